This is an optimization exercise on Yosys and OpenROAD, whose aim is a short achievable clock period and few clock cycles, not a production implementation.
Only simulation tests tie the RTL to the original design; equivalence was not proved.
Runs are listed by start time; runs that overlapped did not see each other's results, and the first one shown may already differ from the original design.
Not every run is shown, and edits may drop behaviour that the tests do not exercise.
No activity file was given, so power comes from the tool's default toggle rates.

[design/flow/run.sh]
#!/bin/bash
# synth_recipe.tcl (not shown) runs the flow's synth.tcl, then flattens the netlist and writes it again
# the make line also repeats each setting of config.mk as NAME=value (left out here)
make -C /OpenROAD-flow-scripts/flow DESIGN_CONFIG=/design/flow/config.mk WORK_HOME=/design/flow/orfs CLKGATE_MAP_FILE= SYNTH_SCRIPT=/design/flow/synth_recipe.tcl finish
[design/flow/config.mk]
export PLATFORM = sky130hd
export DESIGN_NAME = framer
export DESIGN_NICKNAME = framer
export VERILOG_FILES = /design/flow/design.v
export SDC_FILE = /design/flow/constraint.sdc
export NUM_CORES = 4
export LEC_CHECK = 0
export CAP_MARGIN = 20
export CORE_MARGIN = 2
export CORE_UTILIZATION = 40
export SLEW_MARGIN = 20
[design/flow/constraint.sdc]
create_clock -name core_clock -period 10.0 [get_ports {clk}]
set_input_delay 2.0000 -clock core_clock [delete_from_list [all_inputs] [get_ports {clk}]]
set_output_delay 2.0000 -clock core_clock [all_outputs]
set_load 0.01 [all_outputs]
[design/flow/design.v]
module i2f64 (
    input  wire [31:0] x,
    output reg  [63:0] f
);
    reg [31:0] mag;
    reg [4:0]  msb;
    reg [63:0] shifted;
    integer    i;
    always @(*) begin
        mag = x[31] ? (~x + 32'd1) : x;
        msb = 5'd0;
        for (i = 0; i < 32; i = i + 1)
            if (mag[i])
                msb = i[4:0];
        shifted = {32'd0, mag} << (6'd52 - {1'b0, msb});
        if (mag == 32'd0)
            f = 64'd0;
        else
            f = {x[31], 11'd1023 + {6'd0, msb}, shifted[51:0]};
    end
endmodule
module fdiv64_seq (
    input  wire        clk,
    input  wire        rst,
    input  wire        start,    
    input  wire [63:0] a,        
    input  wire [63:0] b,        
    output wire        busy,
    output reg         done,     
    output reg  [63:0] q
);
    localparam S_IDLE  = 2'd0;
    localparam S_RUN   = 2'd1;
    localparam S_ROUND = 2'd2;
    reg  [1:0]  state;
    reg  [5:0]  cnt;
    reg         sign;
    reg         zero;
    reg  [12:0] exp0;      
    reg  [52:0] mb;        
    reg  [53:0] rem;       
    reg  [55:0] quo;       
    assign busy = (state != S_IDLE);
    wire        ge       = (rem >= {1'b0, mb});
    wire [53:0] rem_sub  = ge ? (rem - {1'b0, mb}) : rem;
    wire        top      = quo[55];
    wire [52:0] mant     = top ? quo[55:3] : quo[54:2];
    wire        guard    = top ? quo[2] : quo[1];
    wire        sticky   = (top ? (|quo[1:0]) : quo[0]) | (|rem);
    wire [12:0] exp1     = top ? exp0 : (exp0 - 13'd1);
    wire        round_up = guard & (sticky | mant[0]);
    wire [53:0] mant_r   = {1'b0, mant} + {53'd0, round_up};
    wire [12:0] exp2     = mant_r[53] ? (exp1 + 13'd1) : exp1;
    wire [51:0] frac     = mant_r[53] ? mant_r[52:1] : mant_r[51:0];
    always @(posedge clk) begin
        if (rst) begin
            state <= S_IDLE;
            done  <= 1'b0;
            q     <= 64'd0;
        end else begin
            done <= 1'b0;
            case (state)
                S_IDLE: begin
                    if (start) begin
                        sign  <= a[63] ^ b[63];
                        zero  <= (a[62:52] == 11'd0);
                        exp0  <= {2'b00, a[62:52]} - {2'b00, b[62:52]} + 13'd1023;
                        mb    <= {1'b1, b[51:0]};
                        rem   <= {1'b0, 1'b1, a[51:0]};
                        quo   <= 56'd0;
                        cnt   <= 6'd0;
                        state <= S_RUN;
                    end
                end
                S_RUN: begin
                    quo <= {quo[54:0], ge};
                    rem <= {rem_sub[52:0], 1'b0};
                    cnt <= cnt + 6'd1;
                    if (cnt == 6'd55)
                        state <= S_ROUND;
                end
                S_ROUND: begin
                    if (zero)
                        q <= {sign, 63'd0};
                    else
                        q <= {sign, exp2[10:0], frac};
                    done  <= 1'b1;
                    state <= S_IDLE;
                end
                default: state <= S_IDLE;
            endcase
        end
    end
endmodule
module framer (
    input  wire        clk,
    input  wire        rst,         
    input  wire        bus_we,
    input  wire [7:0]  bus_addr,
    input  wire [31:0] bus_wdata,
    output reg  [31:0] bus_rdata,
    output wire [7:0]  tx_data,
    output wire        tx_last,
    output wire        tx_valid,
    input  wire        tx_ready
);
    localparam [5:0] R_CMD = 6'h00, R_STATUS = 6'h01, R_ERRARG = 6'h02,
                     R_CFG = 6'h03, R_RPM_L = 6'h04, R_RPM_R = 6'h05,
                     R_RXD = 6'h06, R_CKRES = 6'h07, R_M1_RPM = 6'h08,
                     R_M1_STAT = 6'h09, R_M1_POS = 6'h0A, R_M2_RPM = 6'h0B,
                     R_M2_STAT = 6'h0C, R_M2_POS = 6'h0D, R_IO1 = 6'h0E,
                     R_IO2 = 6'h0F, R_IO1_FLAGS = 6'h10, R_M1_ROT_LO = 6'h11,
                     R_M1_ROT_HI = 6'h12, R_M2_ROT_LO = 6'h13,
                     R_M2_ROT_HI = 6'h14;
    localparam [3:0] OP_ENC_INIT = 4'h1, OP_STATUS_POLL = 4'h2,
                     OP_RPM_SET = 4'h3, OP_PARSE = 4'h4, OP_CKSUM = 4'h5;
    localparam [3:0] E_RPM_RANGE = 4'd1, E_UNKNOWN_LAYOUT = 4'd2,
                     E_TRUNCATED = 4'd3, E_CHECKSUM = 4'd4, E_ILLEGAL = 4'd5;
    localparam [2:0] PH_IDLE = 3'd0,   
                     PH_TX   = 3'd1,   
                     PH_RX   = 3'd2,   
                     PH_CHK  = 3'd3,   
                     PH_DIV  = 3'd4,   
                     PH_FIN  = 3'd5;   
    localparam [63:0] F64_6535 = 64'h40B9870000000000;
    localparam [63:0] F64_100  = 64'h4059000000000000;
    reg  [2:0]  phase;
    reg         cfg_vck;
    reg  [31:0] rpm_l, rpm_r;
    reg         done, err, ign;
    reg  [3:0]  errcode, lastop;
    reg  [31:0] errarg;
    reg  [7:0]  ckres;
    reg  [1:0]  layout;
    reg  [15:0] m1_rpm, m2_rpm, io1, io2;
    reg  [7:0]  m1_stat, m2_stat;
    reg  [31:0] m1_pos, m2_pos;
    reg  [63:0] m1_rot, m2_rot;
    reg  [7:0]  txbuf [0:12];
    reg  [3:0]  txlen, txidx;
    reg         rx_cksum;       
    reg         vck;
    reg  [7:0]  rxb [0:22];
    reg  [4:0]  rxcnt;
    reg  [7:0]  rxsum;
    reg  [7:0]  rxlast;
    reg         pend_err;
    reg  [3:0]  pend_code;
    reg  [31:0] pend_arg;
    reg  [1:0]  pend_layout;
    reg  [1:0]  job;            
    reg         job_started;
    integer i;
    wire [5:0] widx   = bus_addr[7:2];
    wire       wr_cmd = bus_we && (widx == R_CMD);
    wire       wr_sts = bus_we && (widx == R_STATUS);
    wire       wr_cfg = bus_we && (widx == R_CFG);
    wire       wr_rl  = bus_we && (widx == R_RPM_L);
    wire       wr_rr  = bus_we && (widx == R_RPM_R);
    wire       wr_rxd = bus_we && (widx == R_RXD);
    wire [3:0] op       = bus_wdata[3:0];
    wire [7:0] rx_data  = bus_wdata[7:0];
    wire       rx_end   = bus_wdata[8];
    wire       rx_nodat = bus_wdata[9];
    wire       busy = (phase != PH_IDLE);
    wire l_oor = (rpm_l[31:15] != {17{rpm_l[15]}});
    wire r_oor = (rpm_r[31:15] != {17{rpm_r[15]}});
    wire [7:0] rpm_body_sum = 8'hB7 + 8'hB8 + 8'h01 + 8'hCF + 8'h07 + 8'h01
                            + rpm_l[7:0] + rpm_l[15:8] + 8'h01
                            + rpm_r[7:0] + rpm_r[15:8] + 8'h00;
    wire [7:0] rpm_ck = 8'd0 - rpm_body_sum;
    wire [7:0] decl_len   = rxb[4];
    wire       lay14      = (decl_len == 8'd14);
    wire       lay16      = (decl_len == 8'd16);
    wire [4:0] need_n     = lay14 ? 5'd20 : 5'd24;
    wire [7:0] expect_ck  = rxlast - rxsum;    
    wire [63:0] pos1_f, pos2_f;
    i2f64 u_i2f1 (.x({rxb[11], rxb[10], rxb[9],  rxb[8]}),  .f(pos1_f));
    i2f64 u_i2f2 (.x({rxb[18], rxb[17], rxb[16], rxb[15]}), .f(pos2_f));
    reg  [63:0] div_a, div_b;
    wire        div_start = (phase == PH_DIV) && !job_started;
    wire        div_busy, div_done;
    wire [63:0] div_q;
    always @(*) begin
        case (job)
            2'd0: div_a = pos1_f;
            2'd1: div_a = m1_rot;
            2'd2: div_a = pos2_f;
            default: div_a = m2_rot;
        endcase
        div_b = job[0] ? F64_100 : F64_6535;
    end
    fdiv64_seq u_div (
        .clk(clk), .rst(rst), .start(div_start), .a(div_a), .b(div_b),
        .busy(div_busy), .done(div_done), .q(div_q)
    );
    always @(posedge clk) begin
        if (rst) begin
            phase       <= PH_IDLE;
            cfg_vck     <= 1'b0;
            rpm_l       <= 32'd0;
            rpm_r       <= 32'd0;
            done        <= 1'b0;
            err         <= 1'b0;
            ign         <= 1'b0;
            errcode     <= 4'd0;
            lastop      <= 4'd0;
            errarg      <= 32'd0;
            ckres       <= 8'd0;
            layout      <= 2'd0;
            txlen       <= 4'd0;
            txidx       <= 4'd0;
            rx_cksum    <= 1'b0;
            vck         <= 1'b0;
            rxcnt       <= 5'd0;
            rxsum       <= 8'd0;
            rxlast      <= 8'd0;
            pend_err    <= 1'b0;
            pend_code   <= 4'd0;
            pend_arg    <= 32'd0;
            pend_layout <= 2'd0;
            job         <= 2'd0;
            job_started <= 1'b0;
        end else begin
            if (wr_sts && bus_wdata[3])
                ign <= 1'b0;
            if (wr_cfg)
                cfg_vck <= bus_wdata[0];
            if (wr_rl)
                rpm_l <= bus_wdata;
            if (wr_rr)
                rpm_r <= bus_wdata;
            if (wr_cmd) begin
                if (busy) begin
                    ign <= 1'b1;
                end else begin
                    done      <= 1'b0;
                    err       <= 1'b0;
                    errcode   <= 4'd0;
                    errarg    <= 32'd0;
                    ckres     <= 8'd0;
                    layout    <= 2'd0;
                    lastop    <= op;
                    pend_err  <= 1'b0;
                    pend_code <= 4'd0;
                    pend_arg  <= 32'd0;
                    txidx     <= 4'd0;
                    case (op)
                        OP_ENC_INIT: begin
                            txbuf[0] <= 8'hB7; txbuf[1] <= 8'hB8; txbuf[2] <= 8'h01;
                            txbuf[3] <= 8'h0A; txbuf[4] <= 8'h01; txbuf[5] <= 8'h0A;
                            txbuf[6] <= 8'h7B;
                            txlen <= 4'd7;
                            phase <= PH_TX;
                        end
                        OP_STATUS_POLL: begin
                            txbuf[0] <= 8'hB7; txbuf[1] <= 8'hB8; txbuf[2] <= 8'h01;
                            txbuf[3] <= 8'h04; txbuf[4] <= 8'h01; txbuf[5] <= 8'hD8;
                            txbuf[6] <= 8'hB3;
                            txlen <= 4'd7;
                            phase <= PH_TX;
                        end
                        OP_RPM_SET: begin
                            if (l_oor || r_oor) begin
                                pend_err  <= 1'b1;
                                pend_code <= E_RPM_RANGE;
                                pend_arg  <= {30'd0, r_oor, l_oor};
                                phase     <= PH_FIN;
                            end else begin
                                txbuf[0]  <= 8'hB7;        txbuf[1]  <= 8'hB8;
                                txbuf[2]  <= 8'h01;        txbuf[3]  <= 8'hCF;
                                txbuf[4]  <= 8'h07;        txbuf[5]  <= 8'h01;
                                txbuf[6]  <= rpm_l[7:0];   txbuf[7]  <= rpm_l[15:8];
                                txbuf[8]  <= 8'h01;
                                txbuf[9]  <= rpm_r[7:0];   txbuf[10] <= rpm_r[15:8];
                                txbuf[11] <= 8'h00;        txbuf[12] <= rpm_ck;
                                txlen <= 4'd13;
                                phase <= PH_TX;
                            end
                        end
                        OP_PARSE, OP_CKSUM: begin
                            rx_cksum <= (op == OP_CKSUM);
                            vck      <= cfg_vck;
                            rxcnt    <= 5'd0;
                            rxsum    <= 8'd0;
                            rxlast   <= 8'd0;
                            phase    <= PH_RX;
                        end
                        default: begin
                            pend_err  <= 1'b1;
                            pend_code <= E_ILLEGAL;
                            pend_arg  <= {28'd0, op};
                            phase     <= PH_FIN;
                        end
                    endcase
                end
            end
            if (wr_rxd) begin
                if (phase != PH_RX) begin
                    ign <= 1'b1;
                end else begin
                    if (!rx_nodat) begin
                        if (rxcnt < 5'd23)
                            rxb[rxcnt] <= rx_data;
                        if (rxcnt != 5'd31)
                            rxcnt <= rxcnt + 5'd1;
                        rxsum  <= rxsum + rx_data;
                        rxlast <= rx_data;
                    end
                    if (rx_end)
                        phase <= PH_CHK;
                end
            end
            case (phase)
                PH_TX: begin
                    if (tx_ready) begin
                        txidx <= txidx + 4'd1;
                        if (txidx == txlen - 4'd1)
                            phase <= PH_FIN;
                    end
                end
                PH_CHK: begin
                    if (rx_cksum) begin
                        phase <= PH_FIN;
                    end else if (rxcnt < 5'd5) begin
                        pend_err  <= 1'b1;
                        pend_code <= E_TRUNCATED;
                        pend_arg  <= {27'd0, rxcnt};
                        phase     <= PH_FIN;
                    end else if (!lay14 && !lay16) begin
                        pend_err  <= 1'b1;
                        pend_code <= E_UNKNOWN_LAYOUT;
                        pend_arg  <= {24'd0, decl_len};
                        phase     <= PH_FIN;
                    end else if (rxcnt < need_n) begin
                        pend_err  <= 1'b1;
                        pend_code <= E_TRUNCATED;
                        pend_arg  <= {27'd0, rxcnt};
                        phase     <= PH_FIN;
                    end else if (vck && (rxsum != 8'd0)) begin
                        pend_err  <= 1'b1;
                        pend_code <= E_CHECKSUM;
                        pend_arg  <= {16'd0, expect_ck, rxlast};
                        phase     <= PH_FIN;
                    end else begin
                        pend_layout <= lay14 ? 2'd1 : 2'd2;
                        job         <= 2'd0;
                        job_started <= 1'b0;
                        phase       <= PH_DIV;
                    end
                end
                PH_DIV: begin
                    if (!job_started) begin
                        job_started <= 1'b1;
                    end else if (div_done) begin
                        if (job[1])
                            m2_rot <= div_q;
                        else
                            m1_rot <= div_q;
                        job_started <= 1'b0;
                        if (job == 2'd3 || (job == 2'd2 && pend_layout == 2'd2))
                            phase <= PH_FIN;
                        else if (pend_layout == 2'd1)
                            job <= job + 2'd1;
                        else
                            job <= job + 2'd2;
                    end
                end
                PH_FIN: begin
                    done    <= 1'b1;
                    err     <= pend_err;
                    errcode <= pend_code;
                    errarg  <= pend_arg;
                    if (lastop == OP_CKSUM)
                        ckres <= 8'd0 - rxsum;
                    if (lastop == OP_PARSE && !pend_err) begin
                        layout  <= pend_layout;
                        m1_rpm  <= {rxb[6], rxb[5]};
                        m1_stat <= rxb[7];
                        m1_pos  <= {rxb[11], rxb[10], rxb[9], rxb[8]};
                        m2_rpm  <= {rxb[13], rxb[12]};
                        m2_stat <= rxb[14];
                        m2_pos  <= {rxb[18], rxb[17], rxb[16], rxb[15]};
                        io1     <= {rxb[20], rxb[19]};
                        io2     <= {rxb[22], rxb[21]};
                    end
                    phase <= PH_IDLE;
                end
                default: ;
            endcase
        end
    end
    assign tx_valid = (phase == PH_TX);
    assign tx_data  = txbuf[txidx];
    assign tx_last  = (txidx == txlen - 4'd1);
    wire tel_ok = (layout != 2'd0);
    wire l16_ok = (layout == 2'd2);
    always @(*) begin
        case (bus_addr[7:2])
            R_STATUS:    bus_rdata = {16'd0, lastop, 2'b00, layout, errcode,
                                      ign, err, done, busy};
            R_ERRARG:    bus_rdata = errarg;
            R_CFG:       bus_rdata = {31'd0, cfg_vck};
            R_RPM_L:     bus_rdata = rpm_l;
            R_RPM_R:     bus_rdata = rpm_r;
            R_CKRES:     bus_rdata = {24'd0, ckres};
            R_M1_RPM:    bus_rdata = tel_ok ? {{16{m1_rpm[15]}}, m1_rpm} : 32'd0;
            R_M1_STAT:   bus_rdata = tel_ok ? {24'd0, m1_stat} : 32'd0;
            R_M1_POS:    bus_rdata = tel_ok ? m1_pos : 32'd0;
            R_M2_RPM:    bus_rdata = tel_ok ? {{16{m2_rpm[15]}}, m2_rpm} : 32'd0;
            R_M2_STAT:   bus_rdata = tel_ok ? {24'd0, m2_stat} : 32'd0;
            R_M2_POS:    bus_rdata = tel_ok ? m2_pos : 32'd0;
            R_IO1:       bus_rdata = l16_ok ? {{16{io1[15]}}, io1} : 32'd0;
            R_IO2:       bus_rdata = l16_ok ? {{16{io2[15]}}, io2} : 32'd0;
            R_IO1_FLAGS: bus_rdata = l16_ok ? {25'd0, io1[6:0]} : 32'd0;
            R_M1_ROT_LO: bus_rdata = tel_ok ? m1_rot[31:0]  : 32'd0;
            R_M1_ROT_HI: bus_rdata = tel_ok ? m1_rot[63:32] : 32'd0;
            R_M2_ROT_LO: bus_rdata = tel_ok ? m2_rot[31:0]  : 32'd0;
            R_M2_ROT_HI: bus_rdata = tel_ok ? m2_rot[63:32] : 32'd0;
            default:     bus_rdata = 32'd0;    
        endcase
    end
endmodule
==> out/metrics.cfg, run 1 <==
[synthesis]
postSynthNetCount=4831
synth_cell_types=122
synthFlopType=edfxtp_1
synth-edff-count=601
synth.yosys.seq_area_share=0.488
post_synth.cell_area_avg_um2=10.1
asr_flop_ratio_synth=0
postSynthRegisterBits=861
syn_area_mm2=0.0477
yosys_warnings=4
synthesis.instances=4698

[clock_network]
cts-hold-fix-buffers=0
cts.path.max_buffers=3
cts_htree_levels=3
worst_setup_hold_path_clk_slew_ns=0.06
cts.repair_timing.setup_buffer_count=0
root_buffer=clkbuf_16
cts_made_buffers=92
clk-insertion-delay-late_ns=0.72
numClockSinks=861
cts_tree=done
post_cts.resized_instances=0

[setup_path]
critical_path.max_stage_delay_ns=0.74
rr_startpoint=rxb[15][0]$_DFFE_PP_
crit_top_cell=ha_1
cp_slowest_cell=o311ai_0
crit_required_ns=10.41
r2r_slack_ns=1.71
crit_path_start_kind=register
worstReg2RegEnd=u_div.exp0[10]$_DFFE_PP_
worst-path-max-fanout=29
worst-endpoint-arrival_ns=8.70
timing.setup.critical_path_class=reg2reg
worstSetupEndpointType=register
worst_reg2reg_path_depth=29

[timing]
timing.final.max_slew_violations=0
fin_crit_ns=8.29
max_slew.worst_pin.slew_ns=1.14
fin_setup_tns_ns=0
timing.slew.headroom=0.234
layout_worst_path_cycle_share=0.829
max_clock_freq_ghz=0.121
rsz0062_at_grt=false
report.final.hold_viol_count=0
worst_clock_skew_ns=0.0625
setup_viol_count_final=0

[detailed_routing]
route.detailed.drc=0
routed-via-count=39636
post_drt_via_cell_ratio=6.33
wl_um=180000
detail_route.wl_per_cell_um=28.7
drt-pass1-iter-count=10
drt_first_iter_violations=5090
antenna_left=0

[placed_design]
i_o_buffers=83
gp_congestion=1.06
hpwl_um=132000
placed_cell_count=6085

[hold_path]
timing.hold.worst.class=reg2reg
min_to=io1[1]$_DFFE_PP_
hp-start=rxb[19][1]$_DFFE_PP_
worst_hold_path.num_cells=0

[power_and_ir_drop]
power_switching_share=0.215
internal-power_mw=5.87
leakage_nw=17.3
p_seq_frac=0.506
vdd.ir_drop.worst_uv=117
combinationalPowerShare=0.018
cellPowerDensity_mw_per_mm2=141
power.switching_mw=1.61
clockPowerShare=0.476

[global_routing]
grt.total_usage=0.287
grt_overflow=0
grt_max_degree=145
antenna_found_initial=7
grt_pass1_wl_um=258000
grt_pass1_vias=36384

[job]
max_cap_viol_count=0

[floorplan]
floorplan.die_area_mm2=0.122
dieHeight_um=349
die_boundary_width_um=349
num_rows=126
design.core.area_mm2=0.118
top_level_ports=86
initial_core_util=0.404

[cells_and_area]
layout_commonest_cell=edfxtp_1
synthToLayoutAreaGrowth_pct=11.5
antennaDiodeCount=0
commonest_cells_after_routing_fill_and_taps_aside=edfxtp_1, nand2_1, nor2_1, a21oi_1, dfxtp_1
fillCellCount=11051
fraction_of_layout_cells_with_a_size_suffix_above_1=0.0978
final_nets=4776
final_cells=6259

[outcome]
run_status=no timing/DRC/antenna violations

## power by group through the flow
stage | Sequential [mW] | Combinational (mW) | Clock [mW]
floorplan | 3.86 | 0.0541 | 0
global placement | 3.86 | 0.134 | 0
detailed placement | 3.86 | 0.135 | 0
CTS | 3.78 | 0.135 | 3.61
global route | 3.78 | 0.143 | 3.76
finish | 3.78 | 0.137 | 3.56
## area by class of cell
| type | count | area (um2) | area share |
|---|---|---|---|
| well taps | 1536 | 1920 | 0.0362 |
| repair buffers | 179 | 1570 | 0.0296 |
| inverters | 117 | 439 | 0.00827 |
| flip-flops and latches | 861 | 23300 | 0.438 |
| clock buffers | 122 | 2520 | 0.0474 |
| clock inverters | 52 | 669 | 0.0126 |
| multi-input cells | 3392 | 22800 | 0.428 |
## cells in the mapped netlist, drive strengths merged, types with 41 or more instances
| cell | number | area, um2 |
|---|---|---|
| a211oi | 41 | 320 |
| a21oi | 288 | 1470 |
| a221oi | 71 | 634 |
| a22o | 53 | 464 |
| a22oi | 164 | 1230 |
| a31oi | 70 | 459 |
| and2 | 99 | 619 |
| buf | 78 | 455 |
| clkbuf | 250 | 940 |
| dfxtp | 260 | 5200 |
| edfxtp | 601 | 18000 |
| ha | 71 | 888 |
| inv | 116 | 435 |
| mux2 | 44 | 495 |
| mux2i | 120 | 1240 |
| nand2 | 509 | 1910 |
| nand3 | 149 | 763 |
| nand4 | 41 | 297 |
| nor2 | 371 | 1390 |
| nor3 | 118 | 611 |
| nor4 | 65 | 533 |
| o21ai | 206 | 1070 |
| or3 | 67 | 429 |
| xnor2 | 124 | 1090 |
| xor2 | 102 | 935 |
## cells by family (layout without fill, tap and decap cells)
family,Yosys count,count (layout),share of synthesized area
compound gates,1263,1263,0.187
xor+xnor,226,226,0.0424
flops,861,861,0.488
mux,194,194,0.0506
buf+inv,445,470,0.0385
fa+ha+maj,89,89,0.0262
simple gates,1620,1620,0.168
## per-layer routing
layer / vias up / global-route usage / routed length [um]
met2: 1966 / 0.429 / 78400
met1: 19728 / 0.410 / 77400
li1: 17643 / - / -
met5: - / 0 / 13
met3: 297 / 0.0476 / 15700
met4: 2 / 0.122 / 8300
## worst max-delay path: cells and delay by family, from the launching register on
family	cells	cell delay (ns)
AND/OR/NAND/NOR	9	2.12
buffers and inverters	2	0.28
AO/OA/AOI/OAI	10	2.66
adder cells (fa/ha/maj)	5	1.56
XOR/XNOR	3	0.78
flip-flops	1	0.57
## metrics by stage
step | hold WS, ns | area [um2] | power (mW) | worst slack (ns) | utilization
final | 0.394 | 53100 | 7.48 | 1.71 | 0.450
after global routing | 0.404 | 53100 | 7.69 | 1.41 | 0.450
after floorplan | 0.400 | 47700 | 3.91 | 2.10 | -
after CTS | 0.379 | 53100 | 7.53 | 2.04 | 0.450
after detailed placement | 0.405 | 49900 | 4.00 | 2.10 | 0.423
after global placement | 0.401 | 49900 | 3.99 | 2.09 | 0.423
## worst max-delay path by stage
stage	from	end	cells past startpoint	slack [ns]
floorplan	rst	u_div.cnt[0]$_SDFFCE_PN0P_	3	2.10
global placement	bus_addr[3]	bus_rdata[10]	10	2.09
detailed placement	rxb[16][0]$_DFFE_PP_	u_div.exp0[10]$_DFFE_PP_	26	2.10
CTS	rxb[15][0]$_DFFE_PP_	u_div.exp0[10]$_DFFE_PP_	29	2.04
global route	rxb[16][0]$_DFFE_PP_	u_div.exp0[10]$_DFFE_PP_	26	1.41
finish	rxb[15][0]$_DFFE_PP_	u_div.exp0[10]$_DFFE_PP_	29	1.71
## sequential cells by signal (all words and copies together), names as in the netlist, 11 cells and up
name        cells
m1_rpm         16
io2            16
m2_rot         64
rpm_r          32
u_div.exp0     11
pend_arg       32
u_div.quo      56
rxb           152
errarg         32
u_div.q        64
rpm_l          32
m1_pos         32
io1            16
txbuf          47
m2_rpm         16
u_div.rem      54
m1_rot         64
m2_pos         32
Testbench counts, summed over its fixed seeds: cycles 83,180.
==> inputs of run 2 (changes only) <==
==> design/flow/design.v (replaced) <==
module clz24 (
    input  wire [23:0] v,
    output reg  [4:0]  n
);
    integer k;
    always @(*) begin
        n = 5'd24;
        for (k = 0; k < 24; k = k + 1)
            if (v[k]) n = 5'd23 - k[4:0];
    end
endmodule
module rot_unit (
    input  wire        clk,
    input  wire        lda,
    input  wire        ld,
    input  wire [7:0]  din,
    input  wire [7:0]  b0, b1, b2,
    output reg  [63:0] q1,
    output wire [63:0] q2_c
);
    reg [95:0] t0l;
    always @(*) begin
        case (b0[3:0])
            4'd0: t0l = 96'h0;
            4'd1: t0l = 96'h140e92968159fb60a5;
            4'd2: t0l = 96'h281d252d02b3f6c14a;
            4'd3: t0l = 96'h3c2bb7c3840df221ef;
            4'd4: t0l = 96'h503a4a5a0567ed8294;
            4'd5: t0l = 96'h6448dcf086c1e8e339;
            4'd6: t0l = 96'h78576f87081be443de;
            4'd7: t0l = 96'h8c66021d8975dfa483;
            4'd8: t0l = 96'ha07494b40acfdb0528;
            4'd9: t0l = 96'hb483274a8c29d665cd;
            4'd10: t0l = 96'hc891b9e10d83d1c672;
            4'd11: t0l = 96'hdca04c778eddcd2717;
            4'd12: t0l = 96'hf0aedf0e1037c887bc;
            4'd13: t0l = 96'h104bd71a49191c3e861;
            4'd14: t0l = 96'h118cc043b12ebbf4906;
            4'd15: t0l = 96'h12cda96d19445baa9ab;
            default: t0l = 96'd0;
        endcase
    end
    reg [95:0] t0h;
    always @(*) begin
        case (b0[7:4])
            4'd0: t0h = 96'h0;
            4'd1: t0h = 96'h140e92968159fb60a50;
            4'd2: t0h = 96'h281d252d02b3f6c14a0;
            4'd3: t0h = 96'h3c2bb7c3840df221ef0;
            4'd4: t0h = 96'h503a4a5a0567ed82940;
            4'd5: t0h = 96'h6448dcf086c1e8e3390;
            4'd6: t0h = 96'h78576f87081be443de0;
            4'd7: t0h = 96'h8c66021d8975dfa4830;
            4'd8: t0h = 96'ha07494b40acfdb05280;
            4'd9: t0h = 96'hb483274a8c29d665cd0;
            4'd10: t0h = 96'hc891b9e10d83d1c6720;
            4'd11: t0h = 96'hdca04c778eddcd27170;
            4'd12: t0h = 96'hf0aedf0e1037c887bc0;
            4'd13: t0h = 96'h104bd71a49191c3e8610;
            4'd14: t0h = 96'h118cc043b12ebbf49060;
            4'd15: t0h = 96'h12cda96d19445baa9ab0;
            default: t0h = 96'd0;
        endcase
    end
    reg [95:0] t1l;
    always @(*) begin
        case (b1[3:0])
            4'd0: t1l = 96'h0;
            4'd1: t1l = 96'h140e92968159fb60a500;
            4'd2: t1l = 96'h281d252d02b3f6c14a00;
            4'd3: t1l = 96'h3c2bb7c3840df221ef00;
            4'd4: t1l = 96'h503a4a5a0567ed829400;
            4'd5: t1l = 96'h6448dcf086c1e8e33900;
            4'd6: t1l = 96'h78576f87081be443de00;
            4'd7: t1l = 96'h8c66021d8975dfa48300;
            4'd8: t1l = 96'ha07494b40acfdb052800;
            4'd9: t1l = 96'hb483274a8c29d665cd00;
            4'd10: t1l = 96'hc891b9e10d83d1c67200;
            4'd11: t1l = 96'hdca04c778eddcd271700;
            4'd12: t1l = 96'hf0aedf0e1037c887bc00;
            4'd13: t1l = 96'h104bd71a49191c3e86100;
            4'd14: t1l = 96'h118cc043b12ebbf490600;
            4'd15: t1l = 96'h12cda96d19445baa9ab00;
            default: t1l = 96'd0;
        endcase
    end
    reg [95:0] t1h;
    always @(*) begin
        case (b1[7:4])
            4'd0: t1h = 96'h0;
            4'd1: t1h = 96'h140e92968159fb60a5000;
            4'd2: t1h = 96'h281d252d02b3f6c14a000;
            4'd3: t1h = 96'h3c2bb7c3840df221ef000;
            4'd4: t1h = 96'h503a4a5a0567ed8294000;
            4'd5: t1h = 96'h6448dcf086c1e8e339000;
            4'd6: t1h = 96'h78576f87081be443de000;
            4'd7: t1h = 96'h8c66021d8975dfa483000;
            4'd8: t1h = 96'ha07494b40acfdb0528000;
            4'd9: t1h = 96'hb483274a8c29d665cd000;
            4'd10: t1h = 96'hc891b9e10d83d1c672000;
            4'd11: t1h = 96'hdca04c778eddcd2717000;
            4'd12: t1h = 96'hf0aedf0e1037c887bc000;
            4'd13: t1h = 96'h104bd71a49191c3e861000;
            4'd14: t1h = 96'h118cc043b12ebbf4906000;
            4'd15: t1h = 96'h12cda96d19445baa9ab000;
            default: t1h = 96'd0;
        endcase
    end
    reg [95:0] t2l;
    always @(*) begin
        case (din[3:0])
            4'd0: t2l = 96'h0;
            4'd1: t2l = 96'h140e92968159fb60a50000;
            4'd2: t2l = 96'h281d252d02b3f6c14a0000;
            4'd3: t2l = 96'h3c2bb7c3840df221ef0000;
            4'd4: t2l = 96'h503a4a5a0567ed82940000;
            4'd5: t2l = 96'h6448dcf086c1e8e3390000;
            4'd6: t2l = 96'h78576f87081be443de0000;
            4'd7: t2l = 96'h8c66021d8975dfa4830000;
            4'd8: t2l = 96'ha07494b40acfdb05280000;
            4'd9: t2l = 96'hb483274a8c29d665cd0000;
            4'd10: t2l = 96'hc891b9e10d83d1c6720000;
            4'd11: t2l = 96'hdca04c778eddcd27170000;
            4'd12: t2l = 96'hf0aedf0e1037c887bc0000;
            4'd13: t2l = 96'h104bd71a49191c3e8610000;
            4'd14: t2l = 96'h118cc043b12ebbf49060000;
            4'd15: t2l = 96'h12cda96d19445baa9ab0000;
            default: t2l = 96'd0;
        endcase
    end
    reg [95:0] t2h;
    always @(*) begin
        case (din[7:4])
            4'd0: t2h = 96'h0;
            4'd1: t2h = 96'h140e92968159fb60a500000;
            4'd2: t2h = 96'h281d252d02b3f6c14a00000;
            4'd3: t2h = 96'h3c2bb7c3840df221ef00000;
            4'd4: t2h = 96'h503a4a5a0567ed829400000;
            4'd5: t2h = 96'h6448dcf086c1e8e33900000;
            4'd6: t2h = 96'h78576f87081be443de00000;
            4'd7: t2h = 96'h8c66021d8975dfa48300000;
            4'd8: t2h = 96'ha07494b40acfdb052800000;
            4'd9: t2h = 96'hb483274a8c29d665cd00000;
            4'd10: t2h = 96'hc891b9e10d83d1c67200000;
            4'd11: t2h = 96'hdca04c778eddcd271700000;
            4'd12: t2h = 96'hf0aedf0e1037c887bc00000;
            4'd13: t2h = 96'h104bd71a49191c3e86100000;
            4'd14: t2h = 96'h118cc043b12ebbf490600000;
            4'd15: t2h = 96'h12cda96d19445baa9ab00000;
            default: t2h = 96'd0;
        endcase
    end
    wire [95:0] aa_s0_0 = t0l ^ t0h ^ t1l;
    wire [95:0] aa_m0_0 = (t0l & t0h) | (t0l & t1l) | (t0h & t1l);
    wire [95:0] aa_c0_0 = {aa_m0_0[94:0], 1'b0};
    wire [95:0] aa_s1_0 = aa_s0_0 ^ aa_c0_0 ^ t1h;
    wire [95:0] aa_m1_0 = (aa_s0_0 & aa_c0_0) | (aa_s0_0 & t1h) | (aa_c0_0 & t1h);
    wire [95:0] aa_c1_0 = {aa_m1_0[94:0], 1'b0};
    wire [95:0] ab_s0_0 = aa_s1_0 ^ aa_c1_0 ^ t2l;
    wire [95:0] ab_m0_0 = (aa_s1_0 & aa_c1_0) | (aa_s1_0 & t2l) | (aa_c1_0 & t2l);
    wire [95:0] ab_c0_0 = {ab_m0_0[94:0], 1'b0};
    wire [95:0] ab_s1_0 = ab_s0_0 ^ ab_c0_0 ^ t2h;
    wire [95:0] ab_m1_0 = (ab_s0_0 & ab_c0_0) | (ab_s0_0 & t2h) | (ab_c0_0 & t2h);
    wire [95:0] ab_c1_0 = {ab_m1_0[94:0], 1'b0};
    reg  [95:0] ap_s, ap_c;
    always @(posedge clk) begin
        if (lda) begin
            ap_s <= ab_s1_0;
            ap_c <= ab_c1_0;
        end
    end
    wire        sg  = din[7];
    wire [6:0]  cm  = din[6:0] ^ {7{sg}};      
    wire [100:0] dr_s = {5'd0, ap_s} ^ {101{sg}};
    wire [100:0] dr_c = {5'd0, ap_c} ^ {101{sg}};
    reg [100:0] hr0;
    always @(*) begin
        case ({din[7], din[3:0]})
            5'd0: hr0 = 101'h0;
            5'd1: hr0 = 101'h140e92968159fb60a5000000;
            5'd2: hr0 = 101'h281d252d02b3f6c14a000000;
            5'd3: hr0 = 101'h3c2bb7c3840df221ef000000;
            5'd4: hr0 = 101'h503a4a5a0567ed8294000000;
            5'd5: hr0 = 101'h6448dcf086c1e8e339000000;
            5'd6: hr0 = 101'h78576f87081be443de000000;
            5'd7: hr0 = 101'h8c66021d8975dfa483000000;
            5'd8: hr0 = 101'ha07494b40acfdb0528000000;
            5'd9: hr0 = 101'hb483274a8c29d665cd000000;
            5'd10: hr0 = 101'hc891b9e10d83d1c672000000;
            5'd11: hr0 = 101'hdca04c778eddcd2717000000;
            5'd12: hr0 = 101'hf0aedf0e1037c887bc000000;
            5'd13: hr0 = 101'h104bd71a49191c3e861000000;
            5'd14: hr0 = 101'h118cc043b12ebbf4906000000;
            5'd15: hr0 = 101'h12cda96d19445baa9ab000000;
            5'd16: hr0 = 101'h140e92968159fb60a50000002;
            5'd17: hr0 = 101'h12cda96d19445baa9ab000002;
            5'd18: hr0 = 101'h118cc043b12ebbf4906000002;
            5'd19: hr0 = 101'h104bd71a49191c3e861000002;
            5'd20: hr0 = 101'hf0aedf0e1037c887bc000002;
            5'd21: hr0 = 101'hdca04c778eddcd2717000002;
            5'd22: hr0 = 101'hc891b9e10d83d1c672000002;
            5'd23: hr0 = 101'hb483274a8c29d665cd000002;
            5'd24: hr0 = 101'ha07494b40acfdb0528000002;
            5'd25: hr0 = 101'h8c66021d8975dfa483000002;
            5'd26: hr0 = 101'h78576f87081be443de000002;
            5'd27: hr0 = 101'h6448dcf086c1e8e339000002;
            5'd28: hr0 = 101'h503a4a5a0567ed8294000002;
            5'd29: hr0 = 101'h3c2bb7c3840df221ef000002;
            5'd30: hr0 = 101'h281d252d02b3f6c14a000002;
            5'd31: hr0 = 101'h140e92968159fb60a5000002;
            default: hr0 = 101'd0;
        endcase
    end
    reg [100:0] hr1;
    always @(*) begin
        case (din[7:4])
            4'd0: hr1 = 101'h0;
            4'd1: hr1 = 101'h140e92968159fb60a50000000;
            4'd2: hr1 = 101'h281d252d02b3f6c14a0000000;
            4'd3: hr1 = 101'h3c2bb7c3840df221ef0000000;
            4'd4: hr1 = 101'h503a4a5a0567ed82940000000;
            4'd5: hr1 = 101'h6448dcf086c1e8e3390000000;
            4'd6: hr1 = 101'h78576f87081be443de0000000;
            4'd7: hr1 = 101'h8c66021d8975dfa4830000000;
            4'd8: hr1 = 101'h8c66021d8975dfa4830000000;
            4'd9: hr1 = 101'h78576f87081be443de0000000;
            4'd10: hr1 = 101'h6448dcf086c1e8e3390000000;
            4'd11: hr1 = 101'h503a4a5a0567ed82940000000;
            4'd12: hr1 = 101'h3c2bb7c3840df221ef0000000;
            4'd13: hr1 = 101'h281d252d02b3f6c14a0000000;
            4'd14: hr1 = 101'h140e92968159fb60a50000000;
            4'd15: hr1 = 101'h0;
            default: hr1 = 101'd0;
        endcase
    end
    wire [100:0] p_s0_0 = hr0 ^ hr1 ^ dr_s;
    wire [100:0] p_m0_0 = (hr0 & hr1) | (hr0 & dr_s) | (hr1 & dr_s);
    wire [100:0] p_c0_0 = {p_m0_0[99:0], 1'b0};
    wire [100:0] p_s1_0 = p_s0_0 ^ p_c0_0 ^ dr_c;
    wire [100:0] p_m1_0 = (p_s0_0 & p_c0_0) | (p_s0_0 & dr_c) | (p_c0_0 & dr_c);
    wire [100:0] p_c1_0 = {p_m1_0[99:0], 1'b0};
    wire [23:0] lw  = {b2, b1, b0};
    wire [23:0] nlw = 24'd0 - lw;
    wire        lwz = (lw == 24'd0);
    wire [4:0]  lzl, lzn;
    clz24 u_clzl (.v(lw),  .n(lzl));
    clz24 u_clzn (.v(nlw), .n(lzn));
    wire [7:0]  mt  = (sg && lwz) ? (8'd0 - din) : {1'b0, cm};
    reg  [5:0]  lz;
    always @(*) begin
        if (mt[7]) lz = 6'd0;
        else if (mt[6]) lz = 6'd1;
        else if (mt[5]) lz = 6'd2;
        else if (mt[4]) lz = 6'd3;
        else if (mt[3]) lz = 6'd4;
        else if (mt[2]) lz = 6'd5;
        else if (mt[1]) lz = 6'd6;
        else if (mt[0]) lz = 6'd7;
        else lz = 6'd8 + {1'b0, (sg ? lzn : lzl)};
    end
    reg  [100:0] p_s, p_c;
    reg  [4:0]   lz1;
    reg          sg1, zr1;
    always @(posedge clk) begin
        if (ld) begin
            p_s <= p_s1_0;
            p_c <= p_c1_0;
            lz1 <= lz[4:0];
            sg1 <= sg;
            zr1 <= lz[5];
        end
    end
    wire [100:0] z_sum = (p_s << lz1) + (p_c << lz1);
    reg  [55:0]  z2;
    reg  [4:0]   lz2;
    reg          sg2, zr2;
    always @(posedge clk) begin
        z2  <= z_sum[100:45];
        lz2 <= lz1;
        sg2 <= sg1;
        zr2 <= zr1;
    end
    wire        top = z2[55];
    wire [53:0] xz  = z2[55:2];
    wire        gg  = top ? z2[2] : z2[1];
    wire [54:0] xg  = {1'b0, xz} + {54'd0, gg};
    wire [53:0] m1  = top ? xg[54:1] : xg[53:0];
    wire [10:0] e1  = 11'd1041 + {10'd0, top} - {6'd0, lz2};    
    wire [10:0] e1r = e1 + {10'd0, m1[53]};
    wire [116:0] m_s0_0 = ({63'd0, xz} << 1) ^ ~({63'd0, xz} << 5) ^ ~({63'd0, xz} << 8);
    wire [116:0] m_m0_0 = (({63'd0, xz} << 1) & ~({63'd0, xz} << 5)) | (({63'd0, xz} << 1) & ~({63'd0, xz} << 8)) | (~({63'd0, xz} << 5) & ~({63'd0, xz} << 8));
    wire [116:0] m_c0_0 = {m_m0_0[115:0], 1'b0};
    wire [116:0] m_s0_3 = ~({63'd0, xz} << 10) ^ ({63'd0, xz} << 15) ^ ({63'd0, xz} << 18);
    wire [116:0] m_m0_3 = (~({63'd0, xz} << 10) & ({63'd0, xz} << 15)) | (~({63'd0, xz} << 10) & ({63'd0, xz} << 18)) | (({63'd0, xz} << 15) & ({63'd0, xz} << 18));
    wire [116:0] m_c0_3 = {m_m0_3[115:0], 1'b0};
    wire [116:0] m_s0_6 = ({63'd0, xz} << 20) ^ ~({63'd0, xz} << 25) ^ ~({63'd0, xz} << 28);
    wire [116:0] m_m0_6 = (({63'd0, xz} << 20) & ~({63'd0, xz} << 25)) | (({63'd0, xz} << 20) & ~({63'd0, xz} << 28)) | (~({63'd0, xz} << 25) & ~({63'd0, xz} << 28));
    wire [116:0] m_c0_6 = {m_m0_6[115:0], 1'b0};
    wire [116:0] m_s0_9 = ~({63'd0, xz} << 30) ^ ({63'd0, xz} << 35) ^ ({63'd0, xz} << 38);
    wire [116:0] m_m0_9 = (~({63'd0, xz} << 30) & ({63'd0, xz} << 35)) | (~({63'd0, xz} << 30) & ({63'd0, xz} << 38)) | (({63'd0, xz} << 35) & ({63'd0, xz} << 38));
    wire [116:0] m_c0_9 = {m_m0_9[115:0], 1'b0};
    wire [116:0] m_s0_12 = ({63'd0, xz} << 40) ^ ~({63'd0, xz} << 45) ^ ~({63'd0, xz} << 48);
    wire [116:0] m_m0_12 = (({63'd0, xz} << 40) & ~({63'd0, xz} << 45)) | (({63'd0, xz} << 40) & ~({63'd0, xz} << 48)) | (~({63'd0, xz} << 45) & ~({63'd0, xz} << 48));
    wire [116:0] m_c0_12 = {m_m0_12[115:0], 1'b0};
    wire [116:0] m_s0_15 = ~({63'd0, xz} << 50) ^ ({63'd0, xz} << 55) ^ ({63'd0, xz} << 58);
    wire [116:0] m_m0_15 = (~({63'd0, xz} << 50) & ({63'd0, xz} << 55)) | (~({63'd0, xz} << 50) & ({63'd0, xz} << 58)) | (({63'd0, xz} << 55) & ({63'd0, xz} << 58));
    wire [116:0] m_c0_15 = {m_m0_15[115:0], 1'b0};
    wire [116:0] m_s0_18 = ({63'd0, xz} << 60) ^ ({117{gg}} & 117'h147ae147ae147ae2) ^ 117'h9;
    wire [116:0] m_m0_18 = (({63'd0, xz} << 60) & ({117{gg}} & 117'h147ae147ae147ae2)) | (({63'd0, xz} << 60) & 117'h9) | (({117{gg}} & 117'h147ae147ae147ae2) & 117'h9);
    wire [116:0] m_c0_18 = {m_m0_18[115:0], 1'b0};
    wire [116:0] m_s1_0 = m_s0_0 ^ m_c0_0 ^ m_s0_3;
    wire [116:0] m_m1_0 = (m_s0_0 & m_c0_0) | (m_s0_0 & m_s0_3) | (m_c0_0 & m_s0_3);
    wire [116:0] m_c1_0 = {m_m1_0[115:0], 1'b0};
    wire [116:0] m_s1_3 = m_c0_3 ^ m_s0_6 ^ m_c0_6;
    wire [116:0] m_m1_3 = (m_c0_3 & m_s0_6) | (m_c0_3 & m_c0_6) | (m_s0_6 & m_c0_6);
    wire [116:0] m_c1_3 = {m_m1_3[115:0], 1'b0};
    wire [116:0] m_s1_6 = m_s0_9 ^ m_c0_9 ^ m_s0_12;
    wire [116:0] m_m1_6 = (m_s0_9 & m_c0_9) | (m_s0_9 & m_s0_12) | (m_c0_9 & m_s0_12);
    wire [116:0] m_c1_6 = {m_m1_6[115:0], 1'b0};
    wire [116:0] m_s1_9 = m_c0_12 ^ m_s0_15 ^ m_c0_15;
    wire [116:0] m_m1_9 = (m_c0_12 & m_s0_15) | (m_c0_12 & m_c0_15) | (m_s0_15 & m_c0_15);
    wire [116:0] m_c1_9 = {m_m1_9[115:0], 1'b0};
    wire [116:0] m_s2_0 = m_s1_0 ^ m_c1_0 ^ m_s1_3;
    wire [116:0] m_m2_0 = (m_s1_0 & m_c1_0) | (m_s1_0 & m_s1_3) | (m_c1_0 & m_s1_3);
    wire [116:0] m_c2_0 = {m_m2_0[115:0], 1'b0};
    wire [116:0] m_s2_3 = m_c1_3 ^ m_s1_6 ^ m_c1_6;
    wire [116:0] m_m2_3 = (m_c1_3 & m_s1_6) | (m_c1_3 & m_c1_6) | (m_s1_6 & m_c1_6);
    wire [116:0] m_c2_3 = {m_m2_3[115:0], 1'b0};
    wire [116:0] m_s2_6 = m_s1_9 ^ m_c1_9 ^ m_s0_18;
    wire [116:0] m_m2_6 = (m_s1_9 & m_c1_9) | (m_s1_9 & m_s0_18) | (m_c1_9 & m_s0_18);
    wire [116:0] m_c2_6 = {m_m2_6[115:0], 1'b0};
    wire [116:0] m_s3_0 = m_s2_0 ^ m_c2_0 ^ m_s2_3;
    wire [116:0] m_m3_0 = (m_s2_0 & m_c2_0) | (m_s2_0 & m_s2_3) | (m_c2_0 & m_s2_3);
    wire [116:0] m_c3_0 = {m_m3_0[115:0], 1'b0};
    wire [116:0] m_s3_3 = m_c2_3 ^ m_s2_6 ^ m_c2_6;
    wire [116:0] m_m3_3 = (m_c2_3 & m_s2_6) | (m_c2_3 & m_c2_6) | (m_s2_6 & m_c2_6);
    wire [116:0] m_c3_3 = {m_m3_3[115:0], 1'b0};
    wire [116:0] m_s4_0 = m_s3_0 ^ m_c3_0 ^ m_s3_3;
    wire [116:0] m_m4_0 = (m_s3_0 & m_c3_0) | (m_s3_0 & m_s3_3) | (m_c3_0 & m_s3_3);
    wire [116:0] m_c4_0 = {m_m4_0[115:0], 1'b0};
    wire [116:0] m_s5_0 = m_s4_0 ^ m_c4_0 ^ m_c3_3;
    wire [116:0] m_m5_0 = (m_s4_0 & m_c4_0) | (m_s4_0 & m_c3_3) | (m_c4_0 & m_c3_3);
    wire [116:0] m_c5_0 = {m_m5_0[115:0], 1'b0};
    wire [116:0] m_s6_0 = m_s5_0 ^ m_c5_0 ^ m_c0_18;
    wire [116:0] m_m6_0 = (m_s5_0 & m_c5_0) | (m_s5_0 & m_c0_18) | (m_c5_0 & m_c0_18);
    wire [116:0] m_c6_0 = {m_m6_0[115:0], 1'b0};
    reg  [116:0] m_s, m_c;
    reg  [10:0]  e3, e3a, e3b;      
    reg          top3, sg3, zr3;
    always @(posedge clk) begin
        q1   <= zr2 ? 64'd0 : {sg2, e1r, m1[51:0]};
        m_s  <= m_s6_0;
        m_c  <= m_c6_0;
        e3   <= e1 - 11'd7;
        e3a  <= e1 - 11'd6;
        e3b  <= e1 - 11'd5;
        top3 <= top;
        sg3  <= sg2;
        zr3  <= zr2;
    end
    wire [59:0]  sml = {1'b0, m_s[58:0]} + {1'b0, m_c[58:0]};
    wire         cl  = sml[59];
    wire [57:0]  smh = m_s[116:59] + m_c[116:59] + {57'd0, cl};
    wire [57:0]  sh9 = m_s[116:59] + m_c[116:59] + {57'd0, cl} + 58'd1;
    wire [57:0]  sh0 = m_s[116:59] + m_c[116:59] + {57'd0, cl} + 58'd2;
    wire [57:0]  sh1 = m_s[116:59] + m_c[116:59] + {57'd0, cl} + 58'd4;
    wire [116:0] sm  = {smh, sml[58:0]};
    wire [116:0] sm9 = {sh9, sml[58:0]};
    wire [116:0] sm0 = {sh0, sml[58:0]};
    wire [116:0] sm1 = {sh1, sml[58:0]};
    reg  [53:0] c9, c0, c1;
    reg  [10:0] e4, e4a, e4b;
    reg         top4, t2_4, sg4, zr4;
    always @(posedge clk) begin
        c9   <= sm9[113:60];
        c0   <= sm0[114:61];
        c1   <= sm1[115:62];
        t2_4 <= top3 ? sm[114] : sm[113];
        top4 <= top3;
        e4   <= e3;
        e4a  <= e3a;
        e4b  <= e3b;
        sg4  <= sg3;
        zr4  <= zr3;
    end
    wire [53:0] m2 = t2_4 ? (top4 ? c1 : c0) : (top4 ? c0 : c9);
    wire [10:0] e2 = (t2_4 && m2[53]) ? e4b : ((t2_4 || m2[53]) ? e4a : e4);
    assign q2_c = zr4 ? 64'd0 : {sg4, e2, m2[51:0]};
endmodule
module framer (
    input  wire        clk,
    input  wire        rst,         
    input  wire        bus_we,
    input  wire [7:0]  bus_addr,
    input  wire [31:0] bus_wdata,
    output reg  [31:0] bus_rdata,
    output wire [7:0]  tx_data,
    output wire        tx_last,
    output wire        tx_valid,
    input  wire        tx_ready
);
    localparam [5:0] R_CMD = 6'h00, R_STATUS = 6'h01, R_ERRARG = 6'h02,
                     R_CFG = 6'h03, R_RPM_L = 6'h04, R_RPM_R = 6'h05,
                     R_RXD = 6'h06, R_CKRES = 6'h07, R_M1_RPM = 6'h08,
                     R_M1_STAT = 6'h09, R_M1_POS = 6'h0A, R_M2_RPM = 6'h0B,
                     R_M2_STAT = 6'h0C, R_M2_POS = 6'h0D, R_IO1 = 6'h0E,
                     R_IO2 = 6'h0F, R_IO1_FLAGS = 6'h10, R_M1_ROT_LO = 6'h11,
                     R_M1_ROT_HI = 6'h12, R_M2_ROT_LO = 6'h13,
                     R_M2_ROT_HI = 6'h14;
    localparam [3:0] OP_ENC_INIT = 4'h1, OP_STATUS_POLL = 4'h2,
                     OP_RPM_SET = 4'h3, OP_PARSE = 4'h4, OP_CKSUM = 4'h5;
    localparam [3:0] E_RPM_RANGE = 4'd1, E_UNKNOWN_LAYOUT = 4'd2,
                     E_TRUNCATED = 4'd3, E_CHECKSUM = 4'd4, E_ILLEGAL = 4'd5;
    localparam [2:0] RDY_L14 = 3'd4, RDY_L16 = 3'd3;
    reg         busy;
    reg         ph_tx, ph_rx, ph_wait, ph_fin;
    reg         cfg_vck;
    reg  [31:0] rpm_l, rpm_r;
    reg         done, err, ign;
    reg  [3:0]  errcode, lastop;
    reg  [15:0] errarg;
    reg  [7:0]  ckres;
    reg  [1:0]  layout;
    reg  [15:0] m1_rpm, m2_rpm, io1, io2;
    reg  [7:0]  m1_stat, m2_stat;
    reg  [31:0] m1_pos, m2_pos;
    reg  [63:0] m1_rot, m2_rot;
    reg  [7:0]  txsh [0:12];
    reg  [3:0]  txrem;
    reg         txv, txl;
    reg         rx_ck;          
    reg         vck;
    reg  [7:0]  rxb [0:22];
    reg  [4:0]  rxcnt;          
    reg  [7:0]  rxsum;
    reg  [7:0]  rxlast;
    reg  [2:0]  rcnt;           
    reg  [3:0]  pend_code;
    reg  [3:0]  pend_arg;
    integer i;
    wire [5:0] widx   = bus_addr[7:2];
    wire       wr_cmd = bus_we && (widx == R_CMD);
    wire       wr_sts = bus_we && (widx == R_STATUS);
    wire       wr_cfg = bus_we && (widx == R_CFG);
    wire       wr_rl  = bus_we && (widx == R_RPM_L);
    wire       wr_rr  = bus_we && (widx == R_RPM_R);
    wire       wr_rxd = bus_we && (widx == R_RXD);
    wire [3:0] op       = bus_wdata[3:0];
    wire [7:0] rx_data  = bus_wdata[7:0];
    wire       rx_end   = bus_wdata[8];
    wire       rx_nodat = bus_wdata[9];
    wire       accept = wr_cmd && !busy;
    wire       rx_wr  = wr_rxd && ph_rx;
    wire       rx_app = rx_wr && !rx_nodat;
    wire       rx_fin = rx_wr && rx_end;
    wire l_oor = (rpm_l[31:15] != {17{rpm_l[15]}});
    wire r_oor = (rpm_r[31:15] != {17{rpm_r[15]}});
    wire [7:0] rpm_body_sum = 8'hB7 + 8'hB8 + 8'h01 + 8'hCF + 8'h07 + 8'h01
                            + rpm_l[7:0] + rpm_l[15:8] + 8'h01
                            + rpm_r[7:0] + rpm_r[15:8] + 8'h00;
    wire [7:0] rpm_ck = 8'd0 - rpm_body_sum;
    wire        psel = (rxcnt >= 5'd12);         
    wire        rld  = rx_app && (rxcnt == 5'd11 || rxcnt == 5'd18);
    wire        rlda = rx_app && (rxcnt == 5'd10 || rxcnt == 5'd17);
    wire [63:0] ru_q1, ru_q2;
    rot_unit u_rot (.clk(clk), .lda(rlda), .ld(rld), .din(rx_data),
                    .b0(psel ? rxb[15] : rxb[8]),
                    .b1(psel ? rxb[16] : rxb[9]),
                    .b2(psel ? rxb[17] : rxb[10]),
                    .q1(ru_q1), .q2_c(ru_q2));
    reg  [3:0]  rv;            
    reg  [63:0] h1_q1, h1_q2;
    always @(posedge clk) begin
        rv <= {rv[2:0], rld && !psel};
        if (rv[3]) begin
            h1_q1 <= ru_q1;
            h1_q2 <= ru_q2;
        end
    end
    wire [63:0] r1_q1 = h1_q1, r1_q2 = h1_q2, r2_q1 = ru_q1, r2_q2 = ru_q2;
    wire [5:0] n_end   = {1'b0, rxcnt} + {5'd0, !rx_nodat};
    wire [7:0] d4_end  = (rxcnt == 5'd4 && !rx_nodat) ? rx_data : rxb[4];
    wire       e_lay14 = (d4_end == 8'd14);
    wire       e_lay16 = (d4_end == 8'd16);
    wire       e_short = (n_end < 6'd5);
    wire       e_trunc = e_lay14 ? (n_end < 6'd20) : (n_end < 6'd24);
    wire       e_sumnz = rx_nodat ? (rxsum != 8'd0) : (rx_data != 8'd0 - rxsum);
    wire [7:0] e_last  = rx_nodat ? rxlast : rx_data;
    wire [7:0] e_exp   = rx_nodat ? (rxlast - rxsum) : (8'd0 - rxsum);
    wire [7:0] ck_end  = rx_nodat ? (8'd0 - rxsum) : (8'd0 - rxsum - rx_data);
    wire       s_lay14 = (rxb[4] == 8'd14);
    wire       rot_rdy = (rcnt >= (s_lay14 ? RDY_L14 : RDY_L16));
    wire       end_ok  = !rx_ck && !e_short && (e_lay14 || e_lay16) && !e_trunc
                         && !(vck && e_sumnz);
    wire       succ    = (rx_fin && end_ok && rot_rdy) || (ph_wait && rot_rdy);
    wire       tx_xfer = txv && tx_ready;
    always @(posedge clk) begin
        if (rx_app && rxcnt < 5'd23)
            rxb[rxcnt] <= rx_data;
        if (accept) begin
            case (op)
                OP_ENC_INIT: begin
                    txsh[0] <= 8'hB7; txsh[1] <= 8'hB8; txsh[2] <= 8'h01;
                    txsh[3] <= 8'h0A; txsh[4] <= 8'h01; txsh[5] <= 8'h0A;
                    txsh[6] <= 8'h7B;
                end
                OP_STATUS_POLL: begin
                    txsh[0] <= 8'hB7; txsh[1] <= 8'hB8; txsh[2] <= 8'h01;
                    txsh[3] <= 8'h04; txsh[4] <= 8'h01; txsh[5] <= 8'hD8;
                    txsh[6] <= 8'hB3;
                end
                default: begin
                    txsh[0]  <= 8'hB7;        txsh[1]  <= 8'hB8;
                    txsh[2]  <= 8'h01;        txsh[3]  <= 8'hCF;
                    txsh[4]  <= 8'h07;        txsh[5]  <= 8'h01;
                    txsh[6]  <= rpm_l[7:0];   txsh[7]  <= rpm_l[15:8];
                    txsh[8]  <= 8'h01;
                    txsh[9]  <= rpm_r[7:0];   txsh[10] <= rpm_r[15:8];
                    txsh[11] <= 8'h00;        txsh[12] <= rpm_ck;
                end
            endcase
        end else if (tx_xfer) begin
            for (i = 0; i < 12; i = i + 1)
                txsh[i] <= txsh[i + 1];
        end
        if (rst) begin
            busy      <= 1'b0;
            ph_tx     <= 1'b0;
            ph_rx     <= 1'b0;
            ph_wait   <= 1'b0;
            ph_fin    <= 1'b0;
            cfg_vck   <= 1'b0;
            rpm_l     <= 32'd0;
            rpm_r     <= 32'd0;
            done      <= 1'b0;
            err       <= 1'b0;
            ign       <= 1'b0;
            errcode   <= 4'd0;
            lastop    <= 4'd0;
            errarg    <= 16'd0;
            ckres     <= 8'd0;
            layout    <= 2'd0;
            txrem     <= 4'd0;
            txv       <= 1'b0;
            txl       <= 1'b0;
            rx_ck     <= 1'b0;
            vck       <= 1'b0;
            rxcnt     <= 5'd0;
            rxsum     <= 8'd0;
            rxlast    <= 8'd0;
            rcnt      <= 3'd0;
            pend_code <= 4'd0;
            pend_arg  <= 4'd0;
        end else begin
            if (wr_sts && bus_wdata[3])
                ign <= 1'b0;
            if (wr_cfg)
                cfg_vck <= bus_wdata[0];
            if (wr_rl)
                rpm_l <= bus_wdata;
            if (wr_rr)
                rpm_r <= bus_wdata;
            if ((wr_cmd && busy) || (wr_rxd && !ph_rx))
                ign <= 1'b1;
            if (rcnt != 3'd0 && rcnt != 3'd7)
                rcnt <= rcnt + 3'd1;
            if (accept) begin
                busy    <= 1'b1;
                done    <= 1'b0;
                err     <= 1'b0;
                errcode <= 4'd0;
                errarg  <= 16'd0;
                ckres   <= 8'd0;
                layout  <= 2'd0;
                lastop  <= op;
                rcnt    <= 3'd0;
                case (op)
                    OP_ENC_INIT, OP_STATUS_POLL: begin
                        txrem <= 4'd7;
                        txv   <= 1'b1;
                        txl   <= 1'b0;
                        ph_tx <= 1'b1;
                    end
                    OP_RPM_SET: begin
                        if (l_oor || r_oor) begin
                            pend_code <= E_RPM_RANGE;
                            pend_arg  <= {2'd0, r_oor, l_oor};
                            ph_fin    <= 1'b1;
                        end else begin
                            txrem <= 4'd13;
                            txv   <= 1'b1;
                            txl   <= 1'b0;
                            ph_tx <= 1'b1;
                        end
                    end
                    OP_PARSE, OP_CKSUM: begin
                        rx_ck  <= (op == OP_CKSUM);
                        vck    <= cfg_vck;
                        rxcnt  <= 5'd0;
                        rxsum  <= 8'd0;
                        rxlast <= 8'd0;
                        ph_rx  <= 1'b1;
                    end
                    default: begin
                        pend_code <= E_ILLEGAL;
                        pend_arg  <= op;
                        ph_fin    <= 1'b1;
                    end
                endcase
            end
            if (tx_xfer) begin
                txrem <= txrem - 4'd1;
                txl   <= (txrem == 4'd2);
                if (txrem == 4'd1) begin
                    txv   <= 1'b0;
                    ph_tx <= 1'b0;
                    busy  <= 1'b0;
                    done  <= 1'b1;
                end
            end
            if (rx_app) begin
                if (rxcnt != 5'd31)
                    rxcnt <= rxcnt + 5'd1;
                rxsum  <= rxsum + rx_data;
                rxlast <= rx_data;
                if (rxcnt == 5'd18)
                    rcnt <= 3'd1;
            end
            if (rx_fin) begin
                ph_rx <= 1'b0;
                if (rx_ck) begin
                    ckres <= ck_end;
                    busy  <= 1'b0;
                    done  <= 1'b1;
                end else if (e_short) begin
                    errcode <= E_TRUNCATED;
                    errarg  <= {10'd0, n_end};
                    err     <= 1'b1;
                    busy    <= 1'b0;
                    done    <= 1'b1;
                end else if (!e_lay14 && !e_lay16) begin
                    errcode <= E_UNKNOWN_LAYOUT;
                    errarg  <= {8'd0, d4_end};
                    err     <= 1'b1;
                    busy    <= 1'b0;
                    done    <= 1'b1;
                end else if (e_trunc) begin
                    errcode <= E_TRUNCATED;
                    errarg  <= {10'd0, n_end};
                    err     <= 1'b1;
                    busy    <= 1'b0;
                    done    <= 1'b1;
                end else if (vck && e_sumnz) begin
                    errcode <= E_CHECKSUM;
                    errarg  <= {e_exp, e_last};
                    err     <= 1'b1;
                    busy    <= 1'b0;
                    done    <= 1'b1;
                end else if (!rot_rdy) begin
                    ph_wait <= 1'b1;
                end
            end
            if (succ) begin
                ph_wait <= 1'b0;
                busy    <= 1'b0;
                done    <= 1'b1;
                layout  <= s_lay14 ? 2'd1 : 2'd2;
            end
            if (ph_fin) begin
                ph_fin  <= 1'b0;
                busy    <= 1'b0;
                done    <= 1'b1;
                err     <= 1'b1;
                errcode <= pend_code;
                errarg  <= {12'd0, pend_arg};
            end
        end
    end
    always @(posedge clk) begin
        if (ph_rx || ph_wait) begin
            m1_rpm  <= {rxb[6], rxb[5]};
            m1_stat <= rxb[7];
            m1_pos  <= {rxb[11], rxb[10], rxb[9], rxb[8]};
            m2_rpm  <= {rxb[13], rxb[12]};
            m2_stat <= rxb[14];
            m2_pos  <= {rxb[18], rxb[17], rxb[16], rxb[15]};
            io1     <= {rxb[20], rxb[19]};
            io2     <= {rxb[22], rxb[21]};
            m1_rot  <= s_lay14 ? r1_q2 : r1_q1;
            m2_rot  <= s_lay14 ? r2_q2 : r2_q1;
        end
    end
    assign tx_valid = txv;
    assign tx_data  = txsh[0];
    assign tx_last  = txl;
    wire tel_ok = (layout != 2'd0);
    wire l16_ok = layout[1];
    always @(*) begin
        case (bus_addr[7:2])
            R_STATUS:    bus_rdata = {16'd0, lastop, 2'b00, layout, errcode,
                                      ign, err, done, busy};
            R_ERRARG:    bus_rdata = {16'd0, errarg};
            R_CFG:       bus_rdata = {31'd0, cfg_vck};
            R_RPM_L:     bus_rdata = rpm_l;
            R_RPM_R:     bus_rdata = rpm_r;
            R_CKRES:     bus_rdata = {24'd0, ckres};
            R_M1_RPM:    bus_rdata = tel_ok ? {{16{m1_rpm[15]}}, m1_rpm} : 32'd0;
            R_M1_STAT:   bus_rdata = tel_ok ? {24'd0, m1_stat} : 32'd0;
            R_M1_POS:    bus_rdata = tel_ok ? m1_pos : 32'd0;
            R_M2_RPM:    bus_rdata = tel_ok ? {{16{m2_rpm[15]}}, m2_rpm} : 32'd0;
            R_M2_STAT:   bus_rdata = tel_ok ? {24'd0, m2_stat} : 32'd0;
            R_M2_POS:    bus_rdata = tel_ok ? m2_pos : 32'd0;
            R_IO1:       bus_rdata = l16_ok ? {{16{io1[15]}}, io1} : 32'd0;
            R_IO2:       bus_rdata = l16_ok ? {{16{io2[15]}}, io2} : 32'd0;
            R_IO1_FLAGS: bus_rdata = l16_ok ? {25'd0, io1[6:0]} : 32'd0;
            R_M1_ROT_LO: bus_rdata = tel_ok ? m1_rot[31:0] : 32'd0;
            R_M1_ROT_HI: bus_rdata = tel_ok ? m1_rot[63:32] : 32'd0;
            R_M2_ROT_LO: bus_rdata = tel_ok ? m2_rot[31:0] : 32'd0;
            R_M2_ROT_HI: bus_rdata = tel_ok ? m2_rot[63:32] : 32'd0;
            default:     bus_rdata = 32'd0;    
        endcase
    end
endmodule
--- a/design/flow/config.mk
+++ b/design/flow/config.mk
@@ -7,2 +7,3 @@
 export LEC_CHECK = 0
+export ABC_CLOCK_PERIOD_IN_PS = 4000
 export CAP_MARGIN = 20
@@ -10,2 +11,3 @@
 export CORE_UTILIZATION = 40
+export SETUP_SLACK_MARGIN = 4
 export SLEW_MARGIN = 20
==> out/metrics.cfg, run 2 <==
[clock_network]
cts_made_buffers=194
clk-insertion-delay-late_ns=0.90
root_buffer=clkbuf_16
numClockSinks=1767
cts.path.max_buffers=4
cts_tree=done
cts_htree_levels=4
worst_setup_hold_path_clk_slew_ns=0.06

[synthesis]
arithmetic_cell_share_of_the_synthesized_area_counting_full_adders_half_adders_and_majority_gates=0.250
postSynthRegisterBits=1767
synth-compound-area-share=0.0999
post_synth_xor_area_fraction=0.0422
postSynthNetCount=13769
yosysMostFrequentCell=inv_1
synth_mux_area_frac=0.0823
yosys_warnings=4
post_synth.cell_area_avg_um2=10.7
synthesis.instances=11877
synth_comb_area_leader=adder cells
netlist_top_cells_area=edfxtp_1, fa_1, dfxtp_1
asr_flop_ratio_synth=0
synth.yosys.seq_area_share=0.360
yosys.area_share.simple=0.102
synthFlopType=edfxtp_1
synth_cell_types=109
syn_area_mm2=0.127
synth.top_cell.area_share=0.241
synth.top_cells.by_count=inv_1, nand2_1, fa_1, edfxtp_1, dfxtp_1
synth-edff-count=1015
netlist.top_cell.by_area=edfxtp_1

[cells_and_area]
largest_reg_flops=152
synthToLayoutAreaGrowth_pct=13.3
largest_registers_in_the_final_layout=rxb (152), u_rot.m_c (112), u_rot.m_s (112)
final_nets=13902
largest_register=rxb
commonest_cells_after_routing_fill_and_taps_aside=inv_1, nand2_1, fa_1, edfxtp_1, dfxtp_1
fraction_of_layout_cells_with_a_size_suffix_above_1=0.132
fillCellCount=29484
layout_commonest_cell=inv_1
fin_util=0.455

[setup_path]
cp_slowest_cell=fa_2
worst_reg2reg_path_depth=26
crit_top_cell=a21o_1
timing.setup.critical_path_class=reg2reg
crit_path_start_kind=register
critical_path.max_stage_delay_ns=0.61
worst-path-max-fanout=8
worstSetupEndpointType=register
crit_required_ns=10.71
worst-endpoint-arrival_ns=7.32

[power_and_ir_drop]
leakage_nw=59.9
cellPowerDensity_mw_per_mm2=114
vdd.ir_drop.worst_uv=136
p_total_mw=16.3

[hold_path]
worst_hold_path.num_cells=0
timing.hold.worst.class=reg2reg

[placed_design]
gp_congestion=1.03
i_o_buffers=83
hpwl_um=335000

[timing]
rsz0062_at_grt=true
layout_worst_path_cycle_share=0.661
worst_clock_skew_ns=0.114
report.final.hold_viol_count=0
timing.slew.headroom=0.130
max_slew.worst_pin.slew_ns=1.30
setup_viol_count_final=0
timing.final.max_slew_violations=0
max_clock_freq_ghz=0.151
fin_crit_ns=6.61
fin_setup_tns_ns=0

[detailed_routing]
route.detailed.drc=0
drt-pass1-iter-count=10
wl_um=431000
drt_first_iter_violations=10983
detail_route.wl_per_cell_um=26.4
routed-via-count=92415
post_drt_via_cell_ratio=5.66
antenna_left=0

[floorplan]
num_rows=206
dieHeight_um=566
floorplan.die_area_mm2=0.321
die_boundary_width_um=566
design.core.area_mm2=0.315
initial_core_util=0.402
top_level_ports=86

[global_routing]
antenna_found_initial=8
grt_pass1_wl_um=613000
grt.total_usage=0.260
grt_pass1_vias=89621
grt_max_degree=165
grt_overflow=0

[outcome]
run_status=no timing/DRC/antenna violations

[job]
max_cap_viol_count=0

==> run 2: changes by cell type in the layout (fill, tap and decap cells not counted), sizes merged, moves of 239 or more <==
cell / change
mux2i: +239
inv: +1447
a21oi: +297
dfxtp: +492
ha: +643
xnor2: +240
buf: +361
nor2: +282
edfxtp: +414
fa: +1116
nand2: +676
==> run 2: area by class of cell <==
type | count | area (um2) | area share
Inverter | 1562 | 5900 | 0.0411
Multi-Input combinational cell | 7979 | 75300 | 0.525
Tap cell | 4160 | 5200 | 0.0363
Clock inverter | 96 | 1040 | 0.00727
Clock buffer | 260 | 5560 | 0.0388
Antenna cell | 7 | 17.5 | 0.000122
Sequential cell | 1767 | 45600 | 0.318
Timing Repair Buffer | 506 | 4770 | 0.0333
==> run 2: through the flow <==
step                      setup WS (ns)  std cells  instance area [um2]  hold WS [ns]
final                              3.39      16337               143000         0.315
after global routing               3.18      16331               143000         0.315
after CTS                          3.32      16214               141000         0.298
after detailed placement           2.24      15724               132000         0.312
after global placement             2.22      15723               132000         0.310
after floorplan                    2.54      11877               127000         0.310
==> run 2: repair_timing <==
action	in CTS	in global routing
pin swaps	135	155
resized for setup	457	264
setup buffers	126	110
hold buffers	0	0
endpoints found under the setup margin	477	341
gates cloned	8	5
==> run 2: kinds of logic after synthesis <==
| family | Yosys count |
|---|---|
| multiplexers | 751 |
| flip-flops | 1767 |
| XOR/XNOR | 604 |
| AO/OA/AOI/OAI | 1944 |
| buffers and inverters | 2133 |
| AND/OR/NAND/NOR | 2827 |
| adder cells (fa/ha/maj) | 1851 |
==> run 2: per-layer routing <==
layer	up-vias	wire length, um	share of wire	global-route usage
met2	4270	192000	0.45	0.401
met4	2	18900	0.044	0.101
li1	41009	-	-	-
met1	46357	179000	0.41	0.359
met3	777	41200	0.096	0.0522
met5	-	13	0.000030	0
==> run 2: path summary, 6_finish.rpt <==
| path | start | end | slack [ns] |
|---|---|---|---|
| max | u_rot.m_c[5]$_DFF_P_ | u_rot.c1[53]$_DFF_P_ | 3.39 |
| max reg2reg | u_rot.m_c[5]$_DFF_P_ | u_rot.c1[53]$_DFF_P_ | 3.39 |
| min | u_rot.zr1$_SDFFCE_PP0P_ | u_rot.zr2$_DFF_P_ | 0.31 |
| min reg2reg | u_rot.zr1$_SDFFCE_PP0P_ | u_rot.zr2$_DFF_P_ | 0.31 |
==> run 2: report_power, final <==
part | internal [mW] | switching, mW | total, mW | leakage [nW]
registers | 7.73 | 0.0107 | 7.74 | 15.4
logic | 0.378 | 0.714 | 1.09 | 41.3
clock network | 4.34 | 3.11 | 7.45 | 3.24
total | 12.4 | 3.83 | 16.3 | 59.9
==> run 2: worst max-delay path, delay by kind of cell (launching register included) <==
kind / cells / cell delay, ns
xor+xnor: 2 / 0.30
buf+inv: 1 / 0.10
flops: 1 / 0.35
compound gates: 13 / 2.54
simple gates: 7 / 2.14
fa+ha+maj: 3 / 1.05
Testbench counts for the RTL of run 2, summed over its fixed seeds: cycles 14,157.
==> inputs of run 3 (changes only) <==
--- a/design/flow/design.v
+++ b/design/flow/design.v
@@ -289,22 +289,22 @@
     wire [10:0] e1r = e1 + {10'd0, m1[53]};
-    wire [116:0] m_s0_0 = ({63'd0, xz} << 1) ^ ~({63'd0, xz} << 5) ^ ~({63'd0, xz} << 8);
-    wire [116:0] m_m0_0 = (({63'd0, xz} << 1) & ~({63'd0, xz} << 5)) | (({63'd0, xz} << 1) & ~({63'd0, xz} << 8)) | (~({63'd0, xz} << 5) & ~({63'd0, xz} << 8));
+    wire [116:0] m_s0_0 = (({63'd0, xz} << 1) & 117'h1fffffffffffffffffc00000000000) ^ (~({63'd0, xz} << 5) & 117'h1fffffffffffffffffc00000000000) ^ (~({63'd0, xz} << 8) & 117'h1fffffffffffffffffc00000000000);
+    wire [116:0] m_m0_0 = ((({63'd0, xz} << 1) & 117'h1fffffffffffffffffc00000000000) & (~({63'd0, xz} << 5) & 117'h1fffffffffffffffffc00000000000)) | ((({63'd0, xz} << 1) & 117'h1fffffffffffffffffc00000000000) & (~({63'd0, xz} << 8) & 117'h1fffffffffffffffffc00000000000)) | ((~({63'd0, xz} << 5) & 117'h1fffffffffffffffffc00000000000) & (~({63'd0, xz} << 8) & 117'h1fffffffffffffffffc00000000000));
     wire [116:0] m_c0_0 = {m_m0_0[115:0], 1'b0};
-    wire [116:0] m_s0_3 = ~({63'd0, xz} << 10) ^ ({63'd0, xz} << 15) ^ ({63'd0, xz} << 18);
-    wire [116:0] m_m0_3 = (~({63'd0, xz} << 10) & ({63'd0, xz} << 15)) | (~({63'd0, xz} << 10) & ({63'd0, xz} << 18)) | (({63'd0, xz} << 15) & ({63'd0, xz} << 18));
+    wire [116:0] m_s0_3 = (~({63'd0, xz} << 10) & 117'h1fffffffffffffffffc00000000000) ^ (({63'd0, xz} << 15) & 117'h1fffffffffffffffffc00000000000) ^ (({63'd0, xz} << 18) & 117'h1fffffffffffffffffc00000000000);
+    wire [116:0] m_m0_3 = ((~({63'd0, xz} << 10) & 117'h1fffffffffffffffffc00000000000) & (({63'd0, xz} << 15) & 117'h1fffffffffffffffffc00000000000)) | ((~({63'd0, xz} << 10) & 117'h1fffffffffffffffffc00000000000) & (({63'd0, xz} << 18) & 117'h1fffffffffffffffffc00000000000)) | ((({63'd0, xz} << 15) & 117'h1fffffffffffffffffc00000000000) & (({63'd0, xz} << 18) & 117'h1fffffffffffffffffc00000000000));
     wire [116:0] m_c0_3 = {m_m0_3[115:0], 1'b0};
-    wire [116:0] m_s0_6 = ({63'd0, xz} << 20) ^ ~({63'd0, xz} << 25) ^ ~({63'd0, xz} << 28);
-    wire [116:0] m_m0_6 = (({63'd0, xz} << 20) & ~({63'd0, xz} << 25)) | (({63'd0, xz} << 20) & ~({63'd0, xz} << 28)) | (~({63'd0, xz} << 25) & ~({63'd0, xz} << 28));
+    wire [116:0] m_s0_6 = (({63'd0, xz} << 20) & 117'h1fffffffffffffffffc00000000000) ^ (~({63'd0, xz} << 25) & 117'h1fffffffffffffffffc00000000000) ^ (~({63'd0, xz} << 28) & 117'h1fffffffffffffffffc00000000000);
+    wire [116:0] m_m0_6 = ((({63'd0, xz} << 20) & 117'h1fffffffffffffffffc00000000000) & (~({63'd0, xz} << 25) & 117'h1fffffffffffffffffc00000000000)) | ((({63'd0, xz} << 20) & 117'h1fffffffffffffffffc00000000000) & (~({63'd0, xz} << 28) & 117'h1fffffffffffffffffc00000000000)) | ((~({63'd0, xz} << 25) & 117'h1fffffffffffffffffc00000000000) & (~({63'd0, xz} << 28) & 117'h1fffffffffffffffffc00000000000));
     wire [116:0] m_c0_6 = {m_m0_6[115:0], 1'b0};
-    wire [116:0] m_s0_9 = ~({63'd0, xz} << 30) ^ ({63'd0, xz} << 35) ^ ({63'd0, xz} << 38);
-    wire [116:0] m_m0_9 = (~({63'd0, xz} << 30) & ({63'd0, xz} << 35)) | (~({63'd0, xz} << 30) & ({63'd0, xz} << 38)) | (({63'd0, xz} << 35) & ({63'd0, xz} << 38));
+    wire [116:0] m_s0_9 = (~({63'd0, xz} << 30) & 117'h1fffffffffffffffffc00000000000) ^ (({63'd0, xz} << 35) & 117'h1fffffffffffffffffc00000000000) ^ (({63'd0, xz} << 38) & 117'h1fffffffffffffffffc00000000000);
+    wire [116:0] m_m0_9 = ((~({63'd0, xz} << 30) & 117'h1fffffffffffffffffc00000000000) & (({63'd0, xz} << 35) & 117'h1fffffffffffffffffc00000000000)) | ((~({63'd0, xz} << 30) & 117'h1fffffffffffffffffc00000000000) & (({63'd0, xz} << 38) & 117'h1fffffffffffffffffc00000000000)) | ((({63'd0, xz} << 35) & 117'h1fffffffffffffffffc00000000000) & (({63'd0, xz} << 38) & 117'h1fffffffffffffffffc00000000000));
     wire [116:0] m_c0_9 = {m_m0_9[115:0], 1'b0};
-    wire [116:0] m_s0_12 = ({63'd0, xz} << 40) ^ ~({63'd0, xz} << 45) ^ ~({63'd0, xz} << 48);
-    wire [116:0] m_m0_12 = (({63'd0, xz} << 40) & ~({63'd0, xz} << 45)) | (({63'd0, xz} << 40) & ~({63'd0, xz} << 48)) | (~({63'd0, xz} << 45) & ~({63'd0, xz} << 48));
+    wire [116:0] m_s0_12 = (({63'd0, xz} << 40) & 117'h1fffffffffffffffffc00000000000) ^ (~({63'd0, xz} << 45) & 117'h1fffffffffffffffffc00000000000) ^ (~({63'd0, xz} << 48) & 117'h1fffffffffffffffffc00000000000);
+    wire [116:0] m_m0_12 = ((({63'd0, xz} << 40) & 117'h1fffffffffffffffffc00000000000) & (~({63'd0, xz} << 45) & 117'h1fffffffffffffffffc00000000000)) | ((({63'd0, xz} << 40) & 117'h1fffffffffffffffffc00000000000) & (~({63'd0, xz} << 48) & 117'h1fffffffffffffffffc00000000000)) | ((~({63'd0, xz} << 45) & 117'h1fffffffffffffffffc00000000000) & (~({63'd0, xz} << 48) & 117'h1fffffffffffffffffc00000000000));
     wire [116:0] m_c0_12 = {m_m0_12[115:0], 1'b0};
-    wire [116:0] m_s0_15 = ~({63'd0, xz} << 50) ^ ({63'd0, xz} << 55) ^ ({63'd0, xz} << 58);
-    wire [116:0] m_m0_15 = (~({63'd0, xz} << 50) & ({63'd0, xz} << 55)) | (~({63'd0, xz} << 50) & ({63'd0, xz} << 58)) | (({63'd0, xz} << 55) & ({63'd0, xz} << 58));
+    wire [116:0] m_s0_15 = (~({63'd0, xz} << 50) & 117'h1fffffffffffffffffc00000000000) ^ (({63'd0, xz} << 55) & 117'h1fffffffffffffffffc00000000000) ^ (({63'd0, xz} << 58) & 117'h1fffffffffffffffffc00000000000);
+    wire [116:0] m_m0_15 = ((~({63'd0, xz} << 50) & 117'h1fffffffffffffffffc00000000000) & (({63'd0, xz} << 55) & 117'h1fffffffffffffffffc00000000000)) | ((~({63'd0, xz} << 50) & 117'h1fffffffffffffffffc00000000000) & (({63'd0, xz} << 58) & 117'h1fffffffffffffffffc00000000000)) | ((({63'd0, xz} << 55) & 117'h1fffffffffffffffffc00000000000) & (({63'd0, xz} << 58) & 117'h1fffffffffffffffffc00000000000));
     wire [116:0] m_c0_15 = {m_m0_15[115:0], 1'b0};
-    wire [116:0] m_s0_18 = ({63'd0, xz} << 60) ^ ({117{gg}} & 117'h147ae147ae147ae2) ^ 117'h9;
-    wire [116:0] m_m0_18 = (({63'd0, xz} << 60) & ({117{gg}} & 117'h147ae147ae147ae2)) | (({63'd0, xz} << 60) & 117'h9) | (({117{gg}} & 117'h147ae147ae147ae2) & 117'h9);
+    wire [116:0] m_s0_18 = (({63'd0, xz} << 60) & 117'h1fffffffffffffffffc00000000000) ^ ({117{gg}} & 117'h147ac00000000000) ^ 117'h5400000000000;
+    wire [116:0] m_m0_18 = ((({63'd0, xz} << 60) & 117'h1fffffffffffffffffc00000000000) & ({117{gg}} & 117'h147ac00000000000)) | ((({63'd0, xz} << 60) & 117'h1fffffffffffffffffc00000000000) & 117'h5400000000000) | (({117{gg}} & 117'h147ac00000000000) & 117'h5400000000000);
     wire [116:0] m_c0_18 = {m_m0_18[115:0], 1'b0};
@@ -360,29 +360,11 @@
     end
-    wire [59:0]  sml = {1'b0, m_s[58:0]} + {1'b0, m_c[58:0]};
-    wire         cl  = sml[59];
-    wire [57:0]  smh = m_s[116:59] + m_c[116:59] + {57'd0, cl};
-    wire [57:0]  sh9 = m_s[116:59] + m_c[116:59] + {57'd0, cl} + 58'd1;
-    wire [57:0]  sh0 = m_s[116:59] + m_c[116:59] + {57'd0, cl} + 58'd2;
-    wire [57:0]  sh1 = m_s[116:59] + m_c[116:59] + {57'd0, cl} + 58'd4;
-    wire [116:0] sm  = {smh, sml[58:0]};
-    wire [116:0] sm9 = {sh9, sml[58:0]};
-    wire [116:0] sm0 = {sh0, sml[58:0]};
-    wire [116:0] sm1 = {sh1, sml[58:0]};
-    reg  [53:0] c9, c0, c1;
-    reg  [10:0] e4, e4a, e4b;
-    reg         top4, t2_4, sg4, zr4;
-    always @(posedge clk) begin
-        c9   <= sm9[113:60];
-        c0   <= sm0[114:61];
-        c1   <= sm1[115:62];
-        t2_4 <= top3 ? sm[114] : sm[113];
-        top4 <= top3;
-        e4   <= e3;
-        e4a  <= e3a;
-        e4b  <= e3b;
-        sg4  <= sg3;
-        zr4  <= zr3;
-    end
-    wire [53:0] m2 = t2_4 ? (top4 ? c1 : c0) : (top4 ? c0 : c9);
-    wire [10:0] e2 = (t2_4 && m2[53]) ? e4b : ((t2_4 || m2[53]) ? e4a : e4);
+    wire [70:0] sm = m_s[116:46] + m_c[116:46];
+    wire [55:0] w4  = top3 ? sm[68:13] : sm[67:12];
+    wire [10:0] e4 = e3, e4a = e3a, e4b = e3b;
+    wire        sg4 = sg3, zr4 = zr3;
+    wire        top2 = w4[55];
+    wire [53:0] ma   = {1'b0, w4[55:3]} + {53'd0, w4[2]};
+    wire [53:0] mb   = {1'b0, w4[54:2]} + {53'd0, w4[1]};
+    wire [53:0] m2   = top2 ? ma : mb;
+    wire [10:0] e2 = (top2 && m2[53]) ? e4b : ((top2 || m2[53]) ? e4a : e4);
     assign q2_c = zr4 ? 64'd0 : {sg4, e2, m2[51:0]};
@@ -413,3 +395,3 @@
                      E_TRUNCATED = 4'd3, E_CHECKSUM = 4'd4, E_ILLEGAL = 4'd5;
-    localparam [2:0] RDY_L14 = 3'd4, RDY_L16 = 3'd3;
+    localparam [2:0] RDY_L14 = 3'd3, RDY_L16 = 3'd3;
     reg         busy;
@@ -470,7 +452,7 @@
                     .q1(ru_q1), .q2_c(ru_q2));
-    reg  [3:0]  rv;            
+    reg  [2:0]  rv;            
     reg  [63:0] h1_q1, h1_q2;
     always @(posedge clk) begin
-        rv <= {rv[2:0], rld && !psel};
-        if (rv[3]) begin
+        rv <= {rv[1:0], rld && !psel};
+        if (rv[2]) begin
             h1_q1 <= ru_q1;
==> out/metrics.cfg, run 3 <==
[detailed_routing]
antenna_left=0
post_drt_via_cell_ratio=5.83
drt-pass1-iter-count=9
routed-via-count=84031
route.detailed.drc=0
detail_route.wl_per_cell_um=28.2
drt_first_iter_violations=10146
wl_um=407000

[clock_network]
cts-hold-fix-buffers=0
cts.path.max_buffers=3
cts_tree=done
clk-insertion-delay-late_ns=0.83
worst_setup_hold_path_clk_slew_ns=0.06
numClockSinks=1481
root_buffer=clkbuf_16
cts_made_buffers=158
cts_htree_levels=4

[synthesis]
synth_cell_types=102
yosys_warnings=4
netlist.top_cell.by_area=edfxtp_1
synth-edff-count=1015
syn_area_mm2=0.111
synth.yosys.seq_area_share=0.360
synth.top_cell.area_share=0.275
synthesis.instances=10621
synthFlopType=edfxtp_1
postSynthNetCount=12087
yosysMostFrequentCell=inv_1
postSynthRegisterBits=1481
netlist_top_cells_area=edfxtp_1, fa_1, dfxtp_1
asr_flop_ratio_synth=0
synth.top_cells.by_count=inv_1, nand2_1, edfxtp_1, fa_1, nor2_1
post_synth.cell_area_avg_um2=10.4

[floorplan]
dieHeight_um=530
num_rows=193
initial_core_util=0.401
top_level_ports=86
die_boundary_width_um=530
floorplan.die_area_mm2=0.281
design.core.area_mm2=0.276

[cells_and_area]
commonest_cells_after_routing_fill_and_taps_aside=inv_1, nand2_1, edfxtp_1, fa_1, nor2_1
finish.instance_area_mm2=0.123
fillCellCount=26035
fraction_of_layout_cells_with_a_size_suffix_above_1=0.115
final_nets=12030
seq_area_mm2=0.0398
synthToLayoutAreaGrowth_pct=11.0
multiInputGateArea_mm2=0.0651
largest_reg_flops=152
largest_registers_in_the_final_layout=rxb (152), txsh (104), u_rot.p_s (101)
layout_commonest_cell=inv_1
largest_register=rxb

[timing]
report.final.hold_viol_count=0
max_clock_freq_ghz=0.163
worst_clock_skew_ns=0.0636
timing.final.ws_setup_ns=3.88
layout_worst_path_cycle_share=0.612
setup_viol_count_final=0
timing.slew.headroom=0.131
max_slew.worst_pin.slew_ns=1.27
finalHoldWorstSlack_ns=0.335
timing.final.max_slew_violations=0
rsz0062_at_grt=true
fin_setup_tns_ns=0
fin_crit_ns=6.12

[setup_path]
worst-path-stages=14
worst-endpoint-arrival_ns=4.12
timing.critical_path.from=bus_addr[7]
crit_top_cell=nand3_1
crit_path_start_kind=input pin
worst-path-max-fanout=4
rr_startpoint=rxcnt[3]$_SDFF_PP0_
cp-endpoint=bus_rdata[0]
critical_path.max_stage_delay_ns=0.31
r2r_slack_ns=4.03
worst_reg2reg_path_depth=15
worstReg2RegEnd=u_rot.ap_c[64]$_DFFE_PP_
worstSetupEndpointType=primary output
crit_buf_inv=5
cp_cell_sequence=buf_8, nand2b_4, or3_4, nor3b_4, buf_6, buf_12, buf_16, a222oi_1, nand3_1, a221oi_4, nor2b_2, o21ai_2, nand3_1, buf_2
cp_slowest_cell=a221oi_4
crit_required_ns=8.00
timing.setup.critical_path_class=in2out
cpLargestDelayFamily=compound AO/OA/AOI/OAI gates

[outcome]
run_status=no timing/DRC/antenna violations

[power_and_ir_drop]
vdd.ir_drop.worst_uv=186
cellPowerDensity_mw_per_mm2=112
leakage_nw=50.2

[hold_path]
timing.hold.worst.class=reg2reg

[placed_design]
dpl-instance-area_mm2=0.116
preCtsSetupSlack_ns=2.26
hpwl_um=322000
i_o_buffers=83
gp_congestion=1.03

[global_routing]
grt_overflow=0
grt_max_degree=151
grt_pass1_vias=82182
grt.total_usage=0.283
grt_pass1_wl_um=577000
antenna_found_initial=17

[job]
max_cap_viol_count=0

==> run 3: cell count changes after synthesis, moves of 57 or more <==
| cell | delta |
|---|---|
| inv_1 | -266 |
| clkbuf_1 | -66 |
| fa_1 | -246 |
| ha_1 | -180 |
| a211oi_1 | -106 |
| o21ai_0 | +57 |
| xnor2_1 | -105 |
| dfxtp_1 | -286 |
| nand2_1 | -103 |
==> run 3: cell type report <==
| type | instances | share of cell area |
|---|---|---|
| Inverter | 1294 | 0.0400 |
| Multi-Input combinational cell | 7315 | 0.530 |
| Clock inverter | 83 | 0.00816 |
| Sequential cell | 1481 | 0.324 |
| Antenna cell | 12 | 0.000244 |
| Tap cell | 3705 | 0.0377 |
| Timing Repair inverter | 2 | 0.000112 |
| Clock buffer | 211 | 0.0359 |
| Timing Repair Buffer | 312 | 0.0242 |
==> run 3: cell families (layout without fill, tap and decap cells) <==
| kind of cell | count (synthesis) | in the layout | share of synthesized area |
|---|---|---|---|
| adders and majority gates | 1424 | 1424 | 0.221 |
| AOI/OAI and AO/OA | 1954 | 1954 | 0.114 |
| xor gates and xnor gates | 483 | 483 | 0.0382 |
| DFF | 1481 | 1481 | 0.360 |
| muxes | 740 | 740 | 0.0933 |
| buffers and inverters | 1825 | 1902 | 0.0622 |
| other | 0 | 12 | 0 |
| and+or+nand+nor | 2714 | 2714 | 0.111 |
==> run 3: worst min-delay path by stage <==
| stage | startpoint | endpoint | slack [ns] | cells after the start |
|---|---|---|---|---|
| floorplan | rv[0]$_DFF_P_ | rv[1]$_DFF_P_ | 0.31 | 0 |
| global placement | rv[1]$_DFF_P_ | rv[2]$_DFF_P_ | 0.32 | 0 |
| detailed placement | rv[1]$_DFF_P_ | rv[2]$_DFF_P_ | 0.32 | 0 |
| CTS | rv[1]$_DFF_P_ | rv[2]$_DFF_P_ | 0.33 | 0 |
| global route | rv[1]$_DFF_P_ | rv[2]$_DFF_P_ | 0.34 | 0 |
| finish | rv[1]$_DFF_P_ | rv[2]$_DFF_P_ | 0.34 | 0 |
==> run 3: worst reg2reg max path: cells and delay by family (launching register included) <==
family	cells	cell delay, ns
flip-flops	1	0.50
AND/OR/NAND/NOR	1	0.22
AO/OA/AOI/OAI	3	0.83
adder cells (fa/ha/maj)	4	2.01
buffers and inverters	6	1.66
multiplexers	1	0.44
==> run 3: metal layers <==
metal	up-vias	share of wire	routed length, um	GRT usage
met5	-	0.00021	86	0
met3	828	0.081	32900	0.0464
li1	36909	-	-	-
met2	4178	0.46	186000	0.450
met1	42104	0.41	166000	0.378
met4	12	0.054	22100	0.130
==> run 3: where the power goes <==
part	internal, mW	leakage, nW	switching (mW)	total [mW]
logic	0.349	34.6	0.690	1.04
clock network	3.45	2.61	2.66	6.10
registers	6.58	13.0	0.00901	6.59
total	10.4	50.2	3.36	13.7
==> run 3: metrics by stage <==
step	cells	total power [mW]	util
4_1_cts	14376	13.8	0.443
5_1_grt	14404	14.1	0.445
3_5_place_dp	14028	7.73	0.419
2_1_floorplan	10621	7.22	-
3_3_place_gp	14027	7.71	0.419
6_report	14415	13.7	0.446
==> run 3: what timing repair did <==
| action | in CTS | in global routing |
|---|---|---|
| pin swaps | 59 | 42 |
| gates resized for setup | 333 | 113 |
| cloned | 6 | 4 |
| endpoints found under the setup margin | 399 | 273 |
| setup buffers | 48 | 22 |
Testbench counts for the RTL of run 3, summed over its fixed seeds: cycles 13,975.
==> inputs of run 4 (changes only) <==
--- a/design/flow/config.mk
+++ b/design/flow/config.mk
@@ -11,3 +11,3 @@
 export CORE_UTILIZATION = 40
-export SETUP_SLACK_MARGIN = 4
+export SETUP_SLACK_MARGIN = 5
 export SLEW_MARGIN = 20
==> out/metrics.cfg, run 4 <==
[synthesis]
yosysMostFrequentCell=inv_1
synth-edff-count=1015
postSynthNetCount=12087
netlist_top_cells_area=edfxtp_1, fa_1, dfxtp_1
synth.yosys.seq_area_share=0.360
asr_flop_ratio_synth=0
postSynthRegisterBits=1481
synth.top_cell.area_share=0.275
netlist.top_cell.by_area=edfxtp_1
syn_area_mm2=0.111
synth.top_cells.by_count=inv_1, nand2_1, edfxtp_1, fa_1, nor2_1
synthesis.instances=10621
yosys_warnings=4
synth_cell_types=102
synthFlopType=edfxtp_1
post_synth.cell_area_avg_um2=10.4

[detailed_routing]
route.detailed.drc=0
detail_route.wl_per_cell_um=28.7
post_drt_via_cell_ratio=5.86
routed-via-count=86674
wl_um=425000
drt-pass1-iter-count=8
drt_first_iter_violations=10211
antenna_left=0

[floorplan]
dieHeight_um=530
top_level_ports=86
die_boundary_width_um=530
floorplan.die_area_mm2=0.281
num_rows=193
initial_core_util=0.401
design.core.area_mm2=0.276

[setup_path]
r2r_slack_ns=4.44
worst-path-max-fanout=4
rr_startpoint=u_rot.lz1[1]$_SDFFCE_PP0P_
worst-endpoint-arrival_ns=4.17
crit_required_ns=8.00
timing.setup.critical_path_class=in2out
crit_path_start_kind=input pin
worstSetupEndpointType=primary output
worstReg2RegEnd=u_rot.z2[51]$_DFF_P_
worst_reg2reg_path_depth=21

[global_routing]
grt_max_degree=138
antenna_found_initial=15
grt.total_usage=0.292
grt_pass1_vias=84747
grt_overflow=0
grt_pass1_wl_um=596000

[placed_design]
gp_congestion=1.03
i_o_buffers=83
hpwl_um=323000

[timing]
fin_crit_ns=6.17
setup_viol_count_final=0
finalHoldWorstSlack_ns=0.342
layout_worst_path_cycle_share=0.617
timing.final.max_slew_violations=0
rsz0062_at_grt=true
max_slew.worst_pin.slew_ns=1.22
worst_clock_skew_ns=0.0715
max_clock_freq_ghz=0.162
timing.slew.headroom=0.164
fin_setup_tns_ns=0
report.final.hold_viol_count=0

[hold_path]
worst_hold_path.num_cells=0
min_to=rv[1]$_DFF_P_
timing.hold.worst.class=reg2reg
hp-start=rv[0]$_DFF_P_

[clock_network]
cts-hold-fix-buffers=0
numClockSinks=1481
cts_made_buffers=160
root_buffer=clkbuf_16
clk-insertion-delay-late_ns=0.88
worst_setup_hold_path_clk_slew_ns=0.06
cts.path.max_buffers=3
cts_tree=done
cts_htree_levels=4

[power_and_ir_drop]
vdd.ir_drop.worst_uv=205
leakage_nw=53.5
cellPowerDensity_mw_per_mm2=106

[cells_and_area]
largest_registers_in_the_final_layout=rxb (152), txsh (104), u_rot.p_s (101)
final_nets=12402
multiInputGateArea_mm2=0.0696
synthToLayoutAreaGrowth_pct=19.2
seq_area_mm2=0.0399
largest_reg_flops=152
fraction_of_layout_cells_with_a_size_suffix_above_1=0.200
layout_commonest_cell=inv_1
fillCellCount=25046
largest_register=rxb
commonest_cells_after_routing_fill_and_taps_aside=inv_1, nand2_1, edfxtp_1, fa_1, nor2_1

[outcome]
run_status=no timing/DRC/antenna violations

[job]
max_cap_viol_count=0

==> run 4: cell families after synthesis <==
logic type,synth area share
simple gates,0.111
compound gates,0.114
buf+inv,0.0622
flops,0.360
fa+ha+maj,0.221
mux,0.0933
xor+xnor,0.0382
==> run 4: power by group <==
group          internal [mW]  switching, mW  total (mW)  leakage (nW)
sequential              6.58        0.00890        6.59          13.0
clock                   3.63           2.71        6.33          2.72
combinational          0.357          0.701        1.06          37.8
==> run 4: routing by layer <==
| metal | GRT usage | vias up | share of wire |
|---|---|---|---|
| met5 | 0 | - | 0.00020 |
| met4 | 0.133 | 12 | 0.056 |
| met3 | 0.0469 | 874 | 0.085 |
| met2 | 0.471 | 4450 | 0.46 |
| met1 | 0.387 | 43646 | 0.40 |
| li1 | - | 37692 | - |
==> run 4: worst max path at each step <==
stage,slack [ns],endpoint,startpoint
5_1_grt,3.74,bus_rdata[0],bus_addr[7]
4_1_cts,3.78,bus_rdata[0],bus_addr[7]
6_report,3.83,bus_rdata[7],bus_addr[7]
2_1_floorplan,2.45,u_rot.ap_c[10]$_DFFE_PP_,bus_addr[2]
3_3_place_gp,2.08,bus_rdata[4],bus_addr[4]
3_5_place_dp,2.08,bus_rdata[4],bus_addr[4]
==> run 4: area by class of cell <==
cell class / instances / area share
Tap cell: 3705 / 0.0351
Sequential cell: 1481 / 0.302
Multi-Input combinational cell: 7321 / 0.528
Clock buffer: 192 / 0.0320
Clock inverter: 105 / 0.0107
Inverter: 1294 / 0.0380
Timing Repair inverter: 2 / 0.000123
Antenna cell: 3 / 0.0000569
Timing Repair Buffer: 676 / 0.0541
==> run 4: metrics by stage <==
step / instances / utilization / setup slack (ns) / instance area, um2 / power, mW
4_1_cts: 14619 / 0.466 / 3.78 / 129000 / 14.0
2_1_floorplan: 10621 / - / 2.45 / 111000 / 7.22
5_1_grt: 14777 / 0.479 / 3.74 / 132000 / 14.3
3_3_place_gp: 14026 / 0.419 / 2.08 / 116000 / 7.70
6_report: 14779 / 0.479 / 3.83 / 132000 / 14.0
3_5_place_dp: 14026 / 0.419 / 2.08 / 116000 / 7.72
==> run 4: timing repair <==
action / CTS / global route
pin swaps: 262 / 218
gates resized for setup: 1155 / 428
gates cloned: 30 / 10
setup endpoints to repair: 796 / 475
setup buffers: 266 / 146
==> run 4: critical path: stages <==
cell and delay (ns):
buf_8 0.10, nand2b_4 0.13, or3_4 0.38, nor3b_4 0.22
buf_6 0.16, buf_4 0.12, buf_8 0.12, buf_12 0.11
buf_16 0.11, a22oi_2 0.10, nand3_2 0.11, nor2_4 0.05
o211ai_1 0.24, buf_2 0.19
==> inputs of run 5 (changes only) <==
--- a/design/flow/design.v
+++ b/design/flow/design.v
@@ -444,4 +444,14 @@
     wire        psel = (rxcnt >= 5'd12);         
-    wire        rld  = rx_app && (rxcnt == 5'd11 || rxcnt == 5'd18);
-    wire        rlda = rx_app && (rxcnt == 5'd10 || rxcnt == 5'd17);
+    reg         pre_m, pre_a;
+    always @(posedge clk) begin
+        if (accept) begin
+            pre_m <= 1'b0;
+            pre_a <= 1'b0;
+        end else if (rx_app) begin
+            pre_m <= (rxcnt == 5'd10 || rxcnt == 5'd17);
+            pre_a <= (rxcnt == 5'd9  || rxcnt == 5'd16);
+        end
+    end
+    wire        rld  = rx_app && pre_m;
+    wire        rlda = rx_app && pre_a;
     wire [63:0] ru_q1, ru_q2;
--- a/design/flow/config.mk
+++ b/design/flow/config.mk
@@ -11,3 +11,3 @@
 export CORE_UTILIZATION = 40
-export SETUP_SLACK_MARGIN = 5
+export SETUP_SLACK_MARGIN = 4
 export SLEW_MARGIN = 20
==> out/metrics.cfg, run 5 <==
[synthesis]
yosys_warnings=4
synth.top_cells.by_count=inv_1, nand2_1, edfxtp_1, fa_1, nor2_1
syn_area_mm2=0.111
synthesis.instances=10646
yosysMostFrequentCell=inv_1
synthFlopType=edfxtp_1
netlist_top_cells_area=edfxtp_1, fa_1, dfxtp_1
post_synth.cell_area_avg_um2=10.4
synth_cell_types=107
postSynthNetCount=12112
synth-edff-count=1015
postSynthRegisterBits=1483
synth.yosys.seq_area_share=0.360
netlist.top_cell.by_area=edfxtp_1
synth.top_cell.area_share=0.275
asr_flop_ratio_synth=0

[setup_path]
crit_path_start_kind=input pin
crit_required_ns=8.00
cp-endpoint=bus_rdata[4]
cpLargestDelayFamily=compound AO/OA/AOI/OAI gates
worstSetupEndpointType=primary output
cp_cell_sequence=buf_8, nand2b_4, or3_4, buf_4, nor2_4, buf_12, a222oi_1, nand3_1, a221oi_4, nor2b_1, o21ai_2, nand3_2, buf_6
timing.critical_path.from=bus_addr[7]
worst-path-max-fanout=8
critical_path.max_stage_delay_ns=0.41
r2r_slack_ns=4.06
rr_startpoint=rxcnt[2]$_SDFF_PP0_
cp_slowest_cell=a222oi_1
crit_buf_inv=4
worstReg2RegEnd=u_rot.ap_s[25]$_DFFE_PP_
worst-path-stages=13
timing.setup.critical_path_class=in2out
worst-endpoint-arrival_ns=4.34
worst_reg2reg_path_depth=17

[detailed_routing]
detail_route.wl_per_cell_um=28.4
wl_um=409000
routed-via-count=84182
route.detailed.drc=0
post_drt_via_cell_ratio=5.84
drt-pass1-iter-count=9
antenna_left=0
drt_first_iter_violations=10213

[global_routing]
grt_pass1_wl_um=582000
grt.total_usage=0.286
grt_max_degree=175
grt_overflow=0
antenna_found_initial=7
grt_pass1_vias=82931

[hold_path]
timing.hold.worst.class=reg2reg
hp-start=rv[0]$_DFF_P_

[timing]
rsz0062_at_grt=true
layout_worst_path_cycle_share=0.634
fin_setup_tns_ns=0
report.final.hold_viol_count=0
timing.final.max_slew_violations=0
setup_viol_count_final=0
fin_crit_ns=6.34
max_clock_freq_ghz=0.158
max_slew.worst_pin.slew_ns=1.24
worst_clock_skew_ns=0.0809
timing.slew.headroom=0.147
timing.final.ws_setup_ns=3.66

[placed_design]
hpwl_um=322000
gp_congestion=1.05
i_o_buffers=83
preCtsSetupSlack_ns=1.99

[cells_and_area]
fillCellCount=25731
final_nets=12038
layout_commonest_cell=inv_1
synthToLayoutAreaGrowth_pct=11.0
largest_registers_in_the_final_layout=rxb (152), txsh (104), u_rot.p_s (101)
commonest_cells_after_routing_fill_and_taps_aside=inv_1, nand2_1, edfxtp_1, fa_1, nor2_1
fraction_of_layout_cells_with_a_size_suffix_above_1=0.111
largest_reg_flops=152
largest_register=rxb

[clock_network]
cts_tree=done
cts_made_buffers=161
numClockSinks=1483
cts.path.max_buffers=3
cts_htree_levels=4
root_buffer=clkbuf_16
worst_setup_hold_path_clk_slew_ns=0.06
clk-insertion-delay-late_ns=0.86

[job]
max_cap_viol_count=0

[floorplan]
design.core.area_mm2=0.276
initial_core_util=0.401
floorplan.die_area_mm2=0.281
die_boundary_width_um=530
dieHeight_um=530
top_level_ports=86
num_rows=193

[power_and_ir_drop]
vdd.ir_drop.worst_uv=154
p_total_mw=13.8
leakage_nw=49.3
cellPowerDensity_mw_per_mm2=112

[outcome]
run_status=no timing/DRC/antenna violations

==> run 5: changes by cell type in the layout (fill, tap and decap cells not counted), moves of 53 or more <==
| cell | change |
|---|---|
| mux2i_1 | +55 |
| buf_6 | -86 |
| a21oi_1 | +63 |
| nor2_1 | +96 |
| mux2_4 | -53 |
| buf_4 | -238 |
| ha_1 | +65 |
==> run 5: timing repair <==
action                                  CTS  global route
setup buffers                            40            19
endpoints found under the setup margin  267           170
gates cloned                              9             4
pin swaps                                45            35
resized for setup                       299           124
hold buffers                              0             0
==> run 5: cell families after synthesis <==
family | after synthesis | synth area share
AO/OA/AOI/OAI | 1936 | 0.113
AND/OR/NAND/NOR | 2734 | 0.111
multiplexers | 735 | 0.0927
adder cells (fa/ha/maj) | 1425 | 0.221
buffers and inverters | 1826 | 0.0623
XOR/XNOR | 507 | 0.0401
flip-flops | 1483 | 0.360
==> run 5: routing by layer <==
layer	GRT usage	part of all wire
met5	0	0.000046
met4	0.134	0.057
met3	0.0425	0.079
met2	0.457	0.46
met1	0.382	0.41
==> run 5: report_power, final <==
group | internal [mW] | switching (mW) | leakage, nW | total, mW
clock network | 3.52 | 2.62 | 2.66 | 6.14
registers | 6.59 | 0.00902 | 13.0 | 6.60
logic | 0.344 | 0.673 | 33.7 | 1.02
total | 10.5 | 3.30 | 49.3 | 13.8
==> run 5: layout make-up <==
class | instances | area, um2 | area share
Multi-Input combinational cell | 7337 | 65100 | 0.530
Sequential cell | 1483 | 39900 | 0.324
Inverter | 1297 | 4930 | 0.0401
Tap cell | 3705 | 4640 | 0.0377
Clock buffer | 217 | 4480 | 0.0364
Timing Repair Buffer | 291 | 2870 | 0.0233
Clock inverter | 77 | 1020 | 0.00834
Antenna cell | 5 | 12.5 | 0.000102
Timing Repair inverter | 1 | 7.51 | 0.0000611
==> run 5: how the worst min path moves through the flow <==
stage | slack, ns | endpoint | depth (start not counted)
CTS | 0.33 | rv[1]$_DFF_P_ | 0
global route | 0.35 | rv[1]$_DFF_P_ | 0
floorplan | 0.31 | rv[1]$_DFF_P_ | 0
detailed placement | 0.32 | rv[1]$_DFF_P_ | 0
finish | 0.33 | rv[1]$_DFF_P_ | 0
global placement | 0.31 | rv[1]$_DFF_P_ | 0
==> run 5: worst register-to-register path, cell delays in order, from the launching register on <==
cell        delay [ns]
dfxtp_2           0.43
a21oi_4           0.19
buf_6             0.33
mux2i_1           0.27
buf_4             0.29
clkinvlp_4        0.43
ha_1              0.51
nor2_1            0.16
a211oi_1          0.06
a21oi_1           0.14
buf_4             0.25
nor2_1            0.10
fa_1              0.65
fa_1              0.47
fa_1              0.61
inv_1             0.09
fa_1              0.61
inv_1             0.07
==> run 5: metrics by stage <==
step                      instances  hold slack, ns  cell area [um2]  utilization
after floorplan               10646           0.310           111000            -
after global placement        14042           0.313           115000        0.418
after detailed placement      14042           0.318           115000        0.418
after CTS                     14385           0.332           122000        0.443
after global routing          14410           0.345           123000        0.445
final                         14413           0.334           123000        0.445
Testbench counts for the RTL of run 5, summed over its fixed seeds: cycles 13,975.
==> inputs of run 6 (changes only) <==
--- a/design/flow/design.v
+++ b/design/flow/design.v
@@ -444,14 +444,4 @@
     wire        psel = (rxcnt >= 5'd12);         
-    reg         pre_m, pre_a;
-    always @(posedge clk) begin
-        if (accept) begin
-            pre_m <= 1'b0;
-            pre_a <= 1'b0;
-        end else if (rx_app) begin
-            pre_m <= (rxcnt == 5'd10 || rxcnt == 5'd17);
-            pre_a <= (rxcnt == 5'd9  || rxcnt == 5'd16);
-        end
-    end
-    wire        rld  = rx_app && pre_m;
-    wire        rlda = rx_app && pre_a;
+    wire        rld  = rx_app && (rxcnt == 5'd11 || rxcnt == 5'd18);
+    wire        rlda = rx_app && (rxcnt == 5'd10 || rxcnt == 5'd17);
     wire [63:0] ru_q1, ru_q2;
--- a/design/flow/config.mk
+++ b/design/flow/config.mk
@@ -10,3 +10,3 @@
 export CORE_MARGIN = 2
-export CORE_UTILIZATION = 40
+export CORE_UTILIZATION = 55
 export SETUP_SLACK_MARGIN = 4
==> out/metrics.cfg, run 6 <==
[global_routing]
grt_max_degree=142
grt_overflow=0
grt_pass1_wl_um=562000
grt.total_usage=0.378
grt_pass1_vias=82607
antenna_found_initial=16

[synthesis]
netlist_top_cells_area=edfxtp_1, fa_1, dfxtp_1
synth.top_cells.by_count=inv_1, nand2_1, edfxtp_1, fa_1, nor2_1
postSynthNetCount=12087
synthesis.instances=10621
asr_flop_ratio_synth=0
yosys.area_share.simple=0.111
synth_cell_types=102
post_synth.cell_area_avg_um2=10.4
synth.top_cell.area_share=0.275
synthFlopType=edfxtp_1
synth-compound-area-share=0.114
yosysMostFrequentCell=inv_1
synth-edff-count=1015
arithmetic_cell_share_of_the_synthesized_area_counting_full_adders_half_adders_and_majority_gates=0.221
postSynthRegisterBits=1481
synth.yosys.seq_area_share=0.360
post_synth_xor_area_fraction=0.0382
yosys_warnings=4
netlist.top_cell.by_area=edfxtp_1
synth_comb_area_leader=adder cells
synth_mux_area_frac=0.0933
syn_area_mm2=0.111

[floorplan]
die_boundary_width_um=453
initial_core_util=0.554
design.core.area_mm2=0.200
num_rows=164
floorplan.die_area_mm2=0.205
top_level_ports=86
dieHeight_um=453

[power_and_ir_drop]
combinationalPowerShare=0.076
power_switching_share=0.241
internal-power_mw=10.5
clockPowerShare=0.447
vdd.ir_drop.worst_uv=170
p_seq_frac=0.478
power.switching_mw=3.33
leakage_nw=50.4
cellPowerDensity_mw_per_mm2=113

[timing]
max_slew.worst_pin.slew_ns=1.22
report.final.hold_viol_count=0
max_clock_freq_ghz=0.161
timing.final.max_slew_violations=0
rsz0062_at_grt=true
worst_clock_skew_ns=0.0740
fin_crit_ns=6.22
setup_viol_count_final=0
fin_setup_tns_ns=0
timing.slew.headroom=0.188
layout_worst_path_cycle_share=0.622

[clock_network]
worst_setup_hold_path_clk_slew_ns=0.06
cts-hold-fix-buffers=0
clk-insertion-delay-late_ns=0.84
cts_made_buffers=160
root_buffer=clkbuf_16
cts_htree_levels=4
cts.path.max_buffers=3
cts_tree=done
numClockSinks=1481

[cells_and_area]
fraction_of_layout_cells_with_a_size_suffix_above_1=0.121
layout_commonest_cell=inv_1
synthToLayoutAreaGrowth_pct=10.5
largest_reg_flops=152
final_nets=12060
commonest_cells_after_routing_fill_and_taps_aside=inv_1, nand2_1, edfxtp_1, fa_1, nor2_1
largest_registers_in_the_final_layout=rxb (152), txsh (104), u_rot.p_s (101)
final_cells=13389
largest_register=rxb
fillCellCount=16621

[detailed_routing]
detail_route.wl_per_cell_um=29.4
met1_length_um=152000
routed_met3_length_um=36700
wl_um=394000
route.detailed.drc=0
drt_first_iter_violations=10661
drt-pass1-iter-count=7
post_drt_via_cell_ratio=6.35
antenna_left=0
routed-via-count=84996
routed.top_layer=met5
wl_met2_um=182000

[setup_path]
crit_required_ns=8.00
worst-endpoint-arrival_ns=4.22
worst-path-max-fanout=9
crit_path_start_kind=input pin
timing.setup.critical_path_class=in2out
worstSetupEndpointType=primary output

[placed_design]
hpwl_um=308000
placed_cell_count=12966
gp_congestion=1.05
i_o_buffers=83

[outcome]
run_status=no timing/DRC/antenna violations

[job]
max_cap_viol_count=0

[hold_path]
timing.hold.worst.class=reg2reg

## run 6: cell types whose count changed after synthesis, moves of 16 or more
cell,previous run,this run
nor2_1,738,674
nand3_1,180,228
o22ai_1,67,32
nand2_1,1105,1080
a21o_1,123,144
o21a_1,67,47
o21ai_0,372,388
## run 6: through the flow
| step | total power [mW] | setup slack (ns) | utilization | instance area [um2] | hold slack, ns |
|---|---|---|---|---|---|
| floorplan | 7.22 | 2.45 | - | 111000 | 0.310 |
| global route | 14.1 | 3.69 | 0.612 | 122000 | 0.342 |
| CTS | 13.8 | 3.88 | 0.606 | 121000 | 0.333 |
| global placement | 7.70 | 2.35 | 0.571 | 114000 | 0.311 |
| finish | 13.8 | 3.78 | 0.612 | 122000 | 0.330 |
| detailed placement | 7.72 | 2.28 | 0.571 | 114000 | 0.322 |
## run 6: layout make-up
class                      instances  area [um2]  share of cell area
timing repair inverter             1        8.76           0.0000716
clock buffer                     201        4310              0.0352
timing repair buffer             341        3390              0.0277
inverter                        1294        4950              0.0405
multi-input combinational       7315       65300               0.534
sequential                      1481       39800               0.325
antenna                            7        17.5            0.000143
clock inverter                    93        1230              0.0100
tap                             2656        3320              0.0272
## run 6: logic make-up (layout without fill, tap and decap cells)
family,count (synthesis),count (layout)
compound gates,1954,1954
mux,740,740
buf+inv,1825,1930
simple gates,2714,2714
flops,1481,1481
fa+ha+maj,1424,1424
xor+xnor,483,483
other cells,0,7
## run 6: final timing paths
check,endpoint,depth (start not counted),start,slack [ns]
worst min register to register,rv[2]$_DFF_P_,0,rv[1]$_DFF_P_,0.33
worst max register to register,u_rot.z2[34]$_DFF_P_,21,u_rot.lz1[1]$_SDFFCE_PP0P_,4.08
worst min-delay path,rv[2]$_DFF_P_,0,rv[1]$_DFF_P_,0.33
worst max-delay path,bus_rdata[2],12,bus_addr[5],3.78
## run 6: what timing repair did
item | in CTS | in global routing
setup buffers | 64 | 41
cloned | 8 | 8
pin swaps | 54 | 54
gates resized for setup | 318 | 150
setup endpoints to repair | 260 | 156
## run 6: power by group through the flow
stage,combinational [mW],clock [mW],sequential (mW)
floorplan,0.501,0,6.72
global placement,0.982,0,6.72
detailed placement,0.998,0,6.72
CTS,1.02,6.22,6.59
global route,1.09,6.46,6.59
finish,1.04,6.17,6.59
## run 6: layer usage
layer  up-vias  global-route usage
met5         -                   0
met4        10               0.181
met3       914              0.0707
met2      4557               0.600
met1     42505               0.502
li1      37010                   -
## run 6: critical path, cell delays in order
cell	delay (ns)
buf_4	0.16
nand2b_4	0.17
nor4_4	0.04
buf_12	0.14
buf_4	0.14
a222oi_1	0.35
nand3_2	0.19
a221oi_4	0.29
nor2b_2	0.08
o21ai_2	0.30
nand3_1	0.15
buf_2	0.20
Testbench counts for the RTL of run 6, summed over its fixed seeds: cycles 13,975.
==> inputs of run 7 (changes only) <==
--- a/design/flow/config.mk
+++ b/design/flow/config.mk
@@ -10,3 +10,3 @@
 export CORE_MARGIN = 2
-export CORE_UTILIZATION = 55
+export CORE_UTILIZATION = 30
 export SETUP_SLACK_MARGIN = 4
==> out/metrics.cfg, run 7 <==
[synthesis]
syn_area_mm2=0.111
asr_flop_ratio_synth=0
synthFlopType=edfxtp_1
post_synth.cell_area_avg_um2=10.4
synth.top_cells.by_count=inv_1, nand2_1, edfxtp_1, fa_1, nor2_1
synth-edff-count=1015
synth.yosys.seq_area_share=0.360
netlist.top_cell.by_area=edfxtp_1
postSynthRegisterBits=1481
postSynthNetCount=12087
synthesis.instances=10621
synth_cell_types=102
synth.top_cell.area_share=0.275
netlist_top_cells_area=edfxtp_1, fa_1, dfxtp_1
yosysMostFrequentCell=inv_1
yosys_warnings=4

[floorplan]
die_boundary_width_um=611
floorplan.die_area_mm2=0.374
initial_core_util=0.301
top_level_ports=86
design.core.area_mm2=0.368
dieHeight_um=611
num_rows=223

[detailed_routing]
antenna_left=0
route.detailed.drc=0
drt_first_iter_violations=10238
drt-pass1-iter-count=14
routed-via-count=82746
detail_route.wl_per_cell_um=24.9
wl_um=387000
post_drt_via_cell_ratio=5.33

[timing]
timing.final.max_slew_violations=0
worst_clock_skew_ns=0.0619
setup_viol_count_final=0
timing.slew.headroom=0.152
fin_crit_ns=6.24
layout_worst_path_cycle_share=0.624
report.final.hold_viol_count=0
fin_setup_tns_ns=0
rsz0062_at_grt=true
max_slew.worst_pin.slew_ns=1.26
max_clock_freq_ghz=0.160

[placed_design]
gp_congestion=0.987
hpwl_um=303000
dpl-instance-area_mm2=0.117
i_o_buffers=83

[hold_path]
timing.hold.worst.class=reg2reg

[clock_network]
cts-hold-fix-buffers=0
cts_htree_levels=4
clk-insertion-delay-late_ns=0.83
cts_tree=done
cts.path.max_buffers=3
cts_made_buffers=158
numClockSinks=1481
root_buffer=clkbuf_16
worst_setup_hold_path_clk_slew_ns=0.06

[power_and_ir_drop]
combinationalPowerShare=0.077
vdd.ir_drop.worst_uv=180
power.switching_mw=3.31
leakage_nw=50.2
p_total_mw=13.7
clockPowerShare=0.442
p_seq_frac=0.481
power_switching_share=0.241
cellPowerDensity_mw_per_mm2=110
internal-power_mw=10.4

[setup_path]
worst-endpoint-arrival_ns=4.24
cpLargestDelayFamily=compound AO/OA/AOI/OAI gates
crit_buf_inv=3
cp_slowest_cell=a222oi_1
critical_path.max_stage_delay_ns=0.49
timing.setup.critical_path_class=in2out
crit_required_ns=8.00
worstSetupEndpointType=primary output
crit_path_start_kind=input pin
worst-path-max-fanout=6
cp_cell_sequence=buf_8, nand2b_4, or3_4, nor2_4, buf_12, a222oi_1, nand3_1, a221oi_2, nor2b_1, o21ai_2, nand3_2, buf_6

[cells_and_area]
layout_commonest_cell=inv_1
fin_util=0.338
commonest_cells_after_routing_fill_and_taps_aside=inv_1, nand2_1, edfxtp_1, fa_1, nor2_1
final_nets=12017
largest_register=rxb
fraction_of_layout_cells_with_a_size_suffix_above_1=0.114
largest_reg_flops=152
largest_registers_in_the_final_layout=rxb (152), txsh (104), u_rot.p_s (101)
synthToLayoutAreaGrowth_pct=12.3
finish.instance_area_mm2=0.124

[global_routing]
grt_pass1_vias=79429
grt_max_degree=177
antenna_found_initial=18
grt_pass1_wl_um=553000
grt_overflow=0
grt.total_usage=0.201

[outcome]
run_status=no timing/DRC/antenna violations

[job]
max_cap_viol_count=0

-- run 7: layout make-up --
| type | count | area [um2] |
|---|---|---|
| Clock buffer | 213 | 4410 |
| Timing Repair Buffer | 301 | 3020 |
| Multi-Input combinational cell | 7315 | 65100 |
| Tap cell | 4837 | 6050 |
| Fill cell | 36759 | 244000 |
| Inverter | 1294 | 4920 |
| Clock inverter | 80 | 990 |
| Antenna cell | 5 | 12.5 |
| Sequential cell | 1481 | 39800 |
-- run 7: per-layer routing --
layer | wire, um | global-route usage | part of all wire | vias up
li1 | - | - | - | 36895
met1 | 166000 | 0.284 | 0.43 | 41372
met2 | 169000 | 0.305 | 0.44 | 3851
met3 | 35100 | 0.0374 | 0.091 | 622
met4 | 16500 | 0.0754 | 0.043 | 6
met5 | 37 | 0 | 0.000096 | -
-- run 7: cell families (layout without fill, tap and decap cells) --
group	Yosys count	in the layout	share of synthesized area
simple gates	2714	2714	0.111
flops	1481	1481	0.360
fa+ha+maj	1424	1424	0.221
mux	740	740	0.0933
other cells	0	5	0
buf+inv	1825	1888	0.0622
xor+xnor	483	483	0.0382
compound gates	1954	1954	0.114
-- run 7: worst register-to-register path, delay by kind of cell (launching register included) --
family	cells	cell delay (ns)
buf+inv	2	0.35
flops	1	0.31
simple gates	5	1.69
fa+ha+maj	3	0.71
xor+xnor	2	0.31
compound gates	6	1.96
mux	2	0.51
-- run 7: path summary, 6_finish.rpt --
kind | startpoint | end | slack, ns | depth (start not counted)
worst max-delay path | bus_addr[7] | bus_rdata[1] | 3.76 | 12
worst min-delay path | u_rot.sg2$_DFF_P_ | u_rot.sg3$_DFF_P_ | 0.35 | 0
worst max register to register | u_rot.m_c[51]$_DFF_P_ | m2_rot[32]$_DFFE_PP_ | 4.07 | 20
worst min register to register | u_rot.sg2$_DFF_P_ | u_rot.sg3$_DFF_P_ | 0.35 | 0
-- run 7: repair_timing --
action / in CTS / in global routing
setup endpoints to repair: 179 / 144
cloned: 7 / 7
gates resized for setup: 319 / 157
setup buffers: 40 / 22
pin swaps: 48 / 64
-- run 7: power by group through the flow --
stage,sequential [mW],clock (mW),combinational [mW]
final,6.59,6.06,1.05
after CTS,6.59,6.14,1.02
after detailed placement,6.72,0,1.01
after global placement,6.72,0,0.989
after floorplan,6.72,0,0.501
after global routing,6.59,6.38,1.11
-- run 7: metrics by stage --
stage,hold WS [ns],instances,worst slack (ns)
2_1_floorplan,0.310,10621,2.45
3_3_place_gp,0.314,15152,2.03
3_5_place_dp,0.321,15152,2.01
4_1_cts,0.330,15492,3.73
5_1_grt,0.340,15522,3.70
6_report,0.347,15526,3.76
==> inputs of run 8 (changes only) <==
--- a/design/flow/config.mk
+++ b/design/flow/config.mk
@@ -10,3 +10,4 @@
 export CORE_MARGIN = 2
-export CORE_UTILIZATION = 30
+export CORE_UTILIZATION = 40
+export PLACE_DENSITY = 0.75
 export SETUP_SLACK_MARGIN = 4
==> out/metrics.cfg, run 8 <==
[synthesis]
yosysMostFrequentCell=inv_1
postSynthRegisterBits=1481
post_synth.cell_area_avg_um2=10.4
syn_area_mm2=0.111
netlist_top_cells_area=edfxtp_1, fa_1, dfxtp_1
synth_cell_types=102
synthesis.instances=10621
synthFlopType=edfxtp_1
postSynthNetCount=12087
yosys_warnings=4
synth.top_cells.by_count=inv_1, nand2_1, edfxtp_1, fa_1, nor2_1
synth-edff-count=1015
synth.top_cell.area_share=0.275
asr_flop_ratio_synth=0
netlist.top_cell.by_area=edfxtp_1
synth.yosys.seq_area_share=0.360

[detailed_routing]
wl_um=374000
routed-via-count=85283
antenna_left=0
drt_first_iter_violations=12571
post_drt_via_cell_ratio=5.93
drt-pass1-iter-count=10
detail_route.wl_per_cell_um=26.0
route.detailed.drc=0

[floorplan]
num_rows=193
dieHeight_um=530
initial_core_util=0.401
die_boundary_width_um=530
top_level_ports=86
design.core.area_mm2=0.276
floorplan.die_area_mm2=0.281

[timing]
report.final.hold_viol_count=0
fin_crit_ns=6.29
rsz0062_at_grt=true
fin_setup_tns_ns=0
layout_worst_path_cycle_share=0.629
timing.slew.headroom=0.133
timing.final.max_slew_violations=0
finalHoldWorstSlack_ns=0.327
max_slew.worst_pin.slew_ns=1.26
worst_clock_skew_ns=0.0513
max_clock_freq_ghz=0.159
setup_viol_count_final=0

[hold_path]
timing.hold.worst.class=reg2reg
hp-start=rv[1]$_DFF_P_

[clock_network]
cts-hold-fix-buffers=0
root_buffer=clkbuf_16
worst_setup_hold_path_clk_slew_ns=0.07
cts_made_buffers=149
cts_tree=done
cts_htree_levels=4
numClockSinks=1481
cts.path.max_buffers=3
clk-insertion-delay-late_ns=0.81

[cells_and_area]
layout_commonest_cell=inv_1
largest_register=rxb
synthToLayoutAreaGrowth_pct=10.7
largest_registers_in_the_final_layout=rxb (152), txsh (104), u_rot.p_s (101)
largest_reg_flops=152
fraction_of_layout_cells_with_a_size_suffix_above_1=0.112
commonest_cells_after_routing_fill_and_taps_aside=inv_1, nand2_1, edfxtp_1, fa_1, nor2_1
final_nets=12000
fillCellCount=25330

[global_routing]
grt_pass1_vias=80815
grtUsageMet3=0.0643
grt.total_usage=0.258
grt_overflow=0
grt_pass1_wl_um=537000
met2_usage=0.388
busiest_layer=met2
antenna_found_initial=12
grt_max_degree=160
global_route.usage.met1=0.350

[setup_path]
timing.setup.critical_path_class=in2out
worst-path-max-fanout=32
worstSetupEndpointType=primary output
timing.critical_path.from=bus_addr[7]
worst_reg2reg_path_depth=18
cp-endpoint=bus_rdata[3]
r2r_slack_ns=4.09
rr_startpoint=rxcnt[3]$_SDFF_PP0_
crit_required_ns=8.00
crit_path_start_kind=input pin
worstReg2RegEnd=u_rot.lz1[4]$_SDFFCE_PP0P_
worst-endpoint-arrival_ns=4.29

[power_and_ir_drop]
p_total_mw=13.5
vdd.ir_drop.worst_uv=196
cellPowerDensity_mw_per_mm2=110
leakage_nw=50.0

[placed_design]
i_o_buffers=83
gp_congestion=1.05
hpwl_um=286000

[job]
max_cap_viol_count=0

[outcome]
run_status=no timing/DRC/antenna violations

[run 8: how the worst min path moves through the flow]
stage,cells after the start,to
after floorplan,0,rv[1]$_DFF_P_
after global placement,0,rv[2]$_DFF_P_
after detailed placement,0,rv[2]$_DFF_P_
after CTS,0,rv[2]$_DFF_P_
after global routing,0,rv[2]$_DFF_P_
final,0,rv[2]$_DFF_P_
[run 8: metal layers]
layer	vias up	wire length [um]
li1	36885	-
met1	41954	144000
met2	5524	163000
met3	908	47100
met4	12	20100
met5	-	92
[run 8: critical path: stages]
cell,delay [ns]
buf_8,0.07
buf_4,0.11
nor2_4,0.05
buf_4,0.13
nand3_4,0.16
nor2_2,0.08
buf_12,0.19
a22oi_1,0.22
nand3_1,0.21
a221oi_2,0.33
nor2b_1,0.12
o21ai_2,0.27
nand3_2,0.15
buf_6,0.18
[run 8: power by group]
part	total, mW	leakage [nW]	switching, mW	internal, mW
registers	6.59	13.0	0.0108	6.58
clock network	5.90	2.50	2.55	3.35
logic	1.02	34.5	0.677	0.348
total	13.5	50.0	3.24	10.3
[run 8: final cells by class]
class | count | area [um2] | share of cell area
antenna | 6 | 15.0 | 0.000122
inverter | 1294 | 4900 | 0.0400
sequential | 1481 | 39800 | 0.325
tap | 3705 | 4640 | 0.0378
timing repair buffer | 292 | 2910 | 0.0237
clock buffer | 184 | 4010 | 0.0327
multi-input combinational | 7316 | 65100 | 0.531
clock inverter | 93 | 1190 | 0.00969
[run 8: cells by family after synthesis]
kind of cell / count (synthesis) / synth area share
and+or+nand+nor: 2714 / 0.111
AOI/OAI and AO/OA: 1954 / 0.114
buffers and inverters: 1825 / 0.0622
DFF: 1481 / 0.360
adders and majority gates: 1424 / 0.221
muxes: 740 / 0.0933
xor gates and xnor gates: 483 / 0.0382
[run 8: metrics by stage]
| step | instances | area (um2) | util | setup slack, ns |
|---|---|---|---|---|
| global placement | 14003 | 115000 | 0.418 | 2.40 |
| CTS | 14326 | 122000 | 0.441 | 3.78 |
| floorplan | 10621 | 111000 | - | 2.45 |
| global route | 14365 | 123000 | 0.444 | 3.73 |
| finish | 14371 | 123000 | 0.445 | 3.71 |
| detailed placement | 14004 | 115000 | 0.418 | 2.42 |
[run 8: repair_timing]
action | CTS | global route
setup buffers | 38 | 33
resized for setup | 304 | 140
cloned | 7 | 6
pin swaps | 58 | 54
endpoints found under the setup margin | 405 | 317

[static timing again, ports no longer ideal]
In the flow no input, the clock included, has a driving cell. The finished layouts below were timed again as built, in two steps. Step 1 assumes that a clkbuf_16 drives the clock port and a buf_2 every other input. Step 2 moves the port delays by t, midway between the first and last clock arrival at a register: inputs arrive t later, outputs are due t later. That takes back most of the time a late clock gives input paths. Three values: no drivers, after step 1, after step 2; two values: the first two.
| run | shift t [ns] | setup slack, ns | worst setup path at the end | worst data-port slew with drivers (ns) |
|---|---|---|---|---|
| run 1 | 0.754 | 1.707 / 1.707 / 1.707 | register to register | 0.04 |
| run 2 | 0.952 | 3.386 / 3.386 / 3.185 | input to register | 0.09 |
| run 3 | 0.914 | 3.878 / 3.827 / 3.299 | input to register | 0.08 |
| run 4 | 0.933 | 3.831 / 3.783 / 3.783 | input to output | 0.12 |
| run 5 | 0.919 | 3.657 / 3.602 / 3.211 | input to register | 0.11 |
| run 6 | 0.893 | 3.783 / 3.751 / 3.307 | input to register | 0.06 |
| run 7 | 0.909 | 3.758 / 3.705 / 3.153 | input to register | 0.11 |
| run 8 | 0.873 | 3.712 / 3.663 / 3.248 | input to register | 0.13 |
After both steps setup and hold are still met in every run listed. The setup slack of run 7, which loses most, moves by -0.053 ns with the drivers and by -0.605 ns with both steps.
